This design comes from an exercise in tuning for small area, a short achievable clock period and few clock cycles on the open sky130 flow, not from production work.
Only simulation tests tie the RTL to the original design; equivalence was not proved.
Runs are listed by start time; runs that overlapped did not see each other's results, and the first one shown may already differ from the original design.
Some runs may be left out. An edit can pass the tests and still lose a function that they never use.
No activity file was given, so power comes from the tool's default toggle rates.

$ cat design/flow/run.sh
#!/bin/bash
# synth_recipe.tcl (not shown) runs the flow's synth.tcl, then flattens the netlist and writes it again
# the make line also repeats each setting of config.mk as NAME=value (left out here)
make -C /OpenROAD-flow-scripts/flow DESIGN_CONFIG=/design/flow/config.mk WORK_HOME=/design/flow/orfs CLKGATE_MAP_FILE= SYNTH_SCRIPT=/design/flow/synth_recipe.tcl finish
$ cat design/flow/config.mk
export PLATFORM = sky130hd
export DESIGN_NAME = rcab_gfpar
export DESIGN_NICKNAME = rcab_gfpar
export VERILOG_FILES = /design/flow/design.v
export SDC_FILE = /design/flow/constraint.sdc
export NUM_CORES = 4
export LEC_CHECK = 0
export CAP_MARGIN = 20
export CORE_MARGIN = 2
export CORE_UTILIZATION = 50
export PLACE_DENSITY = 0.6
export SLEW_MARGIN = 20
$ cat design/flow/constraint.sdc
create_clock -name core_clock -period 16.0 [get_ports {clk}]
set_input_delay 3.2000 -clock core_clock [delete_from_list [all_inputs] [get_ports {clk}]]
set_output_delay 3.2000 -clock core_clock [all_outputs]
set_load 0.01 [all_outputs]
$ cat design/flow/design.v
module rcab_gfpar (
  input  wire        clk,
  input  wire        rst,      
  input  wire        req,
  input  wire        we,
  input  wire [15:0] addr,
  input  wire [31:0] wdata,
  output wire        ack,
  output reg  [31:0] rdata,
  output reg         err,
  output wire        irq
);
  localparam integer SB_MAX = 64;
  localparam integer K_MAX  = 4;
  localparam [31:0] ID_VALUE  = 32'h52434142;
  localparam [31:0] VER_VALUE = 32'h00010000;
  localparam [31:0] CAP0_VAL  = 32'h00040040;
  localparam [31:0] CAP1_VAL  = 32'h011D0000;
  localparam [2:0] E_ILLEGAL  = 3'd1;
  localparam [2:0] E_RANGE    = 3'd2;
  localparam [2:0] E_DIVZERO  = 3'd3;
  localparam [2:0] E_LOGZERO  = 3'd4;
  localparam [2:0] E_MISMATCH = 3'd5;
  localparam [2047:0] LOG_T = 2048'hAF5850A8EAF4D674E8ADE7E6E9D5AE4FD72C757AEB16F50B51A0A99CB05F59CB5A3ECCBBB18660FBAA559D29523BA16CF66F0C7FEC4917C476A47BB7D8432D1FA2416D4753393C849E5D2A14ABD356F261BEFCDCB2978790CDCFBC955BD13F372E892023D99244117CB4B8267799A5E318FEC531EDDE4A670D63808CF7C0700757A7F373ACE5D44E2B79150A9F9B5ECA3DBA85FA54283A6B6E7E48C3A3B6421E404638835C13D2F1BDDB968FCE94D03688229110B32598E2FD30DD66628BBF06A672E44D78099AC9B9F9276A7DC2B51D458212F0DA8E9335210F24E12F658A05714C08C8F869C11C81EF8D340EE064044BC7681BEE33DF03C61A320219010000;
  localparam [127:0] EXP_LO = 128'h261387CDE8743A1D8040201008040201;
  localparam [127:0] EXP_HI = 128'h2C125182E3E6A88581D9FD5F469D4C01;
  function automatic [7:0] gf_mul;
    input [7:0] a;
    input [7:0] b;
    reg   [14:0] p;
    integer      t;
    begin
      p = 15'd0;
      for (t = 0; t < 8; t = t + 1)
        if (b[t]) p = p ^ ({7'd0, a} << t);
      for (t = 14; t >= 8; t = t - 1)
        if (p[t]) p = p ^ (15'h11D << (t - 8));
      gf_mul = p[7:0];
    end
  endfunction
  reg  [7:0]  sb [0:SB_MAX-1];           
  reg  [7:0]  cf [0:K_MAX*SB_MAX-1];     
  reg  [2:0]  lasterr;                   
  reg         pmatch;
  reg  [5:1]  estat;                     
  reg  [8:1]  ien;
  reg  [31:0] ecmd;
  reg  [7:0]  gfa, gfb, gfr;
  reg  [7:0]  lga, lgb;                  
  reg  [15:0] slen;
  reg  [3:0]  prows;
  reg  [6:0]  pbits;
  reg  [7:0]  par [0:K_MAX-1];
  reg  [7:0]  rxp [0:K_MAX-1];
  reg  [7:0]  acc  [0:K_MAX-1];
  reg  [7:0]  op_a [0:K_MAX-1];
  reg  [7:0]  op_b;
  reg         busy;                      
  reg  [5:0]  wj;                        
  reg  [6:0]  whi;                       
  reg         rd_done;                   
  reg  [31:0] rdata_q;
  wire [4:0] irq_v = estat & ien[5:1];
  assign irq = |irq_v;
  wire        fire   = req & ~busy;
  wire        wr     = fire & we;
  assign ack   = fire & (we | rd_done);
  wire        aligned  = (addr[1:0] == 2'b00);
  wire        is_sb    = aligned && (addr[15:8] == 8'h04);
  wire        is_cf    = aligned && (addr[15:12] == 4'h2) && (addr[9:8] == 2'b00);
  wire        is_par   = aligned && (addr[15:4] == 12'h01C);
  wire        is_rxp   = aligned && (addr[15:4] == 12'h01E);
  wire        is_low   = aligned && (addr[15:6] == 10'd0) && (addr[5:2] != 4'd15);
  wire        mapped   = is_sb | is_cf | is_par | is_rxp | is_low;
  always @(*) begin
    rdata = rdata_q;
    err   = ~mapped;
  end
  wire [5:0]  idx      = busy ? wj : addr[7:2];
  wire [7:0]  sb_rd    = sb[idx];
  wire [7:0]  cf_rd0   = cf[{2'd0, idx}];
  wire [7:0]  cf_rd1   = cf[{2'd1, idx}];
  wire [7:0]  cf_rd2   = cf[{2'd2, idx}];
  wire [7:0]  cf_rd3   = cf[{2'd3, idx}];
  reg  [7:0]  cf_row;
  always @(*) begin
    case (addr[11:10])
      2'd0: cf_row = cf_rd0;
      2'd1: cf_row = cf_rd1;
      2'd2: cf_row = cf_rd2;
      default: cf_row = cf_rd3;
    endcase
  end
  reg  [31:0] rd_val;
  always @(*) begin
    rd_val = 32'd0;
    if (is_sb)       rd_val = {24'd0, sb_rd};
    else if (is_cf)  rd_val = {24'd0, cf_row};
    else if (is_par) rd_val = {24'd0, par[addr[3:2]]};
    else if (is_rxp) rd_val = {24'd0, rxp[addr[3:2]]};
    else begin
      case (addr[5:2])
        4'd0:  rd_val = ID_VALUE;
        4'd1:  rd_val = VER_VALUE;
        4'd2:  rd_val = CAP0_VAL;
        4'd3:  rd_val = CAP1_VAL;
        4'd5:  rd_val = {19'd0, irq, 3'd0, pmatch, 5'd0, lasterr};
        4'd6:  rd_val = {23'd0, 3'd0, estat, 1'b0};
        4'd7:  rd_val = {23'd0, ien, 1'b0};
        4'd8:  rd_val = ecmd;
        4'd9:  rd_val = {24'd0, gfa};
        4'd10: rd_val = {24'd0, gfb};
        4'd11: rd_val = {24'd0, gfr};
        4'd12: rd_val = {16'd0, slen};
        4'd13: rd_val = {28'd0, prows};
        4'd14: rd_val = {25'd0, pbits};
        default: rd_val = 32'd0;
      endcase
    end
  end
  wire [6:0]  eff_old  = (slen[15:6] != 10'd0) ? 7'd64 : {1'b0, slen[5:0]};
  wire [6:0]  eff_new  = (wdata[15:6] != 10'd0) ? 7'd64 : {1'b0, wdata[5:0]};
  wire        in_len   = ({1'b0, addr[7:2]} < eff_old);
  wire        w_sb     = wr & is_sb;
  wire        w_cf     = wr & is_cf;
  wire        w_low    = wr & is_low;
  wire [3:0]  w_reg    = addr[5:2];
  wire [7:0]  prod0    = gf_mul(op_a[0], op_b);
  wire [7:0]  prod1    = gf_mul(op_a[1], op_b);
  wire [7:0]  prod2    = gf_mul(op_a[2], op_b);
  wire [7:0]  prod3    = gf_mul(op_a[3], op_b);
  wire [7:0]  accn0    = acc[0] ^ prod0;
  wire [7:0]  accn1    = acc[1] ^ prod1;
  wire [7:0]  accn2    = acc[2] ^ prod2;
  wire [7:0]  accn3    = acc[3] ^ prod3;
  wire [31:0] par_bits = {accn0, accn1, accn2, accn3};
  wire [31:0] rxp_bits = {rxp[0], rxp[1], rxp[2], rxp[3]};
  reg  [31:0] cmp_mask;
  integer     b;
  always @(*) begin
    for (b = 0; b < 32; b = b + 1)
      cmp_mask[31-b] = (b < pbits);
  end
  wire par_equal = ((par_bits ^ rxp_bits) & cmp_mask) == 32'd0;
  wire range_bad = (slen > 16'd64) || (prows == 4'd0) || (prows > 4'd4);
  wire pbits_bad = (pbits == 7'd0) || (pbits > {prows, 3'b000});
  wire [7:0] op     = wdata[31:24];
  wire       lowz   = (wdata[23:0] == 24'd0);
  wire [7:0] w_log  = LOG_T[wdata[7:0]*8 +: 8];
  wire       a_zero = (gfa == 8'd0);
  wire       b_zero = (gfb == 8'd0);
  wire [8:0] l_sum  = {1'b0, lga} + {1'b0, op[1] ? ~lgb : lgb};
  wire [7:0] l_mod  = l_sum[7:0] + {7'd0, l_sum[8]};
  wire [7:0] g_ein  = op[1] & op[0] ? gfa : l_mod;
  wire [7:0] g_exp  = gf_mul(EXP_LO[g_ein[3:0]*8 +: 8], EXP_HI[g_ein[7:4]*8 +: 8]);
  integer n;
  always @(posedge clk) begin
    if (w_sb) sb[addr[7:2]] <= wdata[7:0];
    if (w_cf) cf[{addr[11:10], addr[7:2]}] <= wdata[7:0];
  end
  always @(posedge clk) begin
    rdata_q <= rd_val;
  end
  always @(posedge clk) begin
    if (rst) begin
      rd_done <= 1'b0;
      busy    <= 1'b0;
      wj      <= 6'd0;
      whi     <= 7'd0;
      lasterr <= 3'd0;
      pmatch  <= 1'b0;
      estat   <= 5'd0;
      ien     <= 8'd0;
      ecmd    <= 32'd0;
      gfa     <= 8'd0;
      gfb     <= 8'd0;
      gfr     <= 8'd0;
      lga     <= 8'd0;
      lgb     <= 8'd0;
      slen    <= 16'd0;
      prows   <= 4'd0;
      pbits   <= 7'd0;
      op_b    <= 8'd0;
      for (n = 0; n < K_MAX; n = n + 1) begin
        par[n]  <= 8'd0;
        rxp[n]  <= 8'd0;
        acc[n]  <= 8'd0;
        op_a[n] <= 8'd0;
      end
    end else begin
      rd_done <= fire & ~we & ~rd_done;
      acc[0] <= accn0;
      acc[1] <= accn1;
      acc[2] <= accn2;
      acc[3] <= accn3;
      op_b <= 8'd0;
      for (n = 0; n < K_MAX; n = n + 1) op_a[n] <= 8'd0;
      if (busy) begin
        op_b    <= sb_rd;
        op_a[0] <= cf_rd0;
        op_a[1] <= cf_rd1;
        op_a[2] <= cf_rd2;
        op_a[3] <= cf_rd3;
        wj      <= wj + 6'd1;
        if ({1'b0, wj} + 7'd1 == whi) busy <= 1'b0;
      end else if (w_sb && in_len) begin
        op_b    <= sb_rd ^ wdata[7:0];
        op_a[0] <= cf_rd0;
        op_a[1] <= cf_rd1;
        op_a[2] <= cf_rd2;
        op_a[3] <= cf_rd3;
      end else if (w_cf && in_len) begin
        op_b    <= sb_rd;
        op_a[addr[11:10]] <= cf_row ^ wdata[7:0];
      end
      if (wr && is_rxp) rxp[addr[3:2]] <= wdata[7:0];
      if (w_low) begin
        case (w_reg)
          4'd6:  estat <= estat & ~wdata[5:1];
          4'd7:  ien   <= wdata[8:1];
          4'd9:  begin gfa <= wdata[7:0]; lga <= w_log; end
          4'd10: begin gfb <= wdata[7:0]; lgb <= w_log; end
          4'd12: begin
            slen <= wdata[15:0];
            if (eff_new != eff_old) begin
              busy <= 1'b1;
              if (eff_new < eff_old) begin wj <= eff_new[5:0]; whi <= eff_old; end
              else                   begin wj <= eff_old[5:0]; whi <= eff_new; end
            end
          end
          4'd13: prows <= wdata[3:0];
          4'd14: pbits <= wdata[6:0];
          4'd4: begin
            if (!lowz) begin
              lasterr <= E_ILLEGAL; estat[1] <= 1'b1; ecmd <= wdata;
            end else begin
              case (op)
                8'h00: lasterr <= 3'd0;
                8'h01: begin gfr <= (a_zero | b_zero) ? 8'd0 : g_exp; lasterr <= 3'd0; end
                8'h02: if (b_zero) begin
                         lasterr <= E_DIVZERO; estat[3] <= 1'b1; ecmd <= wdata;
                       end else begin
                         gfr <= a_zero ? 8'd0 : g_exp; lasterr <= 3'd0;
                       end
                8'h03: begin gfr <= g_exp; lasterr <= 3'd0; end
                8'h04: if (a_zero) begin
                         lasterr <= E_LOGZERO; estat[4] <= 1'b1; ecmd <= wdata;
                       end else begin
                         gfr <= lga; lasterr <= 3'd0;
                       end
                8'h20, 8'h21:
                  if (range_bad || (op[0] && pbits_bad)) begin
                    lasterr <= E_RANGE; estat[2] <= 1'b1; ecmd <= wdata;
                  end else begin
                    par[0] <= accn0;
                    if (prows > 4'd1) par[1] <= accn1;
                    if (prows > 4'd2) par[2] <= accn2;
                    if (prows > 4'd3) par[3] <= accn3;
                    if (op[0]) begin
                      pmatch <= par_equal;
                      if (par_equal) lasterr <= 3'd0;
                      else begin
                        lasterr <= E_MISMATCH; estat[5] <= 1'b1; ecmd <= wdata;
                      end
                    end else begin
                      lasterr <= 3'd0;
                    end
                  end
                8'h7F: begin
                  lasterr <= 3'd0;
                  pmatch  <= 1'b0;
                  estat   <= 5'd0;
                  ien     <= 8'd0;
                  ecmd    <= 32'd0;
                  gfa     <= 8'd0;
                  gfb     <= 8'd0;
                  gfr     <= 8'd0;
                  lga     <= 8'd0;
                  lgb     <= 8'd0;
                  slen    <= 16'd0;
                  prows   <= 4'd0;
                  pbits   <= 7'd0;
                  op_b    <= 8'd0;
                  for (n = 0; n < K_MAX; n = n + 1) begin
                    par[n] <= 8'd0;
                    rxp[n] <= 8'd0;
                    acc[n] <= 8'd0;
                  end
                end
                default: begin
                  lasterr <= E_ILLEGAL; estat[1] <= 1'b1; ecmd <= wdata;
                end
              endcase
            end
          end
          default: ;
        endcase
      end
    end
  end
endmodule
==> impl_metrics.ini, run 1 <==
[layout]
stdcell_count = 11800
area_growth_pct = 11.8
fin_util_pct = 56.3
n_fill_cell = 19300
drive_gt1_share_pct = 16.6
fin_area_um2 = 138000
final_common_cell = edfxtp_1
layout_common_cells = edfxtp_1 (2,616), nand2_1 (1,118), nor2_1 (688)
num-nets-final = 8343

[cts]
cts_made_buffers = 314
insertion_delay_ns = 0.95
root_buffer = clkbuf_16
postCtsSetupBuffers = 0
cts_tree = built
clock_path_buffers = 4
cts_sinks = 2859
path_clk_slew_ns = 0.06
cts_resized = 0
ctsHoldBuffers = 0
h-tree-depth = 5

[synthesis]
ys_warn_count = 3
synth.distinct_cells = 91
postSynthCellCount = 8185
postSynthAreaPerCell_um2 = 15.1
synth_area_um2 = 124000
synth_edf_count = 2616
ys_seq_elements = 2859
synthFlopType = edfxtp_1
synth_seq_area_share_pct = 67.3
ys_async_sr_fraction_pct = 0

[power_and_ir_drop]
p_leak_nw = 44.3
ir_drop_mv = 0.106
powerDensity_nw_per_um2 = 116
finalPower_mw = 16.1

[flow_run]
cap_violations = 0

[placed_design]
placed_cell_area_um2 = 129000
dpl_worst_slack_ns = 5.70
portBuffers = 86
place.gp.congestion = 0.908
placed_cells = 11200
hpwl_um = 228000

[worst_setup_path]
r2r_cells = 22
reg2reg_from = lga[0]
crit_path_start = addr[7]
critical_path_class = input port to output port
startpoint_type = input port
crit_arrival_ns = 6.43
cp_max_fo = 20
endpoint_kind = output port
required_ns = 12.80

[timing]
maxSlewViolCount = 0
period_minus_slack_ns = 9.63
max_slew_margin_pct = 13.2
tns_ns = 0
fmax_mhz = 104
rsz0062_at_grt = no
clock_skew_ns = 0.0719
fin_crit_sh_pct = 60.2
tightest_slew_ns = 1.30
setup_viol = 0
fin_ws_ns = 6.37
hold_viol = 0
whs_ns = 0.436

[global_route]
overflow = 0
grt_max_degree = 214
antenna_found_initial = 6
grt_pass1_wl_um = 523000
grt_pass1_vias = 72500
grt_usage_pct = 28.7

[detailed_routing]
first_pass_iters = 8
drc = 0
wirelength_um = 364000
ant_nets = 0
drtIter0Drc = 9344
vias_per_cell = 6.34
via_count = 74700
routedWlPerCell_um = 30.9

[outcome]
status = no timing/DRC/antenna violations

[hold_path]
hp-class = flip-flop to flip-flop
hp-start = ecmd[28]
holdPathStages = 2

[floorplanning]
die-area_um2 = 252000
fp.coreArea_um2 = 246000
die_h_um = 502
die_w_um = 502
initial_utilization_pct = 50.3
rows = 182
design.portCount = 87
-- logic make-up after synthesis --
logic type,after synthesis,share of synthesized area [%]
other,1,0.00303
AOI/OAI and AO/OA,988,5.38
and+or+nand+nor,2518,8.71
buffers and inverters,633,1.97
adders and majority gates,49,0.499
muxes,729,12.7
DFF,2859,67.3
xor gates and xnor gates,408,3.42
-- power breakdown --
| group | switching [mW] | internal, mW | total [mW] | leakage (nW) |
|---|---|---|---|---|
| Combinational | 0.712 | 0.366 | 1.08 | 14.1 |
| Clock | 2.88 | 4.00 | 6.88 | 4.67 |
| Sequential | 0.0138 | 8.15 | 8.16 | 25.5 |
| Total | 3.61 | 12.5 | 16.1 | 44.3 |
-- critical path: stages --
cell	delay [ns]
clkdlybuf4s50_1	0.88
and2_1	0.21
buf_4	0.31
nand2_1	0.28
or4_1	0.68
nand2_1	0.15
nor2_1	0.12
clkdlybuf4s50_1	0.55
-- metal layers --
layer | share of wire, % | global-route usage (%) | vias to the layer above
li1 | - | - | 31700
met1 | 41 | 41.2 | 38900
met2 | 46 | 43.7 | 3626
met3 | 9.2 | 6.28 | 567
met4 | 3.5 | 10.1 | 0
met5 | 0 | 0 | -
-- cell type report --
cell class / instances / area, um2 / share of cell area, %
Inverter: 53 / 199 / 0.144
Antenna cell: 10 / 25.0 / 0.0181
Clock buffer: 381 / 8230 / 5.95
Sequential cell: 2859 / 83400 / 60.2
Clock inverter: 151 / 1320 / 0.954
Tap cell: 3312 / 4140 / 2.99
Multi-Input combinational cell: 4716 / 38400 / 27.7
Timing Repair Buffer: 299 / 2740 / 1.98
-- final timing paths --
path | slack [ns] | to
worst max-delay path | 6.37 | err
worst min-delay path | 0.44 | rdata_q[28]
worst max register to register | 9.39 | gfr[4]
worst min register to register | 0.44 | rdata_q[28]
-- registers in the layout, summed over array words and instances, names as in the netlist, 3 cells and up --
name	count
acc	32
cf	2048
ecmd	32
estat	5
gfa	8
gfb	8
gfr	8
ien	8
lasterr	3
lga	8
lgb	8
op_a	32
op_b	8
par	32
pbits	7
prows	4
rdata_q	32
rxp	32
sb	512
slen	16
whi	7
wj	6
-- synth_stat cells, drive strengths merged, types with 11 or more instances --
| master | n | area share, % |
|---|---|---|
| a21o | 19 | 0.12 |
| mux2 | 11 | 0.10 |
| o21a | 19 | 0.12 |
| nor3 | 134 | 0.55 |
| a31oi | 78 | 0.41 |
| dfxtp | 243 | 3.9 |
| edfxtp | 2616 | 63 |
| o2bb2ai | 33 | 0.23 |
| nor3b | 12 | 0.073 |
| o211ai | 21 | 0.13 |
| mux2i | 45 | 0.36 |
| xor2 | 114 | 0.81 |
| a311oi | 137 | 0.97 |
| mux4 | 673 | 12 |
| nand2b | 43 | 0.22 |
| a22oi | 57 | 0.35 |
| xnor3 | 43 | 0.78 |
| o22ai | 23 | 0.12 |
| or3 | 14 | 0.075 |
| and2 | 23 | 0.12 |
| nor2b | 38 | 0.19 |
| inv | 52 | 0.16 |
| ha | 47 | 0.47 |
| nor2 | 704 | 2.1 |
| nand3 | 250 | 1.0 |
| nor4 | 16 | 0.081 |
| nand4 | 16 | 0.081 |
| a221oi | 11 | 0.078 |
| a211oi | 57 | 0.35 |
| a21oi | 263 | 1.1 |
| nand2 | 1123 | 3.4 |
| o21ai | 154 | 0.62 |
| clkbuf | 430 | 1.3 |
| buf | 150 | 0.50 |
| xnor2 | 247 | 1.7 |
| o311ai | 13 | 0.092 |
| or2 | 14 | 0.071 |
| and3 | 100 | 0.51 |
Testbench counts, summed over its fixed seeds: cycles 22,968.
==> inputs of run 2 (changes only) <==
--- a/design/flow/config.mk
+++ b/design/flow/config.mk
@@ -7,6 +7,8 @@
 export LEC_CHECK = 0
 export CAP_MARGIN = 20
 export CORE_MARGIN = 2
-export CORE_UTILIZATION = 50
-export PLACE_DENSITY = 0.6
+export CORE_UTILIZATION = 60
+export CTS_CLUSTER_DIAMETER = 60
+export CTS_CLUSTER_SIZE = 30
+export PLACE_DENSITY = 0.7
 export SLEW_MARGIN = 20
==> run 2 against run 1 <==
Fmax grew 0.28%. First-iteration DRC count grew 28%. Still clean on timing, DRC and antenna. Clock power fell by 29%. Non-clock buffer count is 26 lower. Final cell count is 7.5% lower. Highest routed layer is now met5. Combinational power about the same. Critical endpoint unchanged.
==> impl_metrics.ini, run 2 <==
[outcome]
status = no timing/DRC/antenna violations

[cts]
root_buffer = clkbuf_16
path_clk_slew_ns = 0.07
clock_path_buffers = 3
cts_sinks = 2859
postCtsSetupBuffers = 0
cts_made_buffers = 161
cts_resized = 0
insertion_delay_ns = 0.88
cts_tree = built
ctsHoldBuffers = 0
h-tree-depth = 4

[synthesis]
synth_area_um2 = 124000
postSynthCellCount = 8185
ys_seq_elements = 2859
synth_area_leaders = edfxtp_1 (63%), mux4_2 (12%), dfxtp_1 (3.9%), nand2_1 (3.4%), nor2_1 (2.1%)
synth_top_area_cell = edfxtp_1
synth_edf_count = 2616
ys_async_sr_fraction_pct = 0
synthTopCellsByCount = edfxtp_1 (2,616), nand2_1 (1,123), nor2_1 (704)
postSynthAreaPerCell_um2 = 15.1
synth_seq_area_share_pct = 67.3
synthFlopType = edfxtp_1
synth.distinct_cells = 91
synth_most_common_cell = edfxtp_1
ys_warn_count = 3
yosysTopAreaCellShare_pct = 63.4

[detailed_routing]
wirelength_um = 348000
ant_nets = 0
via_count = 74400
first_pass_iters = 8
drtIter0Drc = 12000
drc = 0
routedWlPerCell_um = 31.9
vias_per_cell = 6.82

[layout]
final_common_cell = edfxtp_1
register_area_um2 = 83400
drive_gt1_share_pct = 15.1
fin_area_um2 = 134000
layout_common_cells = edfxtp_1 (2,616), nand2_1 (1,119), nor2_1 (692)
num-nets-final = 8164
area_growth_pct = 7.93
n_fill_cell = 14200
multiInputGateArea_um2 = 38400
largest_register_ffs = 2048

[worst_setup_path]
critPathMaxStageDelay_ns = 0.91
crit_path_start = addr[6]
required_ns = 12.80
crit_slowest_cell = clkdlybuf4s50_1
critical_path_class = input port to output port
crit_arrival_ns = 6.40
cp_max_fo = 20
worstPathCellList = clkdlybuf4s50_1, and2_1, buf_4, nand2_1, or4_1, nand2_1, nor2_1, clkdlybuf4s50_1
reg2reg_from = busy
endpoint_kind = output port
startpoint_type = input port

[timing]
maxSlewViolCount = 0
tns_ns = 0
clock_skew_ns = 0.0583
hold_viol = 0
tightest_slew_ns = 1.27
period_minus_slack_ns = 9.60
setup_viol = 0
fin_crit_sh_pct = 60.0
fmax_mhz = 104
rsz0062_at_grt = no
max_slew_margin_pct = 14.6

[floorplanning]
fp.coreArea_um2 = 205000
die_w_um = 458
die_h_um = 458
rows = 166
initial_utilization_pct = 60.4
design.portCount = 87
die-area_um2 = 210000

[power_and_ir_drop]
ir_drop_mv = 0.131
p_leak_nw = 42.3
finalPower_mw = 14.1
powerDensity_nw_per_um2 = 106

[placed_design]
portBuffers = 86
place.gp.congestion = 0.949
hpwl_um = 224000
placed_cell_area_um2 = 128000

[global_route]
grt_usage_pct = 33.1
grt_max_degree = 122
antenna_found_initial = 22
overflow = 0
grt_pass1_wl_um = 503000
grt_pass1_vias = 71400

[hold_path]
hp-start = rd_done
hp-class = flip-flop to flip-flop

[flow_run]
cap_violations = 0
==> run 2: cell counts after synthesis <==
Identical to the previous run, type by type.
==> run 2: per-layer routing <==
layer  track usage [%]  vias up  part of all wire, %
li1                  -    31200                    -
met1              47.8    38000                   39
met2              49.1     4567                   45
met3              8.46      618                   12
met4              13.1       12                  4.3
met5                 0        -                0.025
==> run 2: final cells by class <==
| type | instances | area share, % |
|---|---|---|
| antenna | 13 | 0.0243 |
| clock buffer | 171 | 3.09 |
| clock inverter | 123 | 1.29 |
| inverter | 53 | 0.149 |
| multi-input combinational | 4716 | 28.7 |
| sequential | 2859 | 62.4 |
| tap | 2688 | 2.51 |
| timing repair buffer | 273 | 1.83 |
==> run 2: through the flow <==
stage | utilization [%] | hold WS [ns] | worst slack [ns] | instances
global placement | 62.3 | 0.409 | 5.74 | 10600
detailed placement | 62.3 | 0.417 | 5.75 | 10600
finish | 65.2 | 0.431 | 6.40 | 10900
global route | 65.2 | 0.463 | 6.06 | 10900
floorplan | - | 0.399 | 6.76 | 8208
CTS | 65.2 | 0.434 | 6.51 | 10900
==> run 2: path summary, 6_finish.rpt <==
path | endpoint | slack (ns) | cells after the start
max | err | 6.40 | 8
min | rd_done | 0.43 | 1
max reg2reg | op_a[2][5] | 9.23 | 14
min reg2reg | rd_done | 0.43 | 1
==> run 2: critical path, delay by kind of cell <==
kind / cells / cell delay [ns]
buffers and inverters: 3 / 1.78
AND/OR/NAND/NOR: 5 / 1.41
==> run 2: report_power, final <==
part	leakage (nW)	internal [mW]	switching [mW]	total, mW
sequential	25.5	8.14	0.0126	8.15
combinational	13.9	0.363	0.712	1.08
clock	2.82	2.21	2.70	4.90
total	42.3	10.7	3.42	14.1
==> run 2: kinds of logic after synthesis <==
| family | synth area share (%) |
|---|---|
| AOI/OAI and AO/OA | 5.38 |
| xor gates and xnor gates | 3.42 |
| adders and majority gates | 0.499 |
| buffers and inverters | 1.97 |
| DFF | 67.3 |
| muxes | 12.7 |
| other | 0.00303 |
| and+or+nand+nor | 8.71 |
==> inputs of run 3 (changes only) <==
==> design/flow/flow/run.sh (new file) <==
#!/bin/bash
# The standard ORFS layout (standard.sh), with its setup repair aiming at
# 8 ns of slack instead of none, so that it works on the paths that set the
# achieved period. Same SDC, clock period and steps as the standard flow.
set -euo pipefail
bash standard.sh SETUP_SLACK_MARGIN=8 finish > layout.log 2>&1
==> design/flow/standard.sh (new file) <==
#!/bin/bash
# synth_recipe.tcl (not shown) runs the flow's synth.tcl, then flattens the netlist and writes it again
# the make line also repeats each setting of config.mk as NAME=value (left out here)
make -C /OpenROAD-flow-scripts/flow DESIGN_CONFIG=/design/flow/config.mk WORK_HOME=/design/flow/orfs CLKGATE_MAP_FILE= SYNTH_SCRIPT=/design/flow/synth_recipe.tcl "${@:-finish}"
removed: design/flow/run.sh
==> run 3 against run 2 <==
Hold slack worse by 0.011 ns. Wire length grew 1.7%. Sequential power about the same. Largest power group unchanged. Sequential share of layout area is 0.47 points lower. Synthesized cell count unchanged. Fmax rose by 20%. Via count up 0.48%.
==> impl_metrics.ini, run 3 <==
[placed_design]
hpwl_um = 226000
placed_cell_area_um2 = 128000
dpl_worst_slack_ns = 6.07
portBuffers = 86
place.gp.congestion = 0.932
placed_cells = 10600

[cts]
root_buffer = clkbuf_16
cts_made_buffers = 162
insertion_delay_ns = 0.88
clock_path_buffers = 3
h-tree-depth = 4
path_clk_slew_ns = 0.09
cts_tree = built
cts_sinks = 2859
ctsHoldBuffers = 0

[timing]
tightest_slew_ns = 1.18
max_slew_margin_pct = 21.6
fin_crit_sh_pct = 50.0
clock_skew_ns = 0.0568
fin_ws_ns = 8.01
setup_viol = 0
fmax_mhz = 125
rsz0062_at_grt = yes
hold_viol = 0
period_minus_slack_ns = 7.99
tns_ns = 0
whs_ns = 0.420
maxSlewViolCount = 0

[worst_setup_path]
crit_path_start = wdata[25]
r2r_cells = 14
endpoint_kind = flip-flop
cp_max_fo = 7
crit_slowest_cell = or4_4
crit_arrival_ns = 8.75
required_ns = 16.76
startpoint_type = input port
crit_top_cell = o211ai_1
crit_end = gfr[2]
r2r_slack_ns = 9.92
critPathMaxStageDelay_ns = 0.54
r2r_end = op_a[0][7]
reg2reg_from = busy
critical_path_class = input port to flip-flop

[floorplanning]
rows = 166
initial_utilization_pct = 60.4
die-area_um2 = 210000
die_w_um = 458
design.portCount = 87
fp.coreArea_um2 = 205000
die_h_um = 458

[detailed_routing]
vias_per_cell = 6.82
routedWlPerCell_um = 32.3
wirelength_um = 354000
via_count = 74700
first_pass_iters = 7
drtIter0Drc = 11200
ant_nets = 0
drc = 0

[flow_run]
cap_violations = 0

[power_and_ir_drop]
ir_drop_mv = 0.122
finalPower_mw = 14.2
internal-power_mw = 10.7
p_leak_nw = 42.7
powerDensity_nw_per_um2 = 106
swShare_pct = 24.6
p_clk_share_pct = 34.7
p_sw_mw = 3.50
seqPwrFrac_pct = 57.3
power_frac_comb_pct = 7.9

[layout]
num-nets-final = 8209
drive_gt1_share_pct = 16.8
fin_area_um2 = 135000
n_fill_cell = 14100
stdcell_count = 11000
fin_util_pct = 65.7
largest_register_ffs = 2048
layout_common_cells = edfxtp_1 (2,616), nand2_1 (1,111), nor2_1 (688)
area_growth_pct = 8.75
final_common_cell = edfxtp_1

[synthesis]
synth_area_leaders = edfxtp_1 (63%), mux4_2 (12%), dfxtp_1 (3.9%), nand2_1 (3.4%), nor2_1 (2.1%)
postSynthAreaPerCell_um2 = 15.1
synth.distinct_cells = 91
synthTopCellsByCount = edfxtp_1 (2,616), nand2_1 (1,123), nor2_1 (704)
synth_seq_area_share_pct = 67.3
synth_edf_count = 2616
synthFlopType = edfxtp_1
postSynthCellCount = 8185
synth_top_area_cell = edfxtp_1
synth_most_common_cell = edfxtp_1
ys_seq_elements = 2859
yosysTopAreaCellShare_pct = 63.4
synth_area_um2 = 124000
ys_warn_count = 3
ys_async_sr_fraction_pct = 0

[global_route]
overflow = 0
grt_pass1_wl_um = 506000
grt_max_degree = 149
grt_usage_pct = 33.5
antenna_found_initial = 22
grt_pass1_vias = 71100

[hold_path]
hp-class = flip-flop to flip-flop

[outcome]
status = no timing/DRC/antenna violations
-- run 3: cell count changes in the layout (fill, tap and decap cells not counted), moves of 7 or more --
cell / delta
buf_4: +32
a21oi_1: -18
a21oi_2: +17
clkdlybuf4s50_1: -12
nand2_1: -8
nor2_4: +7
-- run 3: worst min-delay path by stage --
stage                     startpoint      end  slack, ns  cells past startpoint
after global placement       rd_done  rd_done       0.41                      1
after floorplan              rd_done  rd_done       0.40                      1
after detailed placement     rd_done  rd_done       0.41                      1
after global routing         rd_done  rd_done       0.46                      1
after CTS                    rd_done  rd_done       0.42                      1
final                        rd_done  rd_done       0.42                      1
-- run 3: power groups by stage --
stage	logic (mW)	clock network (mW)	registers, mW
6_report	1.13	4.94	8.15
5_1_grt	1.18	5.22	8.15
4_1_cts	1.09	4.97	8.15
3_5_place_dp	1.07	0	8.32
3_3_place_gp	1.06	0	8.32
2_1_floorplan	0.639	0	8.31
-- run 3: timing repair --
action	in CTS	in global routing
pin swaps	22	36
setup buffers	24	20
setup endpoints to repair	38	45
gates resized for setup	75	57
gates cloned	1	0
-- run 3: kinds of logic (layout without fill, tap and decap cells) --
logic type	after synthesis	count (layout)	synth area share [%]
muxes	729	729	12.7
other	1	41	0.00303
AOI/OAI and AO/OA	988	988	5.38
DFF	2859	2859	67.3
buffers and inverters	633	672	1.97
xor gates and xnor gates	408	408	3.42
and+or+nand+nor	2518	2519	8.71
adders and majority gates	49	49	0.499
-- run 3: critical path, delay by kind of cell --
family	cells	cell delay, ns
simple gates	6	1.86
compound gates	8	1.20
xor+xnor	4	1.03
fa+ha+maj	4	0.85
buf+inv	5	0.59
-- run 3: per-layer routing --
| layer | up-vias | GRT usage (%) | wire length, um |
|---|---|---|---|
| met2 | 4349 | 49.1 | 158000 |
| li1 | 31300 | - | - |
| met3 | 680 | 8.59 | 41700 |
| met5 | - | 0.436 | 130 |
| met4 | 18 | 13.6 | 16300 |
| met1 | 38300 | 48.5 | 137000 |
-- run 3: final cells by class --
cell class	count	area (um2)	share of cell area [%]
tap	2688	3360	2.50
sequential	2859	83400	61.9
antenna	17	42.5	0.0316
timing repair buffer	316	2870	2.13
clock buffer	171	4170	3.10
multi-input combinational	4717	38900	28.9
clock inverter	132	1770	1.31
inverter	53	204	0.151
==> inputs of run 4 (changes only) <==
--- a/design/flow/design.v
+++ b/design/flow/design.v
@@ -110,7 +110,7 @@
         4'd8:  rd_val = ecmd;
         4'd9:  rd_val = {24'd0, gfa};
         4'd10: rd_val = {24'd0, gfb};
-        4'd11: rd_val = {24'd0, gfr};
+        4'd11: rd_val = {24'd0, gfr_v};
         4'd12: rd_val = {16'd0, slen};
         4'd13: rd_val = {28'd0, prows};
         4'd14: rd_val = {25'd0, pbits};
@@ -149,10 +149,16 @@
   wire [7:0] w_log  = LOG_T[wdata[7:0]*8 +: 8];
   wire       a_zero = (gfa == 8'd0);
   wire       b_zero = (gfb == 8'd0);
-  wire [8:0] l_sum  = {1'b0, lga} + {1'b0, op[1] ? ~lgb : lgb};
+  reg        gf_pend;
+  reg  [1:0] gf_sel;                     
+  wire [8:0] l_sum  = {1'b0, lga} + {1'b0, gf_sel[1] ? ~lgb : lgb};
   wire [7:0] l_mod  = l_sum[7:0] + {7'd0, l_sum[8]};
-  wire [7:0] g_ein  = op[1] & op[0] ? gfa : l_mod;
+  wire [7:0] g_ein  = (gf_sel == 2'd3) ? gfa : l_mod;
   wire [7:0] g_exp  = gf_mul(EXP_LO[g_ein[3:0]*8 +: 8], EXP_HI[g_ein[7:4]*8 +: 8]);
+  wire       g_zero = (gf_sel == 2'd1) ? (a_zero | b_zero) :
+                      (gf_sel == 2'd2) ? a_zero : 1'b0;
+  wire [7:0] g_res  = g_zero ? 8'd0 : g_exp;
+  wire [7:0] gfr_v  = gf_pend ? g_res : gfr;
   integer n;
   always @(posedge clk) begin
     if (w_sb) sb[addr[7:2]] <= wdata[7:0];
@@ -164,6 +170,8 @@
   always @(posedge clk) begin
     if (rst) begin
       rd_done <= 1'b0;
+      gf_pend <= 1'b0;
+      gf_sel  <= 2'd0;
       busy    <= 1'b0;
       wj      <= 6'd0;
       whi     <= 7'd0;
@@ -189,6 +197,8 @@
       end
     end else begin
       rd_done <= fire & ~we & ~rd_done;
+      gf_pend <= 1'b0;
+      if (gf_pend) gfr <= g_res;
       acc[0] <= accn0;
       acc[1] <= accn1;
       acc[2] <= accn2;
@@ -236,13 +246,13 @@
             end else begin
               case (op)
                 8'h00: lasterr <= 3'd0;
-                8'h01: begin gfr <= (a_zero | b_zero) ? 8'd0 : g_exp; lasterr <= 3'd0; end
+                8'h01: begin gf_pend <= 1'b1; gf_sel <= 2'd1; lasterr <= 3'd0; end
                 8'h02: if (b_zero) begin
                          lasterr <= E_DIVZERO; estat[3] <= 1'b1; ecmd <= wdata;
                        end else begin
-                         gfr <= a_zero ? 8'd0 : g_exp; lasterr <= 3'd0;
+                         gf_pend <= 1'b1; gf_sel <= 2'd2; lasterr <= 3'd0;
                        end
-                8'h03: begin gfr <= g_exp; lasterr <= 3'd0; end
+                8'h03: begin gf_pend <= 1'b1; gf_sel <= 2'd3; lasterr <= 3'd0; end
                 8'h04: if (a_zero) begin
                          lasterr <= E_LOGZERO; estat[4] <= 1'b1; ecmd <= wdata;
                        end else begin
==> design/flow/flow/run.sh (replaced) <==
#!/bin/bash
# The standard ORFS layout (standard.sh), with its setup repair aiming at
# 9 ns of slack instead of none, so that it works on the paths that set the
# achieved period. Same SDC, clock period and steps as the standard flow.
set -euo pipefail
bash standard.sh SETUP_SLACK_MARGIN=9 finish > layout.log 2>&1
==> run 4 against run 3 <==
Flip-flop and latch count up 3. Largest power group unchanged. Sequential share of layout area shrank 0.44 points. Combinational power decreased by 16%. Die area grew 0.26%. Core utilization increased by 0.058 points. Register-to-register slack worse by 0.54 ns.
==> impl_metrics.ini, run 4 <==
[timing]
whs_ns = 0.428
setup_viol = 0
clock_skew_ns = 0.0472
hold_viol = 0
rsz0062_at_grt = yes
tns_ns = 0
fin_crit_sh_pct = 48.8
maxSlewViolCount = 0
fmax_mhz = 128
tightest_slew_ns = 1.23
period_minus_slack_ns = 7.81
max_slew_margin_pct = 17.8

[cts]
path_clk_slew_ns = 0.08
cts_sinks = 2862
root_buffer = clkbuf_16
cts_made_buffers = 164
cts_tree = built
ctsHoldBuffers = 0
insertion_delay_ns = 0.90
clock_path_buffers = 3
h-tree-depth = 4

[power_and_ir_drop]
powerDensity_nw_per_um2 = 104
swShare_pct = 24.3
internal-power_mw = 10.7
seqPwrFrac_pct = 57.7
finalPower_mw = 14.1
p_leak_nw = 43.4
power_frac_comb_pct = 6.7
p_sw_mw = 3.44
ir_drop_mv = 0.123
p_clk_share_pct = 35.6

[global_route]
grt_pass1_wl_um = 513000
grt_usage_pct = 33.8
grt_pass1_vias = 72100
antenna_found_initial = 10
grt_max_degree = 196
overflow = 0

[outcome]
status = no timing/DRC/antenna violations

[synthesis]
yosysTopAreaCellShare_pct = 63.2
synth_top_area_cell = edfxtp_1
synth_area_um2 = 124000
ys_seq_elements = 2862
synthTopCellsByCount = edfxtp_1 (2,616), nand2_1 (1,215), nor2_1 (725)
ys_async_sr_fraction_pct = 0
ys_warn_count = 3
synthFlopType = edfxtp_1
synth_edf_count = 2616
synth.distinct_cells = 96
postSynthCellCount = 8248
synth_most_common_cell = edfxtp_1
postSynthAreaPerCell_um2 = 15.1
synth_area_leaders = edfxtp_1 (63%), mux4_2 (12%), dfxtp_1 (4.0%), nand2_1 (3.7%), nor2_1 (2.2%)
synth_seq_area_share_pct = 67.2

[floorplanning]
die-area_um2 = 211000
die_w_um = 459
fp.coreArea_um2 = 206000
die_h_um = 459
rows = 167
initial_utilization_pct = 60.2
design.portCount = 87

[detailed_routing]
drtIter0Drc = 11700
vias_per_cell = 6.83
first_pass_iters = 9
via_count = 75400
ant_nets = 0
drc = 0
routedWlPerCell_um = 32.5
wirelength_um = 359000

[layout]
drive_gt1_share_pct = 16.7
final_common_cell = edfxtp_1
num-nets-final = 8285
area_growth_pct = 9.32
stdcell_count = 11000
largest_register_ffs = 2048
n_fill_cell = 14300
layout_common_cells = edfxtp_1 (2,616), nand2_1 (1,206), nor2_1 (704)

[worst_setup_path]
required_ns = 12.80
critical_path_class = input port to output port
endpoint_kind = output port
crit_arrival_ns = 4.61
cp_max_fo = 5
startpoint_type = input port

[hold_path]
hp-class = flip-flop to flip-flop

[placed_design]
place.gp.congestion = 0.966
hpwl_um = 223000
portBuffers = 86
placed_cells = 10700

[flow_run]
cap_violations = 0
[run 4: power by group through the flow]
stage | clock, mW | combinational (mW) | sequential (mW)
after CTS | 5.05 | 0.926 | 8.16
after global placement | 0 | 0.879 | 8.33
after floorplan | 0 | 0.494 | 8.32
after detailed placement | 0 | 0.889 | 8.33
final | 5.04 | 0.954 | 8.16
after global routing | 5.29 | 0.992 | 8.16
[run 4: path summary, 6_finish.rpt]
check,start,endpoint,slack [ns],cells past startpoint
worst max-delay path,addr[14],err,8.19,7
worst min-delay path,rd_done,rd_done,0.43,1
worst max register to register,gf_sel[1],gfr[4],9.38,31
worst min register to register,rd_done,rd_done,0.43,1
[run 4: worst max-delay path, cell delays in order]
cell,delay [ns]
buf_6,0.10
nor4_4,0.31
nand2_4,0.15
or4_4,0.55
nand2_4,0.11
nor2_4,0.06
buf_6,0.13
[run 4: metrics by stage]
stage | cell area [um2] | setup slack, ns | util, %
global route | 136000 | 8.19 | 65.8
CTS | 135000 | 8.17 | 65.5
global placement | 128000 | 6.42 | 62.1
finish | 136000 | 8.19 | 65.8
floorplan | 124000 | 8.57 | -
detailed placement | 128000 | 6.37 | 62.1
[run 4: area by class of cell]
cell class              count  area, um2  area share [%]
repair buffers            318       3360            2.47
multi-input cells        4783      39300            28.9
inverters                  56        214           0.158
flip-flops and latches   2862      83500            61.5
well taps                2704       3380            2.49
clock buffers             174       4250            3.13
clock inverters           130       1800            1.33
diodes                     19       47.5          0.0350
[run 4: kinds of logic (layout without fill, tap and decap cells)]
kind of cell / after synthesis / in the layout / share of synthesized area [%]
XOR/XNOR: 410 / 410 / 3.56
multiplexers: 748 / 748 / 12.8
buffers and inverters: 627 / 678 / 1.93
other: 1 / 43 / 0.00302
adder cells (fa/ha/maj): 50 / 50 / 0.506
AND/OR/NAND/NOR: 2582 / 2583 / 8.83
flip-flops: 2862 / 2862 / 67.2
AO/OA/AOI/OAI: 968 / 968 / 5.15
[run 4: timing repair]
item / in CTS / in global routing
endpoints found under the setup margin: 90 / 67
setup buffers: 28 / 14
pin swaps: 19 / 14
cloned: 11 / 4
resized for setup: 157 / 72
hold endpoints to repair: 0 / 0
[run 4: layer usage]
metal / up-vias / GRT usage [%] / routed length [um]
met5: - / 0.482 / 259
met4: 8 / 14.3 / 16800
met3: 700 / 7.80 / 39500
met2: 4641 / 50.7 / 164000
met1: 38600 / 48.1 / 138000
li1: 31400 / - / -
Testbench counts for the RTL of run 4, summed over its fixed seeds: cycles 22,968.
==> inputs of run 5 (changes only) <==
--- a/design/flow/design.v
+++ b/design/flow/design.v
@@ -59,12 +59,13 @@
   reg  [5:0]  wj;                        
   reg  [6:0]  whi;                       
   reg         rd_done;                   
-  reg  [31:0] rdata_q;
+  reg  [7:0]  rdata_q;                   
   wire [4:0] irq_v = estat & ien[5:1];
   assign irq = |irq_v;
   wire        fire   = req & ~busy;
   wire        wr     = fire & we;
-  assign ack   = fire & (we | rd_done);
+  wire        rd_slow = addr[10] | addr[13];
+  assign ack   = fire & (we | ~rd_slow | rd_done);
   wire        aligned  = (addr[1:0] == 2'b00);
   wire        is_sb    = aligned && (addr[15:8] == 8'h04);
   wire        is_cf    = aligned && (addr[15:12] == 4'h2) && (addr[9:8] == 2'b00);
@@ -73,7 +74,7 @@
   wire        is_low   = aligned && (addr[15:6] == 10'd0) && (addr[5:2] != 4'd15);
   wire        mapped   = is_sb | is_cf | is_par | is_rxp | is_low;
   always @(*) begin
-    rdata = rdata_q;
+    rdata = rd_done ? {24'd0, rdata_q} : rd_reg;
     err   = ~mapped;
   end
   wire [5:0]  idx      = busy ? wj : addr[7:2];
@@ -91,30 +92,28 @@
       default: cf_row = cf_rd3;
     endcase
   end
-  reg  [31:0] rd_val;
+  wire [7:0]  rd_buf   = addr[13] ? cf_row : sb_rd;
+  reg  [31:0] rd_reg;
   always @(*) begin
-    rd_val = 32'd0;
-    if (is_sb)       rd_val = {24'd0, sb_rd};
-    else if (is_cf)  rd_val = {24'd0, cf_row};
-    else if (is_par) rd_val = {24'd0, par[addr[3:2]]};
-    else if (is_rxp) rd_val = {24'd0, rxp[addr[3:2]]};
+    rd_reg = 32'd0;
+    if (addr[8])     rd_reg = {24'd0, addr[5] ? rxp[addr[3:2]] : par[addr[3:2]]};
     else begin
       case (addr[5:2])
-        4'd0:  rd_val = ID_VALUE;
-        4'd1:  rd_val = VER_VALUE;
-        4'd2:  rd_val = CAP0_VAL;
-        4'd3:  rd_val = CAP1_VAL;
-        4'd5:  rd_val = {19'd0, irq, 3'd0, pmatch, 5'd0, lasterr};
-        4'd6:  rd_val = {23'd0, 3'd0, estat, 1'b0};
-        4'd7:  rd_val = {23'd0, ien, 1'b0};
-        4'd8:  rd_val = ecmd;
-        4'd9:  rd_val = {24'd0, gfa};
-        4'd10: rd_val = {24'd0, gfb};
-        4'd11: rd_val = {24'd0, gfr_v};
-        4'd12: rd_val = {16'd0, slen};
-        4'd13: rd_val = {28'd0, prows};
-        4'd14: rd_val = {25'd0, pbits};
-        default: rd_val = 32'd0;
+        4'd0:  rd_reg = ID_VALUE;
+        4'd1:  rd_reg = VER_VALUE;
+        4'd2:  rd_reg = CAP0_VAL;
+        4'd3:  rd_reg = CAP1_VAL;
+        4'd5:  rd_reg = {19'd0, irq, 3'd0, pmatch, 5'd0, lasterr};
+        4'd6:  rd_reg = {23'd0, 3'd0, estat, 1'b0};
+        4'd7:  rd_reg = {23'd0, ien, 1'b0};
+        4'd8:  rd_reg = ecmd;
+        4'd9:  rd_reg = {24'd0, gfa};
+        4'd10: rd_reg = {24'd0, gfb};
+        4'd11: rd_reg = {24'd0, gfr};
+        4'd12: rd_reg = {16'd0, slen};
+        4'd13: rd_reg = {28'd0, prows};
+        4'd14: rd_reg = {25'd0, pbits};
+        default: rd_reg = 32'd0;
       endcase
     end
   end
@@ -149,29 +148,23 @@
   wire [7:0] w_log  = LOG_T[wdata[7:0]*8 +: 8];
   wire       a_zero = (gfa == 8'd0);
   wire       b_zero = (gfb == 8'd0);
-  reg        gf_pend;
-  reg  [1:0] gf_sel;                     
-  wire [8:0] l_sum  = {1'b0, lga} + {1'b0, gf_sel[1] ? ~lgb : lgb};
-  wire [7:0] l_mod  = l_sum[7:0] + {7'd0, l_sum[8]};
-  wire [7:0] g_ein  = (gf_sel == 2'd3) ? gfa : l_mod;
+  wire [8:0] l_add  = {1'b0, lga} + {1'b0, lgb};
+  wire [8:0] l_sub  = {1'b0, lga} + {1'b0, ~lgb};
+  wire [7:0] l_mul  = l_add[7:0] + {7'd0, l_add[8]};
+  wire [7:0] l_div  = l_sub[7:0] + {7'd0, l_sub[8]};
+  wire [7:0] g_ein  = op[0] ? (op[1] ? gfa : l_mul) : l_div;
   wire [7:0] g_exp  = gf_mul(EXP_LO[g_ein[3:0]*8 +: 8], EXP_HI[g_ein[7:4]*8 +: 8]);
-  wire       g_zero = (gf_sel == 2'd1) ? (a_zero | b_zero) :
-                      (gf_sel == 2'd2) ? a_zero : 1'b0;
-  wire [7:0] g_res  = g_zero ? 8'd0 : g_exp;
-  wire [7:0] gfr_v  = gf_pend ? g_res : gfr;
   integer n;
   always @(posedge clk) begin
     if (w_sb) sb[addr[7:2]] <= wdata[7:0];
     if (w_cf) cf[{addr[11:10], addr[7:2]}] <= wdata[7:0];
   end
   always @(posedge clk) begin
-    rdata_q <= rd_val;
+    rdata_q <= rd_buf;
   end
   always @(posedge clk) begin
     if (rst) begin
       rd_done <= 1'b0;
-      gf_pend <= 1'b0;
-      gf_sel  <= 2'd0;
       busy    <= 1'b0;
       wj      <= 6'd0;
       whi     <= 7'd0;
@@ -196,9 +189,7 @@
         op_a[n] <= 8'd0;
       end
     end else begin
-      rd_done <= fire & ~we & ~rd_done;
-      gf_pend <= 1'b0;
-      if (gf_pend) gfr <= g_res;
+      rd_done <= fire & ~we & ~rd_done & rd_slow;
       acc[0] <= accn0;
       acc[1] <= accn1;
       acc[2] <= accn2;
@@ -246,13 +237,13 @@
             end else begin
               case (op)
                 8'h00: lasterr <= 3'd0;
-                8'h01: begin gf_pend <= 1'b1; gf_sel <= 2'd1; lasterr <= 3'd0; end
+                8'h01: begin gfr <= (a_zero | b_zero) ? 8'd0 : g_exp; lasterr <= 3'd0; end
                 8'h02: if (b_zero) begin
                          lasterr <= E_DIVZERO; estat[3] <= 1'b1; ecmd <= wdata;
                        end else begin
-                         gf_pend <= 1'b1; gf_sel <= 2'd2; lasterr <= 3'd0;
+                         gfr <= a_zero ? 8'd0 : g_exp; lasterr <= 3'd0;
                        end
-                8'h03: begin gf_pend <= 1'b1; gf_sel <= 2'd3; lasterr <= 3'd0; end
+                8'h03: begin gfr <= g_exp; lasterr <= 3'd0; end
                 8'h04: if (a_zero) begin
                          lasterr <= E_LOGZERO; estat[4] <= 1'b1; ecmd <= wdata;
                        end else begin
==> design/flow/flow/run.sh (replaced) <==
#!/bin/bash
set -euo pipefail
bash standard.sh SETUP_SLACK_MARGIN=9 \
  "BUFFER_PORTS_ARGS=-buffer_cell sky130_fd_sc_hd__buf_4" \
  "CTS_ARGS=-sink_clustering_enable -repair_clock_nets -sink_clustering_size 25 -sink_clustering_max_diameter 60 -dont_use_dummy_load" \
  finish > layout.log 2>&1
--- a/design/flow/config.mk
+++ b/design/flow/config.mk
@@ -9,6 +9,6 @@
 export CORE_MARGIN = 2
 export CORE_UTILIZATION = 60
 export CTS_CLUSTER_DIAMETER = 60
-export CTS_CLUSTER_SIZE = 30
+export CTS_CLUSTER_SIZE = 25
 export PLACE_DENSITY = 0.7
 export SLEW_MARGIN = 20
==> run 5 against run 4 <==
Still clean. Via count is 1.4% lower. Global-route usage decreased by 0.43 points. Clock skew grew 0.078 ns. Flip-flop and latch count decreased by 27. Critical endpoint is now rdata[28]. Largest cell class unchanged. Largest power group unchanged.
==> impl_metrics.ini, run 5 <==
[timing]
maxSlewViolCount = 0
rsz0062_at_grt = yes
period_minus_slack_ns = 8.19
tns_ns = 0
fin_crit_sh_pct = 51.2
hold_viol = 0
fmax_mhz = 122
setup_viol = 0
max_slew_margin_pct = 12.9
clock_skew_ns = 0.126
tightest_slew_ns = 1.30

[layout]
area_growth_pct = 8.34
drive_gt1_share_pct = 17.2
layout_common_cells = edfxtp_1 (2,616), nand2_1 (1,147), nor2_1 (680)
largest_register_ffs = 2048
num-nets-final = 8251
fin_area_um2 = 134000
stdcell_count = 10800
final_common_cell = edfxtp_1
n_fill_cell = 14300
fin_util_pct = 65.4

[outcome]
status = no timing/DRC/antenna violations

[hold_path]
hp-class = flip-flop to flip-flop

[power_and_ir_drop]
p_leak_nw = 42.4
ir_drop_mv = 0.121
finalPower_mw = 13.3
powerDensity_nw_per_um2 = 99.6

[synthesis]
ys_seq_elements = 2835
synth.distinct_cells = 95
synth_edf_count = 2616
postSynthAreaPerCell_um2 = 15.1
postSynthCellCount = 8186
synth_top_area_cell = edfxtp_1
synthTopCellsByCount = edfxtp_1 (2,616), nand2_1 (1,156), nor2_1 (712)
synth_area_um2 = 124000
ys_warn_count = 3
synth_area_leaders = edfxtp_1 (64%), mux4_2 (12%), dfxtp_1 (3.5%), nand2_1 (3.5%), nor2_1 (2.2%)
synthFlopType = edfxtp_1
synth_most_common_cell = edfxtp_1
synth_seq_area_share_pct = 67.1
yosysTopAreaCellShare_pct = 63.6
ys_async_sr_fraction_pct = 0

[cts]
cts_sinks = 2835
insertion_delay_ns = 0.89
clock_path_buffers = 3
cts_tree = built
cts_made_buffers = 169
path_clk_slew_ns = 0.07
root_buffer = clkbuf_16
h-tree-depth = 4

[placed_design]
portBuffers = 86
placed_cell_area_um2 = 127000
hpwl_um = 222000
placed_cells = 10600
place.gp.congestion = 0.960

[global_route]
grt_pass1_vias = 71700
grt_pass1_wl_um = 504000
overflow = 0
antenna_found_initial = 15
grt_max_degree = 184
grt_usage_pct = 33.4

[worst_setup_path]
startpoint_type = input port
required_ns = 12.80
crit_arrival_ns = 4.99
crit_slowest_cell = or3_4
worstPathCellList = buf_16, or2_4, nor2_4, or4_4, or3_4, a21oi_4, buf_6
critPathMaxStageDelay_ns = 0.55
cp_max_fo = 6
critical_path_class = input port to output port
endpoint_kind = output port

[detailed_routing]
ant_nets = 0
routedWlPerCell_um = 32.6
via_count = 74400
drc = 0
first_pass_iters = 6
wirelength_um = 353000
vias_per_cell = 6.86
drtIter0Drc = 10600

[floorplanning]
die_h_um = 458
rows = 166
fp.coreArea_um2 = 205000
die-area_um2 = 210000
design.portCount = 87
initial_utilization_pct = 60.4
die_w_um = 458

[flow_run]
cap_violations = 0
-- run 5: per-layer routing --
layer	global-route usage (%)	up-vias	share of wire [%]
met1	47.5	38200	38
li1	-	31100	-
met4	13.0	10	4.2
met3	7.66	683	11
met2	50.7	4329	46
met5	0	-	0.054
-- run 5: report_power, final --
group | internal (mW) | switching [mW]
Sequential | 8.08 | 0.0268
Combinational | 0.388 | 0.705
Clock | 1.87 | 2.26
-- run 5: stage by stage --
step / hold slack, ns / setup WS (ns)
2_1_floorplan: 0.429 / 8.09
3_3_place_gp: 0.442 / 6.65
3_5_place_dp: 0.451 / 6.54
4_1_cts: 0.461 / 7.80
5_1_grt: 0.488 / 7.81
6_report: 0.464 / 7.81
-- run 5: cell families after synthesis --
logic type | synth area share [%]
AND/OR/NAND/NOR | 8.95
multiplexers | 12.9
other | 0.00304
AO/OA/AOI/OAI | 5.09
XOR/XNOR | 3.37
adder cells (fa/ha/maj) | 0.616
flip-flops | 67.1
buffers and inverters | 1.97
-- run 5: what timing repair did --
item                       in CTS  in global routing
hold buffers                    0                  0
pin swaps                      29                 31
gates cloned                   13                  7
setup endpoints to repair     143                 91
setup buffers                  45                 36
gates resized for setup       164                 72
-- run 5: area by class of cell --
type	count	area [um2]	share of cell area (%)
Tap cell	2688	3360	2.51
Multi-Input combinational cell	4748	39500	29.5
Sequential cell	2835	82900	62.0
Clock buffer	169	4230	3.16
Inverter	53	206	0.154
Antenna cell	10	25.0	0.0187
Timing Repair Buffer	334	3590	2.68
-- run 5: path summary, 6_finish.rpt --
kind	cells past startpoint	from	slack, ns	end
worst max-delay path	7	addr[2]	7.81	rdata[28]
worst min register to register	2	ien[8]	0.46	ien[8]
worst max register to register	27	lga[0]	9.50	gfr[4]
worst min-delay path	2	ien[8]	0.46	ien[8]
-- run 5: worst max-delay path: cells and delay by family --
| kind | cells | cell delay [ns] |
|---|---|---|
| AO/OA/AOI/OAI | 1 | 0.16 |
| AND/OR/NAND/NOR | 4 | 1.38 |
| buffers and inverters | 2 | 0.22 |
Testbench counts for the RTL of run 5, summed over its fixed seeds: cycles 21,079.
==> inputs of run 6 (changes only) <==
==> design/flow/flow/run.sh (replaced) <==
#!/bin/bash
set -euo pipefail
bash standard.sh SETUP_SLACK_MARGIN=11 \
  "BUFFER_PORTS_ARGS=-buffer_cell sky130_fd_sc_hd__buf_4" \
  "CTS_ARGS=-sink_clustering_enable -repair_clock_nets -sink_clustering_size 25 -sink_clustering_max_diameter 60 -dont_use_dummy_load" \
  finish > layout.log 2>&1
==> run 6 against run 5 <==
Still clean. Sequential power hardly changed. Highest routed layer unchanged. Clock skew is 0.043 ns lower. Wire length up 20%. Largest power group unchanged.
==> impl_metrics.ini, run 6 <==
[placed_design]
dpl_worst_slack_ns = 6.63
place.gp.congestion = 0.946
placed_cell_area_um2 = 131000
portBuffers = 86
hpwl_um = 235000

[synthesis]
synthAdderAreaFrac_pct = 0.616
synth_edf_count = 2616
synth_comb_area_leader = multiplexers
synth_seq_area_share_pct = 67.1
synthFlopType = edfxtp_1
synth-simple-area-share_pct = 8.95
yosysTopAreaCellShare_pct = 63.6
synth_top_area_cell = edfxtp_1
ys_warn_count = 3
synth-compound-area-share_pct = 5.09
postSynthCellCount = 8186
synthTopCellsByCount = edfxtp_1 (2,616), nand2_1 (1,156), nor2_1 (712)
synthMuxAreaShare_pct = 12.9
postSynthAreaPerCell_um2 = 15.1
synth_most_common_cell = edfxtp_1
synth.distinct_cells = 95
ys_seq_elements = 2835
synth_area_leaders = edfxtp_1 (64%), mux4_2 (12%), dfxtp_1 (3.5%), nand2_1 (3.5%), nor2_1 (2.2%)
synth_xor_area_share_pct = 3.37
ys_async_sr_fraction_pct = 0
synth_area_um2 = 124000

[cts]
cts_made_buffers = 170
h-tree-depth = 4
clock_path_buffers = 3
path_clk_slew_ns = 0.05
cts_sinks = 2835
insertion_delay_ns = 0.88
root_buffer = clkbuf_16
cts_tree = built

[power_and_ir_drop]
swShare_pct = 23.3
internal-power_mw = 10.5
p_sw_mw = 3.20
finalPower_mw = 13.7
p_clk_share_pct = 30.3
ir_drop_mv = 0.131
seqPwrFrac_pct = 58.9
powerDensity_nw_per_um2 = 89.5
power_frac_comb_pct = 10.8
p_leak_nw = 49.6

[global_route]
grt_max_degree = 183
grt_usage_pct = 38.4
overflow = 0
grt_pass1_wl_um = 570000
antenna_found_initial = 7
grt_pass1_vias = 76600

[worst_setup_path]
crit_path_start = addr[2]
cp_max_fo = 5
crit_arrival_ns = 4.93
endpoint_kind = output port
r2r_end = gfr[5]
critical_path_class = input port to output port
required_ns = 12.80
crit_end = rdata[17]
startpoint_type = input port
r2r_slack_ns = 10.27
r2r_cells = 24
reg2reg_from = lga[4]

[layout]
n_fill_cell = 11700
final_common_cell = edfxtp_1
fin_area_um2 = 154000
drive_gt1_share_pct = 35.5
layout_common_cells = edfxtp_1 (2,616), nand2_1 (1,077), mux4_2 (675)
num-nets-final = 9065
largest_register_ffs = 2048
area_growth_pct = 24.4

[timing]
hold_viol = 0
clock_skew_ns = 0.0827
setup_viol = 0
fmax_mhz = 123
max_slew_margin_pct = 7.22
period_minus_slack_ns = 8.13
tns_ns = 0
tightest_slew_ns = 1.39
fin_crit_sh_pct = 50.8
fin_ws_ns = 7.87
whs_ns = 0.466
maxSlewViolCount = 0
rsz0062_at_grt = yes

[detailed_routing]
drtIter0Drc = 13800
first_pass_iters = 11
wirelength_um = 423000
drc = 0
routedWlPerCell_um = 36.3
ant_nets = 0
via_count = 82500
vias_per_cell = 7.09

[flow_run]
cap_violations = 0

[hold_path]
hp-class = flip-flop to flip-flop

[floorplanning]
initial_utilization_pct = 60.4
die-area_um2 = 210000
die_h_um = 458
die_w_um = 458
rows = 166
fp.coreArea_um2 = 205000
design.portCount = 87

[outcome]
status = no timing/DRC/antenna violations
run 6: cell counts after synthesis:
Identical to the previous run, type by type.
run 6: kinds of logic (layout without fill, tap and decap cells):
kind of cell | after synthesis | count (layout)
compound gates | 934 | 940
fa+ha+maj | 60 | 60
other cells | 1 | 30
flops | 2835 | 2835
xor+xnor | 412 | 412
mux | 743 | 745
simple gates | 2573 | 2589
buf+inv | 628 | 1348
run 6: worst min path at each step:
stage | from | end | slack [ns] | cells after the start
after floorplan | ien[8] | ien[8] | 0.43 | 2
after global routing | par[3][6] | par[3][6] | 0.49 | 2
after detailed placement | ien[8] | ien[8] | 0.45 | 2
after global placement | ien[8] | ien[8] | 0.44 | 2
after CTS | par[3][6] | par[3][6] | 0.47 | 2
final | par[3][6] | par[3][6] | 0.47 | 2
run 6: worst max-delay path, stage by stage:
cell	delay, ns
buf_16	0.12
or2_4	0.19
nor2_4	0.05
or4_4	0.53
or3_4	0.53
a21oi_4	0.17
buf_6	0.12
run 6: metrics by stage:
stage	util, %	std cells
after CTS	71.8	11300
final	75.1	11600
after global routing	75.1	11600
after floorplan	-	8209
after detailed placement	63.9	10600
after global placement	63.8	10600
run 6: area by class of cell:
cell class	instances	area [um2]	share of cell area, %
multi-input cells	4770	46900	30.5
clock buffers	170	4250	2.77
flip-flops and latches	2835	83000	54.0
inverters	53	263	0.171
diodes	6	15.0	0.00977
repair buffers	1125	15900	10.4
well taps	2688	3360	2.19
run 6: power by group through the flow:
stage                     sequential (mW)  combinational, mW  clock [mW]
after floorplan                      8.25              0.633           0
after global placement               8.27               1.04           0
after detailed placement             8.27               1.05           0
after CTS                            8.10               1.35        4.16
after global routing                 8.10               1.52        4.39
final                                8.10               1.48        4.16
run 6: timing repair:
item,4_1_cts,5_1_grt
setup buffers,504,280
endpoints found under the setup margin,3262,2719
pin swaps,302,377
cloned,78,39
hold buffers,0,0
gates resized for setup,881,619
run 6: metal layers:
metal | up-vias | wire length (um) | GRT usage (%)
met2 | 6463 | 190000 | 57.3
met4 | 4 | 28400 | 18.7
met1 | 42000 | 147000 | 54.0
li1 | 32900 | - | -
met5 | - | 23 | 0
met3 | 1182 | 58100 | 9.23
==> inputs of run 7 (changes only) <==
==> design/flow/flow/run.sh (replaced) <==
#!/bin/bash
set -euo pipefail
bash standard.sh SETUP_SLACK_MARGIN=9 \
  "BUFFER_PORTS_ARGS=-buffer_cell sky130_fd_sc_hd__buf_4" \
  "CTS_ARGS=-sink_clustering_enable -repair_clock_nets -sink_clustering_size 25 -sink_clustering_max_diameter 60 -dont_use_dummy_load" \
  finish > layout.log 2>&1
--- a/design/flow/config.mk
+++ b/design/flow/config.mk
@@ -7,8 +7,8 @@
 export LEC_CHECK = 0
 export CAP_MARGIN = 20
 export CORE_MARGIN = 2
-export CORE_UTILIZATION = 60
+export CORE_UTILIZATION = 70
 export CTS_CLUSTER_DIAMETER = 60
 export CTS_CLUSTER_SIZE = 25
-export PLACE_DENSITY = 0.7
+export PLACE_DENSITY = 0.75
 export SLEW_MARGIN = 20
==> run 7 against run 6 <==
Non-clock buffer count decreased by 791. First-iteration DRC count down 3.0%. Clock skew is 0.019 ns higher. Flip-flop and latch count stayed put. Critical path type unchanged. Highest routed layer unchanged.
==> impl_metrics.ini, run 7 <==
[detailed_routing]
first_pass_iters = 7
m1WireLength_um = 127000
wl_met2_um = 171000
wirelength_um = 369000
routedWlPerCell_um = 35.1
ant_nets = 0
vias_per_cell = 7.36
top_layer = met5
via_count = 77400
wl_met3_um = 49600
drc = 0
drtIter0Drc = 13300

[timing]
hold_viol = 0
rsz0062_at_grt = yes
fmax_mhz = 124
tns_ns = 0
fin_crit_sh_pct = 50.4
maxSlewViolCount = 0
period_minus_slack_ns = 8.07
setup_viol = 0
max_slew_margin_pct = 11.8
tightest_slew_ns = 1.31
clock_skew_ns = 0.101

[synthesis]
synth_seq_area_share_pct = 67.1
synth_area_um2 = 124000
ys_seq_elements = 2835
ys_async_sr_fraction_pct = 0
ys_warn_count = 3
synthTopCellsByCount = edfxtp_1 (2,616), nand2_1 (1,156), nor2_1 (712)
synth_edf_count = 2616
yosysTopAreaCellShare_pct = 63.6
synth_top_area_cell = edfxtp_1
postSynthCellCount = 8186
postSynthAreaPerCell_um2 = 15.1
synth_most_common_cell = edfxtp_1
synth_area_leaders = edfxtp_1 (64%), mux4_2 (12%), dfxtp_1 (3.5%), nand2_1 (3.5%), nor2_1 (2.2%)
synthFlopType = edfxtp_1
synth.distinct_cells = 95

[worst_setup_path]
r2r_end = gfr[7]
r2r_slack_ns = 9.33
endpoint_kind = output port
required_ns = 12.80
cp_max_fo = 5
critical_path_class = input port to output port
crit_arrival_ns = 4.87
crit_path_start = addr[3]
startpoint_type = input port
r2r_cells = 27
reg2reg_from = lga[0]

[cts]
cts_made_buffers = 166
insertion_delay_ns = 0.87
cts_sinks = 2835
cts_tree = built
path_clk_slew_ns = 0.04
h-tree-depth = 4
root_buffer = clkbuf_16
clock_path_buffers = 3
ctsHoldBuffers = 0

[floorplanning]
fp.coreArea_um2 = 176000
initial_utilization_pct = 70.3
rows = 154
design.portCount = 87
die_h_um = 424
die_w_um = 424
die-area_um2 = 180000

[placed_design]
placed_cell_area_um2 = 127000
portBuffers = 86
place.gp.congestion = 0.977
hpwl_um = 228000

[layout]
largest_register_ffs = 2048
area_growth_pct = 7.94
final_common_cell = edfxtp_1
num-nets-final = 8247
fin_area_um2 = 133000
layout_common_cells = edfxtp_1 (2,616), nand2_1 (1,143), nor2_1 (682)
drive_gt1_share_pct = 17.2

[hold_path]
hp-start = ecmd[27]
holdPathStages = 2
hp-class = flip-flop to flip-flop
hold_end = ecmd[27]

[global_route]
grt_pass1_wl_um = 526000
grt_max_degree = 191
grt_usage_pct = 41.1
grt_pass1_vias = 74000
overflow = 0
antenna_found_initial = 37

[power_and_ir_drop]
ir_drop_mv = 0.138
p_leak_nw = 42.4
finalPower_mw = 13.3
powerDensity_nw_per_um2 = 99.8

[outcome]
status = no timing/DRC/antenna violations

[flow_run]
cap_violations = 0
-- run 7: cell counts after synthesis --
Identical to the previous run, type by type.
-- run 7: worst max path at each step --
stage                             to  slack (ns)
after floorplan            rdata[17]        8.09
after global placement    op_a[2][4]        6.81
after detailed placement    rdata[2]        6.78
after CTS                  rdata[30]        7.95
after global routing       rdata[30]        7.92
final                      rdata[30]        7.93
-- run 7: layout make-up --
class                           instances  area, um2
Multi-Input combinational cell       4747      39400
Inverter                               53        211
Tap cell                             2340       2930
Clock buffer                          166       4150
Antenna cell                           49        123
Sequential cell                      2835      82900
Fill cell                           10000      42400
Timing Repair Buffer                  334       3640
-- run 7: repair_timing --
item / CTS / global route
pin swaps: 36 / 30
gates cloned: 14 / 3
endpoints found under the setup margin: 93 / 82
setup buffers: 46 / 24
resized for setup: 158 / 67
-- run 7: logic make-up after synthesis --
logic type / count (synthesis) / synth area share, %
mux: 743 / 12.9
simple gates: 2573 / 8.95
flops: 2835 / 67.1
xor+xnor: 412 / 3.37
compound gates: 934 / 5.09
buf+inv: 628 / 1.97
fa+ha+maj: 60 / 0.616
other cells: 1 / 0.00304
-- run 7: power by group --
group	internal (mW)	switching (mW)	total, mW
Sequential	8.08	0.0246	8.11
Clock	1.84	2.25	4.09
Combinational	0.389	0.736	1.12
-- run 7: metrics by stage --
| step | cells | hold WS [ns] | setup WS [ns] | utilization [%] |
|---|---|---|---|---|
| after floorplan | 8209 | 0.429 | 8.09 | - |
| after global placement | 10200 | 0.439 | 6.81 | 72.2 |
| after detailed placement | 10200 | 0.446 | 6.78 | 72.2 |
| after CTS | 10400 | 0.467 | 7.95 | 75.5 |
| after global routing | 10500 | 0.491 | 7.92 | 75.8 |
| final | 10500 | 0.480 | 7.93 | 75.9 |
-- run 7: critical path, stage by stage --
cell and delay, ns:
buf_16 0.11, or2_4 0.18, nor2_4 0.05, or4_4 0.49, or3_4 0.54, a21oi_4 0.16
buf_6 0.11
-- run 7: metal layers --
layer	global-route usage, %	up-vias
met5	0.661	-
met4	20.8	36
met3	11.8	1151
met2	61.6	6162
met1	56.0	39000
li1	-	31100
==> inputs of run 8 (changes only) <==
--- a/design/flow/design.v
+++ b/design/flow/design.v
@@ -59,13 +59,17 @@
   reg  [5:0]  wj;                        
   reg  [6:0]  whi;                       
   reg         rd_done;                   
-  reg  [7:0]  rdata_q;                   
+  reg  [31:0] rdata_q;                   
   wire [4:0] irq_v = estat & ien[5:1];
   assign irq = |irq_v;
   wire        fire   = req & ~busy;
   wire        wr     = fire & we;
-  wire        rd_slow = addr[10] | addr[13];
-  assign ack   = fire & (we | ~rd_slow | rd_done);
+  wire        rd_fast  = (addr[1:0] == 2'b00) && (addr[15:9] == 7'd0) &&
+                         (addr[8] ? (addr[7:4] == 4'hC)
+                                  : (addr[7:6] == 2'd0) &&
+                                    (addr[5:2] == 4'd5 || addr[5:2] == 4'd6 ||
+                                     addr[5:2] == 4'd11));
+  assign ack   = fire & (we | rd_fast | rd_done);
   wire        aligned  = (addr[1:0] == 2'b00);
   wire        is_sb    = aligned && (addr[15:8] == 8'h04);
   wire        is_cf    = aligned && (addr[15:12] == 4'h2) && (addr[9:8] == 2'b00);
@@ -74,7 +78,7 @@
   wire        is_low   = aligned && (addr[15:6] == 10'd0) && (addr[5:2] != 4'd15);
   wire        mapped   = is_sb | is_cf | is_par | is_rxp | is_low;
   always @(*) begin
-    rdata = rd_done ? {24'd0, rdata_q} : rd_reg;
+    rdata = rd_done ? rdata_q : rd_fv;
     err   = ~mapped;
   end
   wire [5:0]  idx      = busy ? wj : addr[7:2];
@@ -92,11 +96,16 @@
       default: cf_row = cf_rd3;
     endcase
   end
-  wire [7:0]  rd_buf   = addr[13] ? cf_row : sb_rd;
+  wire [31:0] rd_fv    = addr[8] ? {24'd0, par[addr[3:2]]} :
+                         addr[5] ? {24'd0, gfr} :
+                         addr[3] ? {23'd0, 3'd0, estat, 1'b0} :
+                                   {19'd0, irq, 3'd0, pmatch, 5'd0, lasterr};
   reg  [31:0] rd_reg;
   always @(*) begin
     rd_reg = 32'd0;
-    if (addr[8])     rd_reg = {24'd0, addr[5] ? rxp[addr[3:2]] : par[addr[3:2]]};
+    if (addr[13])      rd_reg = {24'd0, cf_row};
+    else if (addr[10]) rd_reg = {24'd0, sb_rd};
+    else if (addr[8])  rd_reg = {24'd0, addr[5] ? rxp[addr[3:2]] : par[addr[3:2]]};
     else begin
       case (addr[5:2])
         4'd0:  rd_reg = ID_VALUE;
@@ -160,7 +169,7 @@
     if (w_cf) cf[{addr[11:10], addr[7:2]}] <= wdata[7:0];
   end
   always @(posedge clk) begin
-    rdata_q <= rd_buf;
+    rdata_q <= rd_reg;
   end
   always @(posedge clk) begin
     if (rst) begin
@@ -189,7 +198,7 @@
         op_a[n] <= 8'd0;
       end
     end else begin
-      rd_done <= fire & ~we & ~rd_done & rd_slow;
+      rd_done <= fire & ~we & ~rd_done & ~rd_fast;
       acc[0] <= accn0;
       acc[1] <= accn1;
       acc[2] <= accn2;
==> run 8 against run 7 <==
Sequential share of layout area is 0.69 points higher. Hold slack worse by 0.020 ns. Sequential power is 0.6% higher. Critical path type unchanged.
==> impl_metrics.ini, run 8 <==
[power_and_ir_drop]
ir_drop_mv = 0.127
finalPower_mw = 13.3
powerDensity_nw_per_um2 = 100
p_leak_nw = 41.4

[timing]
clock_skew_ns = 0.0838
period_minus_slack_ns = 8.06
setup_viol = 0
max_slew_margin_pct = 18.4
whs_ns = 0.460
fmax_mhz = 124
maxSlewViolCount = 0
hold_viol = 0
fin_crit_sh_pct = 50.4
rsz0062_at_grt = yes
tightest_slew_ns = 1.22
tns_ns = 0

[detailed_routing]
routedWlPerCell_um = 33.0
vias_per_cell = 7.24
drc = 0
ant_nets = 0
via_count = 74800
first_pass_iters = 7
drtIter0Drc = 12200
wirelength_um = 342000

[cts]
h-tree-depth = 4
cts_made_buffers = 165
insertion_delay_ns = 0.85
root_buffer = clkbuf_16
cts_sinks = 2859
cts_tree = built
ctsHoldBuffers = 0
clock_path_buffers = 3
path_clk_slew_ns = 0.10

[global_route]
grt_pass1_wl_um = 492000
grt_pass1_vias = 71500
grt_usage_pct = 37.7
overflow = 0
antenna_found_initial = 10
grt_max_degree = 161

[worst_setup_path]
worst-path-buf-inv = 3
critical_path_class = input port to output port
r2r_slack_ns = 9.44
reg2reg_from = op_b[7]
r2r_cells = 16
crit_arrival_ns = 4.86
cp_max_fo = 2
endpoint_kind = output port
critPathMaxStageDelay_ns = 0.54
startpoint_type = input port
crit_slowest_cell = or4_4
required_ns = 12.80
crit_top_cell = buf_6
crit_family = simple AND/OR/NAND/NOR gates
r2r_end = ecmd[30]
worstPathCellList = buf_6, or4_4, nor3_4, buf_6, nand2_2, a21oi_2, o31a_1, buf_6

[layout]
largest_register_ffs = 2048
layout_common_cells = edfxtp_1 (2,616), nand2_1 (820), nor2_1 (746)
drive_gt1_share_pct = 15.8
area_growth_pct = 6.82
num-nets-final = 8095
fin_util_pct = 75.2
final_common_cell = edfxtp_1

[synthesis]
synth_most_common_cell = edfxtp_1
synthTopCellsByCount = edfxtp_1 (2,616), nand2_1 (833), nor2_1 (759)
postSynthAreaPerCell_um2 = 15.3
synth_area_um2 = 124000
synth_edf_count = 2616
synthFlopType = edfxtp_1
synth_area_leaders = edfxtp_1 (63%), mux4_2 (12%), dfxtp_1 (3.9%), nand2_1 (2.5%), nor2_1 (2.3%)
postSynthCellCount = 8128
ys_seq_elements = 2859
ys_async_sr_fraction_pct = 0
synth_top_area_cell = edfxtp_1
ys_warn_count = 3
synth_seq_area_share_pct = 67.2
synth.distinct_cells = 97
yosysTopAreaCellShare_pct = 63.2

[floorplanning]
rows = 154
die_h_um = 425
die_w_um = 425
initial_utilization_pct = 70.4
fp.coreArea_um2 = 176000
die-area_um2 = 181000
design.portCount = 87

[placed_design]
hpwl_um = 205000
place.gp.congestion = 0.947
portBuffers = 86

[hold_path]
hold_end = rdata_q[17]
holdPathStages = 2
hp-class = flip-flop to flip-flop
hp-start = ecmd[17]

[outcome]
status = no timing/DRC/antenna violations

[flow_run]
cap_violations = 0
[run 8: cell types whose count changed in the layout (fill, tap and decap cells not counted), moves of 30 or more]
cell       delta
nand2_1     -323
nand3_1     -190
and2_1      +188
a211oi_1    +180
and3_1       -82
a21oi_1      +80
nor2_1       +64
o21ai_0      +50
buf_4        -40
a31oi_1      +38
diode_2      -38
buf_6        -33
o2bb2ai_1    -31
nor3_1       -30
[run 8: repair_timing]
action,CTS,global route
setup buffers,17,3
endpoints found under the setup margin,61,65
resized for setup,95,64
cloned,8,6
endpoints found under the hold margin,0,0
pin swaps,9,13
[run 8: metal layers]
| layer | GRT usage [%] | part of all wire [%] | vias up |
|---|---|---|---|
| li1 | - | - | 30800 |
| met1 | 54.3 | 36 | 38000 |
| met2 | 56.6 | 47 | 5186 |
| met3 | 8.86 | 12 | 798 |
| met4 | 15.6 | 4.6 | 6 |
| met5 | 0 | 0.013 | - |
[run 8: power by group]
| part | total [mW] | leakage [nW] | switching, mW | internal [mW] |
|---|---|---|---|---|
| Clock | 4.07 | 2.03 | 2.24 | 1.83 |
| Sequential | 8.16 | 25.5 | 0.0173 | 8.14 |
| Combinational | 1.10 | 13.8 | 0.712 | 0.387 |
[run 8: worst min-delay path, stage by stage, from the launching register on]
cell,delay (ns)
dfxtp_1,0.33
inv_1,0.05
a21oi_1,0.05
[run 8: kinds of logic after synthesis]
kind of cell               after synthesis  share of synthesized area, %
other                                    1                       0.00302
buffers and inverters                  645                          1.99
and+or+nand+nor                       2161                          7.58
xor gates and xnor gates               423                          3.32
AOI/OAI and AO/OA                     1229                          6.49
muxes                                  751                          12.8
DFF                                   2859                          67.2
adders and majority gates               59                         0.604
[run 8: worst max-delay path by stage]
stage             start         end  slack [ns]  cells after the start
2_1_floorplan   addr[9]         ack        8.54                      5
3_3_place_gp    addr[2]  rdata_q[7]        6.54                     13
3_5_place_dp    addr[2]  rdata_q[7]        6.69                     13
4_1_cts         addr[4]         ack        8.00                      8
5_1_grt        addr[14]         ack        7.89                      8
6_report       addr[14]         ack        7.94                      8
[run 8: stage by stage]
step	cells	instance area [um2]	setup slack (ns)
after floorplan	8151	125000	8.54
after global placement	10100	127000	6.54
after detailed placement	10100	127000	6.69
after CTS	10300	132000	8.00
after global routing	10300	133000	7.89
final	10300	133000	7.94
[run 8: final cells by class]
| class | count | area (um2) |
|---|---|---|
| fillers | 10300 | 43600 |
| clock buffers | 165 | 4130 |
| inverters | 55 | 226 |
| repair buffers | 257 | 2890 |
| diodes | 11 | 27.5 |
| multi-input cells | 4647 | 39000 |
| well taps | 2340 | 2930 |
| flip-flops and latches | 2859 | 83400 |
Testbench counts for the RTL of run 8, summed over its fixed seeds: cycles 21,079.
==> inputs of run 9 (changes only) <==
--- a/design/flow/design.v
+++ b/design/flow/design.v
@@ -64,10 +64,9 @@
   assign irq = |irq_v;
   wire        fire   = req & ~busy;
   wire        wr     = fire & we;
-  wire        rd_fast  = (addr[1:0] == 2'b00) && (addr[15:9] == 7'd0) &&
-                         (addr[8] ? (addr[7:4] == 4'hC)
-                                  : (addr[7:6] == 2'd0) &&
-                                    (addr[5:2] == 4'd5 || addr[5:2] == 4'd6 ||
+  wire        rd_fast  = ~addr[13] & ~addr[10] &
+                         (addr[8] ? ~addr[5]
+                                  : (addr[5:2] == 4'd5 || addr[5:2] == 4'd6 ||
                                      addr[5:2] == 4'd11));
   assign ack   = fire & (we | rd_fast | rd_done);
   wire        aligned  = (addr[1:0] == 2'b00);
==> run 9 against run 8 <==
Via count increased by 3.5%. Final cell count grew 2.4%. Highest routed layer unchanged. Synthesized cell count grew 2.7%. Critical endpoint unchanged.
==> impl_metrics.ini, run 9 <==
[outcome]
status = no timing/DRC/antenna violations

[synthesis]
synth_seq_area_share_pct = 67.0
ys_warn_count = 3
synthTopCellsByCount = edfxtp_1 (2,616), nand2_1 (1,189), nor2_1 (782)
ys_seq_elements = 2859
synth_area_um2 = 125000
synth_edf_count = 2616
postSynthAreaPerCell_um2 = 14.9
postSynthCellCount = 8350
synthFlopType = edfxtp_1
synth_top_area_cell = edfxtp_1
ys_async_sr_fraction_pct = 0
synth.distinct_cells = 107
synth_area_leaders = edfxtp_1 (63%), mux4_2 (12%), dfxtp_1 (3.9%), nand2_1 (3.6%), nor2_1 (2.4%)
yosysTopAreaCellShare_pct = 63.1
synth_most_common_cell = edfxtp_1

[global_route]
grtUsageMet2_pct = 59.6
overflow = 0
grt_usage_pct = 40.4
grt_pass1_vias = 73300
grt_pass1_wl_um = 521000
antenna_found_initial = 26
met3_usage_pct = 11.3
grt_max_degree = 192
top_usage_layer = met2
grt_util_met1_pct = 56.9

[worst_setup_path]
crit_slowest_cell = and3_4
required_ns = 12.80
worstPathCellList = buf_12, buf_16, nand2_1, nor3_2, o21ai_1, o21ai_1, and3_4, nor3_2, nor2_1, buf_4
startpoint_type = input port
cp_max_fo = 5
reg2reg_from = lga[0]
crit_family = simple AND/OR/NAND/NOR gates
endpoint_kind = output port
critPathMaxStageDelay_ns = 0.25
r2r_cells = 27
worst-path-buf-inv = 3
critical_path_class = input port to output port
crit_path_start = addr[5]
crit_arrival_ns = 4.36
cp.depth = 10

[cts]
path_clk_slew_ns = 0.05
cts_tree = built
insertion_delay_ns = 0.87
root_buffer = clkbuf_16
cts_sinks = 2859
clock_path_buffers = 3
h-tree-depth = 4
ctsHoldBuffers = 0
cts_made_buffers = 164

[layout]
stdcell_count = 10600
largest_register_ffs = 2048
register_area_um2 = 83400
fin_area_um2 = 133000
multiInputGateArea_um2 = 39400
drive_gt1_share_pct = 15.8
final_common_cell = edfxtp_1
layout_common_cells = edfxtp_1 (2,616), nand2_1 (1,181), nor2_1 (766)
num-nets-final = 8343
area_growth_pct = 6.79
n_fill_cell = 10400

[placed_design]
dpl_worst_slack_ns = 6.83
placed_cells = 10400
placed_cell_area_um2 = 127000
portBuffers = 86
hpwl_um = 227000
place.gp.congestion = 0.984

[power_and_ir_drop]
powerDensity_nw_per_um2 = 100
p_leak_nw = 42.0
ir_drop_mv = 0.124

[timing]
clock_skew_ns = 0.108
fin_ws_ns = 8.44
tightest_slew_ns = 1.26
tns_ns = 0
rsz0062_at_grt = yes
hold_viol = 0
fmax_mhz = 132
max_slew_margin_pct = 15.6
setup_viol = 0
fin_crit_sh_pct = 47.2
maxSlewViolCount = 0
period_minus_slack_ns = 7.56

[flow_run]
cap_violations = 0

[floorplanning]
die_h_um = 426
die_w_um = 426
initial_utilization_pct = 70.6
design.portCount = 87
rows = 154
die-area_um2 = 181000
fp.coreArea_um2 = 176000

[hold_path]
holdPathStages = 2
hp-class = flip-flop to flip-flop
hp-start = ecmd[17]

[detailed_routing]
routedWlPerCell_um = 34.5
drtIter0Drc = 13300
wirelength_um = 365000
vias_per_cell = 7.31
via_count = 77400
ant_nets = 0
first_pass_iters = 10
drc = 0
==> run 9: changes by cell type in the layout (fill, tap and decap cells not counted), moves of 16 or more <==
cell / change
a31oi_1: -45
xor2_1: -16
and3_1: +78
a21oi_1: -29
nand3_1: +167
nand2_1: +361
buf_4: +24
a311oi_2: +22
nor2_1: +20
and2_1: -162
o21ai_0: -20
or3_1: +16
a211oi_1: -193
==> run 9: power by group <==
part           switching, mW  total, mW  internal, mW
clock network           2.27       4.08          1.82
logic                  0.730       1.11         0.376
registers             0.0212       8.16          8.14
==> run 9: final cells by class <==
type | count | area share (%)
diodes | 14 | 0.0263
inverters | 64 | 0.185
well taps | 2340 | 2.20
flip-flops and latches | 2859 | 62.7
multi-input cells | 4872 | 29.6
clock buffers | 164 | 3.09
repair buffers | 272 | 2.15
==> run 9: logic make-up after synthesis <==
logic type	Yosys count	share of synthesized area, %
xor gates and xnor gates	409	3.18
adders and majority gates	60	0.611
and+or+nand+nor	2633	9.02
muxes	759	12.9
AOI/OAI and AO/OA	987	5.29
other	1	0.00301
buffers and inverters	642	2.02
DFF	2859	67.0
==> run 9: worst min-delay path: cells and delay by family, from the launching register on <==
kind | cells | cell delay, ns
flip-flops | 1 | 0.29
buffers and inverters | 1 | 0.06
AO/OA/AOI/OAI | 1 | 0.05
==> run 9: path summary, 6_finish.rpt <==
check,to,slack (ns)
max,ack,8.44
min,rdata_q[17],0.45
max reg2reg,gfr[5],9.41
min reg2reg,rdata_q[17],0.45
==> run 9: through the flow <==
| step | total power [mW] | util, % | hold slack, ns |
|---|---|---|---|
| 5_1_grt | 13.6 | 75.3 | 0.467 |
| 4_1_cts | 13.3 | 75.1 | 0.453 |
| 3_3_place_gp | 9.34 | 72.2 | 0.436 |
| 2_1_floorplan | 8.93 | - | 0.429 |
| 3_5_place_dp | 9.35 | 72.2 | 0.445 |
| 6_report | 13.4 | 75.4 | 0.450 |
==> run 9: metal layers <==
layer,vias up,share of wire [%]
met4,23,5.3
met5,-,0.085
met3,887,14
li1,31400,-
met2,6128,45
met1,39000,36
==> run 9: repair_timing <==
action	in CTS	in global routing
setup endpoints to repair	68	70
setup buffers	27	2
cloned	9	4
gates resized for setup	108	56
pin swaps	17	6
Testbench counts for the RTL of run 9, summed over its fixed seeds: cycles 21,079.

## port drivers added, routing unchanged
In the flow no input, the clock included, has a driving cell. The finished layouts below were timed again as built, in two steps. Step 1, drivers: a clkbuf_16 drives clk and a buf_2 each remaining input, both assumed. Step 2 times the ports against the registers' clock, not the clock port: input delays grow and output delays shrink by t, the midpoint of the rising clock arrivals with the driver on. Three values: ideal, step 1, step 2; two values: the first two.
run | shift t [ns] | slack for setup (ns) | worst hold slack (ns) | worst setup path after step 2
run 1 | 1.021 | 6.374 / 6.343 / 5.698 | 0.436 / 0.436 / 0.436 | input to register
run 2 | 0.953 | 6.401 / 6.378 / 5.646 | 0.431 / 0.431 / 0.431 | input to register
run 3 | 0.939 | 8.005 / 7.898 / 7.111 | 0.420 / 0.420 / 0.420 | input to register
run 4 | 0.974 | 8.188 / 8.127 / 8.023 | 0.428 / 0.428 / 0.428 | input to register
run 5 | 0.922 | 7.810 / 7.603 / 7.603 | 0.464 / 0.464 / 0.464 | input to output
run 6 | 0.925 | 7.870 / 7.621 / 7.621 | 0.466 / 0.466 / 0.466 | input to output
run 7 | 0.927 | 7.935 / 7.767 / 7.660 | 0.480 / 0.480 / 0.480 | input to register
run 8 | 0.896 | 7.942 / 7.808 / 7.808 | 0.460 / 0.460 / 0.460 | input to output
run 9 | 0.908 | 8.442 / 8.193 / 7.871 | 0.450 / 0.450 / 0.450 | input to register
After both steps every run listed still meets setup and hold. The setup slack of run 3, which loses most, moves by -0.107 ns with the drivers and by -0.894 ns with both steps.
